From an optimization exercise on the open Yosys and OpenROAD flow, aimed at small area; shortcuts taken in it are not production practice. Function was checked by simulation only, so behaviour that the tests miss may differ from the original. The runs stand in the order in which they began. Some may have run side by side, so a run need not build on the results above it, and the first need not be the original design. The series may have gaps, and a smaller design here may also do less where the tests do not look.

===== design.v =====
module bvm_core (
    input  wire        clk,
    input  wire        rst,
    input  wire [12:0] prog_limit,
    input  wire [15:0] max_steps,
    output reg         mem_req,
    output reg         mem_we,
    output wire [11:0] mem_addr,
    output wire [7:0]  mem_wdata,
    input  wire        mem_ready,
    input  wire [7:0]  mem_rdata,
    input  wire [3:0]  dbg_addr,
    output wire [7:0]  dbg_data,
    output reg  [2:0]  status,
    output reg  [15:0] pc,
    output wire [15:0] last_pc,
    output wire [31:0] last_word,
    output reg  [15:0] steps,
    output wire [16:0] fault_addr,
    output wire        dz_valid,
    output wire [15:0] dz_pc
);
    localparam [5:0]
        S_CLR  = 6'd0,  S_STEP = 6'd1,  S_F1   = 6'd2,  S_I1   = 6'd3,
        S_I2   = 6'd4,  S_PRB  = 6'd5,  S_RS   = 6'd6,  S_F3   = 6'd7,
        S_I3   = 6'd8,  S_EX   = 6'd9,  S_E1   = 6'd10, S_E2   = 6'd11,
        S_SH   = 6'd12, S_M0   = 6'd13, S_MI   = 6'd14, S_D0   = 6'd15,
        S_D1   = 6'd16, S_DI   = 6'd17, S_DQ   = 6'd18, S_WB   = 6'd19,
        S_WB2  = 6'd20, S_NX   = 6'd21, S_LUI  = 6'd22, S_AU1  = 6'd23,
        S_AU2  = 6'd24, S_AU3  = 6'd25, S_LK   = 6'd26, S_JT   = 6'd27,
        S_JR   = 6'd28, S_EA   = 6'd29, S_LDR  = 6'd30, S_LDI  = 6'd31,
        S_STA  = 6'd32, S_STW  = 6'd33, S_STI  = 6'd34, S_R4   = 6'd35,
        S_B1   = 6'd36, S_B2   = 6'd37, S_BT   = 6'd38, S_FLT  = 6'd39,
        S_END  = 6'd40, S_PAD  = 6'd41, S_DONE = 6'd42;
    localparam [3:0] X0 = 4'd0, XRP = 4'd1, XA = 4'd2, XASHL = 4'd3, XASHR = 4'd4,
                     XQ = 4'd5, XPCLO = 4'd6, XLPLO = 4'd7, XLPHI = 4'd8;
    localparam [3:0] Y0 = 4'd0, YRP = 4'd1, YRPQ = 4'd2, YB = 4'd3, YIMLO = 4'd4,
                     YIMHI = 4'd5, YJLO = 4'd6, YJHI = 4'd7, YC4 = 4'd8, YRD = 4'd9;
    localparam [1:0] A_SUM = 2'd0, A_X = 2'd1, A_CV = 2'd2;
    reg  [5:0]  st;
    reg  [2:0]  cnt;
    reg         h;           
    reg         is3, sel;    
    reg  [1:0]  ecode;       
    reg         C;           
    reg  [7:0]  A, Q;
    reg  [15:0] lp;
    reg  [31:0] lw;
    reg         dzv;
    reg  [3:0]  off;
    reg  [127:0] ring;        
    assign last_pc    = lp;
    assign last_word  = lw;
    assign dz_pc      = lp;
    assign dz_valid   = dzv;
    assign fault_addr = {1'b0, Q, A};
    assign mem_addr   = pc[11:0];
    assign mem_wdata  = A;
    wire [4:0] grp    = lw[7:3];
    wire isR    = (grp == 5'd1);
    wire isI    = (grp == 5'd2);
    wire isSHI  = (grp == 5'd3);
    wire isU    = (grp == 5'd4);
    wire isLD   = (grp == 5'd5);
    wire isST   = (grp == 5'd6);
    wire isBR   = (grp == 5'd7);
    wire isJAL  = (grp == 5'd8);
    wire isJALR = (grp == 5'd9);
    wire [3:0] op = isR ? lw[11:8] : isI ? {1'b0, lw[2:0]} : (lw[8] ? 4'd8 : 4'd7);
    wire [1:0] size = lw[1:0];
    wire [3:0] rs1f = isR ? lw[19:16] : isSHI ? lw[27:24] : (isST | isBR) ? lw[11:8] : lw[15:12];
    wire [3:0] rs2f = isR ? lw[23:20] : lw[15:12];
    wire [3:0] rdf  = (isR | isSHI | isU) ? lw[15:12] : lw[11:8];
    reg        rsel2, inc1;
    wire [3:0] ra   = (status != 3'd0) ? dbg_addr : (rsel2 ? rs2f + {3'd0, inc1} : rs1f);
    wire [3:0] phys = ra - off;
    wire [7:0] rp   = ring[{phys, 3'd0} +: 8];
    assign dbg_data = rp;
    wire [7:0] bop = isR ? rp : isI ? lw[23:16] : {3'd0, lw[20:16]};
    reg  [3:0] xsel, ysel;
    reg        yinv, lmode, lconst, clr0;
    reg  [1:0] cinsel;    
    reg        qin;
    reg  [7:0] X, Yr;
    always @* begin
        case (xsel)
            XRP:     X = rp;
            XA:      X = A;
            XASHL:   X = {A[6:0], qin};
            XASHR:   X = {1'b0, A[7:1]};
            XQ:      X = Q;
            XPCLO:   X = pc[7:0];
            XLPLO:   X = lp[7:0];
            XLPHI:   X = lp[15:8];
            default: X = 8'd0;
        endcase
        case (ysel)
            YRP:     Yr = rp;
            YRPQ:    Yr = Q[7] ? rp : 8'd0;
            YB:      Yr = bop;
            YIMLO:   Yr = lw[23:16];
            YIMHI:   Yr = lw[31:24];
            YJLO:    Yr = lw[19:12];
            YJHI:    Yr = lw[27:20];
            YC4:     Yr = 8'd4;
            YRD:     Yr = mem_rdata;
            default: Yr = 8'd0;
        endcase
    end
    wire [7:0] Y = Yr ^ {8{yinv}};
    wire       cin = (cinsel == 2'd1) | ((cinsel == 2'd2) & C);
    reg  [8:0] cc;
    reg  [7:0] sum, cv;
    integer i;
    always @* begin
        cc[0] = cin;
        for (i = 0; i < 8; i = i + 1) begin
            cv[i]     = lmode ? lconst : cc[i];
            sum[i]    = X[i] ^ Y[i] ^ cv[i];
            cc[i + 1] = (X[i] & Y[i]) | (X[i] & cv[i]) | (Y[i] & cv[i]);
        end
    end
    wire       cout = cc[8];
    wire [7:0] cvec = cc[8:1];
    wire [7:0] rot_in = {sum[7:1], sum[0] & ~clr0};
    wire inreg = (pc[15:13] == 3'd0) && (pc[12:0] < prog_limit);
    wire [7:0] rd8 = mem_rdata;
    wire rd_sel = (rd8 == 8'h08) || (rd8 == 8'h18) || (rd8 == 8'h20);
    wire rd_valid_ns =
        (rd8 >= 8'h10 && rd8 <= 8'h16) || (rd8 >= 8'h28 && rd8 <= 8'h2A) ||
        (rd8 >= 8'h30 && rd8 <= 8'h32) || (rd8 >= 8'h38 && rd8 <= 8'h3D) ||
        (rd8 == 8'h40) || (rd8 == 8'h48) || (rd8 == 8'hFF);
    wire sel_valid = (lw[31:24] == 8'h08) ? (rd8[3:0] <= 4'd8) : (rd8[3:0] <= 4'd1);
    wire br_eq  = (sum == 8'd0);
    wire br_ovf = (A[7] != rp[7]) && (sum[7] != A[7]);
    wire br_lt  = sum[7] ^ br_ovf;
    reg  br_taken;
    always @* begin
        case (lw[2:0])
            3'd0: br_taken = br_eq;
            3'd1: br_taken = ~br_eq;
            3'd2: br_taken = br_lt;
            3'd3: br_taken = ~br_lt & ~br_eq;
            3'd4: br_taken = br_lt | br_eq;
            default: br_taken = ~br_lt;
        endcase
    end
    wire div_ok = A[7] | cout;
    wire is_shift = (op == 4'd7) || (op == 4'd8);
    reg        rot, aload, qload, qshift, lwsh, lwzero, lpload, we, stepinc, tog;
    reg  [1:0] asel;
    reg  [5:0] nst;
    reg  [2:0] ncnt;
    reg        set_dz, set_status;
    reg  [1:0] necode;
    reg        set_flags;
    always @* begin
        xsel = X0; ysel = Y0; yinv = 1'b0; lmode = 1'b0; lconst = 1'b0; clr0 = 1'b0;
        cinsel = 2'd0; qin = 1'b0;
        rot = 1'b0; aload = 1'b0; asel = A_SUM; qload = 1'b0; qshift = 1'b0;
        lwsh = 1'b0; lwzero = 1'b0; lpload = 1'b0; we = 1'b0; stepinc = 1'b0; tog = 1'b0;
        rsel2 = 1'b0; inc1 = 1'b0;
        mem_req = 1'b0; mem_we = 1'b0;
        nst = st; ncnt = cnt; set_dz = 1'b0; set_status = 1'b0; necode = ecode;
        set_flags = 1'b0;
        case (st)
            S_CLR: begin
                rot = 1'b1; aload = 1'b1; lpload = 1'b1; lwsh = 1'b1; lwzero = 1'b1; we = 1'b1;
                if (off == 4'd15) nst = S_STEP;
            end
            S_STEP: begin
                if (steps == max_steps) begin
                    set_status = 1'b1; necode = 2'd0;   
                    nst = S_DONE;
                end else begin
                    lpload = 1'b1; ncnt = 3'd0; nst = S_F1;
                end
            end
            S_F1: begin
                if (!inreg) begin
                    nst = S_FLT;
                end else begin
                    mem_req = 1'b1;
                    if (mem_ready) begin
                        lwsh = 1'b1;
                        if (cnt[0] == 1'b0) begin
                            set_flags = 1'b1;
                            if (rd_sel) nst = S_I1;
                            else if (rd_valid_ns) nst = S_I2;
                            else begin nst = S_END; ncnt = 3'd1; necode = 2'd2; end
                        end else begin
                            if (sel_valid) nst = S_I2;
                            else begin nst = S_END; ncnt = 3'd2; necode = 2'd2; end
                        end
                    end
                end
            end
            S_I1, S_I2, S_I3, S_LDI, S_STI: begin
                rot = 1'b1; tog = 1'b1; xsel = XPCLO; cinsel = h ? 2'd2 : 2'd1;
                if (h) begin
                    ncnt = cnt + 3'd1;
                    case (st)
                        S_I1:  nst = S_F1;
                        S_I2:  nst = S_PRB;
                        S_I3:  nst = (cnt[1:0] == 2'd3) ? S_EX : S_F3;
                        S_LDI: nst = S_LDR;
                        default: nst = S_STA;
                    endcase
                end
            end
            S_PRB: begin
                if (!inreg) begin
                    nst = S_FLT; ncnt = sel ? 3'd2 : 3'd1;
                end else if (cnt[1:0] == (is3 ? 2'd2 : 2'd3)) begin
                    nst = S_RS;
                end else begin
                    nst = S_I2;
                end
            end
            S_RS: begin
                rot = 1'b1; tog = 1'b1; xsel = h ? XLPHI : XLPLO;
                if (h) begin ncnt = 3'd0; nst = S_F3; end
            end
            S_F3: begin
                if (cnt[1:0] == 2'd3 && is3) begin
                    lwsh = 1'b1; lwzero = 1'b1; nst = S_EX;
                end else begin
                    mem_req = 1'b1;
                    if (mem_ready) begin lwsh = 1'b1; nst = S_I3; end
                end
            end
            S_EX: begin
                ncnt = 3'd0;
                if (isR | isI | isSHI) begin
                    if (op == 4'd2) nst = S_M0;
                    else if (op == 4'd3) nst = S_D0;
                    else nst = S_E1;
                end else if (isU) begin
                    nst = lw[8] ? S_AU1 : S_LUI;
                end else if (isLD | isST) begin
                    nst = S_EA;
                end else if (isBR) begin
                    nst = S_B1;
                end else if (isJAL | isJALR) begin
                    nst = S_LK;
                end else begin
                    stepinc = 1'b1; ncnt = 3'd4; necode = 2'd1; nst = S_END;
                end
            end
            S_E1: begin
                xsel = XRP; aload = 1'b1;
                nst = is_shift ? S_SH : S_E2;
            end
            S_E2: begin
                rsel2 = 1'b1; xsel = XA; ysel = YB; aload = 1'b1;
                case (op)
                    4'd1: begin yinv = 1'b1; cinsel = 2'd1; end
                    4'd4: begin lmode = 1'b1; asel = A_CV; end
                    4'd5: begin lmode = 1'b1; lconst = 1'b1; asel = A_CV; end
                    4'd6: begin lmode = 1'b1; end
                    default: ;
                endcase
                nst = S_WB;
            end
            S_SH: begin
                rsel2 = 1'b1;
                if (bop[7:3] != 5'd0) begin
                    xsel = X0; aload = 1'b1; asel = A_X; nst = S_WB;
                end else if (cnt == bop[2:0]) begin
                    nst = S_WB;
                end else begin
                    xsel = (op == 4'd8) ? XASHR : XASHL; aload = 1'b1; asel = A_X;
                    ncnt = cnt + 3'd1;
                end
            end
            S_M0: begin
                rsel2 = 1'b1; xsel = X0; ysel = YB; qload = 1'b1; aload = 1'b1; asel = A_X;
                nst = S_MI;
            end
            S_MI: begin
                xsel = XASHL; ysel = YRPQ; aload = 1'b1; qshift = 1'b1;
                ncnt = cnt + 3'd1;
                if (cnt == 3'd7) nst = S_WB;
            end
            S_D0: begin
                xsel = XRP; qload = 1'b1; nst = S_D1;
            end
            S_D1: begin
                rsel2 = 1'b1; xsel = X0; aload = 1'b1; asel = A_X;
                if (bop == 8'd0) begin set_dz = 1'b1; nst = S_NX; end
                else nst = S_DI;
            end
            S_DI: begin
                rsel2 = 1'b1; xsel = XASHL; qin = Q[7]; ysel = YB; yinv = 1'b1; cinsel = 2'd1;
                aload = 1'b1; asel = div_ok ? A_SUM : A_X;
                qshift = 1'b1;
                ncnt = cnt + 3'd1;
                if (cnt == 3'd7) nst = S_DQ;
            end
            S_DQ: begin
                xsel = XQ; aload = 1'b1; asel = A_X; nst = S_WB;
            end
            S_WB: begin
                if (off == rdf) begin
                    we = 1'b1;
                    if (isLD) begin
                        if (size == 2'd2) begin
                            xsel = XQ; aload = 1'b1; asel = A_X; nst = S_WB2;
                        end else nst = S_R4;
                    end else if (isJAL) nst = S_JT;
                    else if (isJALR) nst = S_JR;
                    else nst = S_NX;
                end
            end
            S_WB2: begin
                we = 1'b1; nst = S_R4;
            end
            S_NX: begin
                stepinc = 1'b1; nst = S_STEP;
            end
            S_LUI: begin
                ysel = YIMHI; aload = 1'b1; nst = S_WB;
            end
            S_AU1: begin
                rot = 1'b1; xsel = XPCLO; nst = S_AU2;
            end
            S_AU2: begin
                xsel = XPCLO; ysel = YIMLO; aload = 1'b1; nst = S_AU3;
            end
            S_AU3: begin
                rot = 1'b1; xsel = XPCLO; nst = S_WB;
            end
            S_LK: begin
                rot = 1'b1; tog = 1'b1; xsel = XPCLO; aload = 1'b1;
                if (h) nst = S_WB;
            end
            S_JT: begin
                rot = 1'b1; tog = 1'b1; xsel = XPCLO;
                ysel = h ? YJHI : YJLO; cinsel = h ? 2'd2 : 2'd0;
                if (h) begin stepinc = 1'b1; nst = S_STEP; end
            end
            S_JR: begin
                rot = 1'b1; tog = 1'b1;
                if (!h) begin xsel = XRP; ysel = YIMLO; clr0 = 1'b1; end
                else begin xsel = X0; ysel = YIMHI; cinsel = 2'd2; end
                if (h) begin stepinc = 1'b1; nst = S_STEP; end
            end
            S_EA: begin
                rot = 1'b1; tog = 1'b1;
                if (!h) begin xsel = XRP; ysel = YIMLO; end
                else begin xsel = X0; ysel = YIMHI; cinsel = 2'd2; end
                if (h) begin ncnt = 3'd0; nst = isLD ? S_LDR : S_STA; end
            end
            S_LDR: begin
                mem_req = 1'b1;
                if (mem_ready) begin
                    ysel = YRD;
                    if (cnt[0] == 1'b0) begin
                        aload = 1'b1;
                        nst = (size == 2'd2) ? S_LDI : S_WB;
                    end else begin
                        qload = 1'b1; nst = S_WB;
                    end
                end
            end
            S_STA: begin
                rsel2 = 1'b1; inc1 = (cnt[1:0] == 2'd1);
                aload = 1'b1; asel = A_X;
                xsel = ((cnt[1:0] == 2'd0) || (cnt[1:0] == 2'd1 && size == 2'd2)) ? XRP : X0;
                nst = S_STW;
            end
            S_STW: begin
                mem_req = 1'b1; mem_we = 1'b1;
                if (mem_ready) begin
                    if (cnt[1:0] == ((size == 2'd0) ? 2'd0 : (size == 2'd1) ? 2'd1 : 2'd3))
                        nst = S_R4;
                    else
                        nst = S_STI;
                end
            end
            S_R4: begin
                rot = 1'b1; tog = 1'b1;
                if (!h) begin xsel = XLPLO; ysel = YC4; end
                else begin xsel = XLPHI; cinsel = 2'd2; end
                if (h) begin stepinc = 1'b1; nst = S_STEP; end
            end
            S_B1: begin
                xsel = XRP; aload = 1'b1; nst = S_B2;
            end
            S_B2: begin
                rsel2 = 1'b1; xsel = XA; ysel = YRP; yinv = 1'b1; cinsel = 2'd1;
                nst = br_taken ? S_BT : S_NX;
            end
            S_BT: begin
                rot = 1'b1; tog = 1'b1; xsel = XPCLO;
                ysel = h ? YIMHI : YIMLO; cinsel = h ? 2'd2 : 2'd0;
                if (h) begin stepinc = 1'b1; nst = S_STEP; end
            end
            S_FLT: begin
                rot = 1'b1; tog = 1'b1; xsel = XPCLO;
                if (!h) aload = 1'b1;
                else begin qload = 1'b1; necode = 2'd3; nst = S_END; end
            end
            S_END: begin
                rot = 1'b1; tog = 1'b1; xsel = h ? XLPHI : XLPLO;
                if (h) nst = S_PAD;
            end
            S_PAD: begin
                if (cnt[2]) begin
                    set_status = 1'b1; nst = S_DONE;
                end else begin
                    lwsh = 1'b1; lwzero = 1'b1; ncnt = cnt + 3'd1;
                end
            end
            default: ;   
        endcase
    end
    reg [7:0] anext;
    always @* begin
        case (asel)
            A_X:     anext = X;
            A_CV:    anext = cvec;
            default: anext = sum;
        endcase
    end
    always @(posedge clk) begin
        ring <= {we ? A : ring[7:0], ring[127:8]};
        if (rst) begin
            off    <= 4'd0;
            st     <= S_CLR;
            status <= 3'd0;
            steps  <= 16'd0;
            dzv    <= 1'b0;
            h      <= 1'b0;
            A      <= 8'd0;
        end else begin
            off   <= off + 4'd1;
            st    <= nst;
            cnt   <= ncnt;
            ecode <= necode;
            dzv   <= set_dz;
            if (tog) h <= ~h;
            if (set_flags) begin
                is3 <= (rd8 == 8'h08);
                sel <= rd_sel;
            end
            if (set_status) status <= (st == S_STEP) ? 3'd4 : {1'b0, ecode};
            if (stepinc) steps <= steps + 16'd1;
            if (st == S_CLR) steps <= 16'd0;
            if (rot) begin
                pc[7:0]  <= pc[15:8];
                pc[15:8] <= rot_in;
                C        <= cout;
            end
            if (aload) A <= anext;
            if (qload) Q <= sum;
            else if (qshift) Q <= {Q[6:0], div_ok};
            if (lwsh) lw <= {lwzero ? 8'd0 : mem_rdata, lw[31:8]};
            if (lpload) lp <= pc;
        end
    end
endmodule

===== run.sh =====
#!/bin/bash
# synth_recipe.tcl (not shown) runs the flow's synth.tcl, then flattens the netlist and writes it again
# the make line also repeats each setting of config.mk as NAME=value (left out here)
make -C /OpenROAD-flow-scripts/flow DESIGN_CONFIG=/design/flow/config.mk WORK_HOME=/design/flow/orfs CLKGATE_MAP_FILE= SYNTH_SCRIPT=/design/flow/synth_recipe.tcl finish

===== config.mk =====
export PLATFORM = sky130hd
export DESIGN_NAME = bvm_core
export DESIGN_NICKNAME = bvm_core
export VERILOG_FILES = /design/flow/design.v
export SDC_FILE = /design/flow/constraint.sdc
export NUM_CORES = 4
export LEC_CHECK = 0
export CAP_MARGIN = 20
export CORE_MARGIN = 2
export CORE_UTILIZATION = 40
export SLEW_MARGIN = 20

===== constraint.sdc =====
create_clock -name core_clock -period 14.0 [get_ports {clk}]
set_input_delay 2.8000 -clock core_clock [delete_from_list [all_inputs] [get_ports {clk}]]
set_output_delay 2.8000 -clock core_clock [all_outputs]
set_load 0.01 [all_outputs]

==> results of run 1 <==
-- metrics by stage --
step	util [%]	std cells	area, sq um
6_report	49.49	2069	17100
5_1_grt	49.48	2068	17090
4_1_cts	49.37	2066	17050
3_5_place_dp	46.70	2018	16130
3_3_place_gp	46.70	2018	16130
2_1_floorplan	-	1464	14020
-- cell usage after synthesis (15+ instances only) --
| cell | count |
|---|---|
| nor4_1 | 16 |
| ha_1 | 26 |
| a21oi_1 | 107 |
| a31oi_1 | 17 |
| mux2i_1 | 29 |
| mux4_2 | 41 |
| xnor2_1 | 36 |
| and2_1 | 15 |
| nand3_1 | 36 |
| nand2_1 | 108 |
| o21ai_0 | 56 |
| nor2b_1 | 19 |
| nor2_1 | 135 |
| xor2_1 | 19 |
| buf_4 | 37 |
| dfxtp_1 | 167 |
| nand2b_1 | 30 |
| edfxtp_1 | 80 |
| inv_1 | 50 |
| nand4_1 | 20 |
| a211oi_1 | 17 |
| nor3_1 | 50 |
| mux2_2 | 21 |
| clkbuf_1 | 57 |
-- flip-flops by register name, indices dropped and copies added (netlist names), 2 cells and up --
register,count
lw,32
Q,8
off,4
ring,128
ecode,2
status,3
lp,16
A,8
steps,16
pc,16
cnt,3
st,6
-- area by class of cell --
| type | instances | share of cell area, % |
|---|---|---|
| antenna | 1 | 0.01464 |
| clock buffer | 38 | 4.853 |
| clock inverter | 10 | 0.5489 |
| tap | 455 | 3.330 |
| inverter | 52 | 1.142 |
| sequential | 247 | 33.61 |
| multi-input combinational | 1044 | 43.85 |
| timing repair buffer | 222 | 12.65 |
-- path summary, 6_finish.rpt --
path                      start            endpoint  slack (ns)
max                 dbg_addr[1]  st[5]$_SDFFE_PP0P_        1.27
min            ring[74]$_DFF_P_    ring[66]$_DFF_P_        0.34
max reg2reg  st[4]$_SDFFE_PP0P_  st[5]$_SDFFE_PP0P_        1.62
min reg2reg    ring[74]$_DFF_P_    ring[66]$_DFF_P_        0.34
-- per-layer routing --
metal  GRT usage [%]  up-vias  routed length, microns
met2           40.32      702                   21410
met3           3.800       89                    4267
met1           37.14     6002                   21110
met5               0        -                       0
li1                -     5694                       -
met4           6.686        0                    1154
-- cells by family after synthesis --
| group | after synthesis | synth area share (%) |
|---|---|---|
| simple gates | 492 | 17.47 |
| fa+ha+maj | 36 | 3.677 |
| buf+inv | 173 | 5.837 |
| mux | 91 | 10.34 |
| other cells | 1 | 0.02675 |
| compound gates | 369 | 18.23 |
| xor+xnor | 55 | 3.436 |
| flops | 247 | 40.98 |
==> results.sh, run 1 <==
export IMPL_cts_buffers=27
export IMPL_gp_congestion=0.9853
export IMPL_gr_total_overflow=0
export IMPL_yosysTopAreaCell="dfxtp_1"
export IMPL_hp_class="flip-flop to flip-flop"
export IMPL_synth_async_reset_ratio_pct=0
export IMPL_cap_violations=0
export IMPL_worst_setup_path_start_kind="primary input"
export IMPL_wl_microns=47940
export IMPL_end_kind="flip-flop"
export IMPL_criticalPathCategory="primary input to flip-flop"
export IMPL_drc=0
export IMPL_critical_path_slowest_cell="fa_2"
export IMPL_synth_area_sq_um=14020
export IMPL_path_depth=44
export IMPL_rsz0062_at_grt="no"
export IMPL_hold_ws_ns=0.3370
export IMPL_syn_inst=1464
export IMPL_dieWidth_microns=191.2
export IMPL_avgViaCountPerCell=6.035
export IMPL_status="finished clean"
export IMPL_die_area_sq_um=36560
export IMPL_cts_sinks=247
export IMPL_antenna_left=0
export IMPL_finalSetupTns_ns=0
export IMPL_clock_skew_ns=0.01543
export IMPL_final_common_cell="clkdlybuf4s50_1"
export IMPL_cts_hold_buf=0
export IMPL_clockBufferDepth=3
export IMPL_slowest_delay_ns=1.02
export IMPL_wire_per_inst_microns=23.17
export IMPL_synth_seq_cells=247
export IMPL_grt_pass1_wl_microns=72600
export IMPL_cp_required_ns=14.47
export IMPL_first_pass_iters=7
export IMPL_path_clk_slew_ns=0.06
export IMPL_coreArea_sq_um=34540
export IMPL_yosys_most_used_dff="dfxtp_1"
export IMPL_critPathMostFrequentCell="a21oi_1"
export IMPL_fp_dieH_microns=191.2
export IMPL_io_buffers=189
export IMPL_fin_ws_ns=1.265
export IMPL_area_growth_pct=21.94
export IMPL_fp_row_count=68
export IMPL_crit_buf_inv=3
export IMPL_mostFrequentLayoutCells="clkdlybuf4s50_1 (189), dfxtp_1 (167), nor2_1 (135)"
export IMPL_synthesis_nets=1543
export IMPL_htree_levels=1
export IMPL_fill_cells=3225
export IMPL_place_hpwl_microns=35830
export IMPL_grt_max_degree=36
export IMPL_cts_resized=0
export IMPL_ys_seq_area_share_pct=40.98
export IMPL_cp_arrival_ns=13.20
export IMPL_vias=12490
export IMPL_yosys_top_cells_area="dfxtp_1 (24%), edfxtp_1 (17%), mux4_2 (6.6%)"
export IMPL_r2r_cells=48
export IMPL_clk_latency_ns=0.56
export IMPL_grt_pass1_vias=11750
export IMPL_synth_top_area_share_pct=23.85
export IMPL_antenna_found_initial=1
export IMPL_io_pins=191
export IMPL_synth_cell_types=89
export IMPL_synth_edf_count=80
export IMPL_drt_iter0_markers=1438
export IMPL_pre_cts_ws_ns=0.9383
export IMPL_path_delay_family="adder cells"
export IMPL_slew_headroom_pct=25.73
export IMPL_start_util_pct=40.59
export IMPL_root_buffer="clkbuf_16"
export IMPL_seq_area_sq_um=5746
export IMPL_fmaxAchievable_ghz=0.07853
export IMPL_period_minus_slack_ns=12.73
export IMPL_hold_viol_final=0
export IMPL_syn_avg_cell_area_sq_um=9.576
export IMPL_grt_use_total_pct=25.77
export IMPL_multi_input_area_sq_um=7496
export IMPL_drv_slew=0
export IMPL_layout_nets=1673
export IMPL_min_path_cells=0
export IMPL_setup_viol_count_final=0
export IMPL_cts_tree="done"
export IMPL_worstMarginPinSlew_ns=1.114
export IMPL_drive_gt1_share_pct=10.42
export IMPL_fin_crit_sh_pct=90.96
export IMPL_yosysWarnings=1
export IMPL_critPathMaxFanout=30
export IMPL_post_cts_repair_setup_buffers=0
Power of run 1 is not shown: the default activity estimate is doubtful for this run.
==> run 2: changes to the inputs <==
--- a/config.mk
+++ b/config.mk
@@ -5,7 +5,8 @@
 export SDC_FILE = /design/flow/constraint.sdc
 export NUM_CORES = 4
 export LEC_CHECK = 0
+export ABC_AREA = 1
 export CAP_MARGIN = 20
 export CORE_MARGIN = 2
-export CORE_UTILIZATION = 40
+export CORE_UTILIZATION = 60
 export SLEW_MARGIN = 20
==> run 2 against run 1 <==
Net effect:
- still clean
- hold slack improved by 0.011 ns
- critical path depth rose by 8
- die area fell by 36%
- sequential cell count did not move
- non-clock buffer count fell by 23
- design area fell by 6.3%
- sequential share of layout area rose by 2.3 points
- register-to-register slack improved by 0.25 ns
==> results.sh, run 2 <==
export IMPL_status="finished clean"
export IMPL_wl_microns=45280
export IMPL_first_pass_iters=8
export IMPL_htree_levels=1
export IMPL_regMostFlops="ring"
export IMPL_gr_total_overflow=0
export IMPL_crit_buf_inv=12
export IMPL_coreArea_sq_um=21760
export IMPL_synth_cell_types=60
export IMPL_grt_pass1_vias=12620
export IMPL_cts_resized=0
export IMPL_yosysTopAreaCell="dfxtp_1"
export IMPL_synth_most_common_cell="nand2_1"
export IMPL_io_buffers=189
export IMPL_layout_nets=1918
export IMPL_dieWidth_microns=152.5
export IMPL_fmaxAchievable_ghz=0.07998
export IMPL_cp_arrival_ns=12.93
export IMPL_grt_use_total_pct=37.75
export IMPL_grt_pass1_wl_microns=69880
export IMPL_largest_reg_flops=128
export IMPL_fp_row_count=54
export IMPL_antenna_found_initial=0
export IMPL_path_depth=52
export IMPL_ys_seq_area_share_pct=43.42
export IMPL_synthesis_nets=1772
export IMPL_synth_async_reset_ratio_pct=0
export IMPL_root_buffer="clkbuf_16"
export IMPL_critical_path_slowest_cell="fa_1"
export IMPL_drc=0
export IMPL_finalSetupTns_ns=0
export IMPL_cp_required_ns=14.43
export IMPL_path_delay_family="adder cells"
export IMPL_worst_setup_path_start_kind="primary input"
export IMPL_drive_gt1_share_pct=6.189
export IMPL_clk_latency_ns=0.56
export IMPL_fin_crit_sh_pct=89.31
export IMPL_yosysWarnings=1
export IMPL_cts_buffers=25
export IMPL_start_util_pct=60.82
export IMPL_worstMarginPinSlew_ns=1.096
export IMPL_gp_congestion=1.083
export IMPL_setup_viol_count_final=0
export IMPL_hold_viol_final=0
export IMPL_slew_headroom_pct=25.06
export IMPL_min_path_cells=0
export IMPL_synth_top_cells_by_count="nand2_1 (334), inv_1 (248), dfxtp_1 (167)"
export IMPL_syn_inst=1693
export IMPL_cts_hold_buf=0
export IMPL_io_pins=191
export IMPL_antenna_left=0
export IMPL_synth_area_sq_um=13230
export IMPL_grt_max_degree=69
export IMPL_clock_skew_ns=0.01394
export IMPL_cts_sinks=247
export IMPL_critPathMostFrequentCell="fa_1"
export IMPL_reg_largest_list="ring: 128 flops, lw: 32 flops"
export IMPL_syn_avg_cell_area_sq_um=7.815
export IMPL_seq_area_sq_um=5746
export IMPL_criticalPathCategory="primary input to flip-flop"
export IMPL_period_minus_slack_ns=12.50
export IMPL_synth_edf_count=80
export IMPL_rsz0062_at_grt="no"
export IMPL_drt_iter0_markers=1764
export IMPL_critPathMaxFanout=26
export IMPL_fill_cells=1615
export IMPL_mostFrequentLayoutCells="nand2_1 (334), inv_1 (248), clkdlybuf4s50_1 (189)"
export IMPL_end_kind="flip-flop"
export IMPL_drv_slew=0
export IMPL_final_common_cell="nand2_1"
export IMPL_post_cts_repair_setup_buffers=0
export IMPL_clockBufferDepth=3
export IMPL_area_growth_pct=21.09
export IMPL_avgViaCountPerCell=6.192
export IMPL_cts_tree="done"
export IMPL_synth_top_area_share_pct=25.27
export IMPL_place_hpwl_microns=33480
export IMPL_path_clk_slew_ns=0.06
export IMPL_die_area_sq_um=23260
export IMPL_yosys_most_used_dff="dfxtp_1"
export IMPL_yosys_top_cells_area="dfxtp_1 (25%), edfxtp_1 (18%), nand2_1 (9.5%)"
export IMPL_cap_violations=0
export IMPL_vias=13240
export IMPL_wire_per_inst_microns=21.18
export IMPL_multi_input_area_sq_um=6077
export IMPL_slowest_delay_ns=0.50
export IMPL_hp_class="flip-flop to flip-flop"
export IMPL_synth_seq_cells=247
export IMPL_antenna_cells=0
export IMPL_fp_dieH_microns=152.5
export IMPL_r2r_cells=57
## run 2: cell types whose count changed after synthesis, moves of 19 or more
cell      delta
nand2b_1    -30
nand2_1    +226
o21ai_0     +39
mux2i_1     -24
nand3_1     +56
inv_1      +198
mux4_2      -41
xnor2_1     -26
nor2b_1     -19
clkbuf_1    -27
## run 2: per-stage QoR
stage	hold slack [ns]	utilization (%)	cells	worst slack (ns)	instance area, sq um
after floorplan	0.3259	-	1693	3.207	13230
after global placement	0.3293	69.39	2091	1.745	15100
after detailed placement	0.3344	69.39	2091	1.215	15100
after CTS	0.3470	73.59	2137	1.762	16010
after global routing	0.3547	73.64	2138	0.7600	16020
final	0.3483	73.64	2138	1.496	16020
## run 2: routing by layer
layer	GRT usage, %	wire length [microns]
met1	49.15	17100
met2	61.65	20640
met3	6.655	5058
met4	17.64	2479
met5	0	0
## run 2: cells by family after synthesis
kind of cell / count (synthesis) / synth area share [%]
AO/OA/AOI/OAI: 323 / 15.32
XOR/XNOR: 34 / 2.251
adder cells (fa/ha/maj): 35 / 3.820
buffers and inverters: 337 / 10.81
flip-flops: 247 / 43.42
multiplexers: 8 / 0.6336
other: 1 / 0.02834
AND/OR/NAND/NOR: 708 / 23.72
## run 2: cell type report
class	count	area share, %
Timing Repair Buffer	199	12.30
Tap cell	280	2.187
Multi-Input combinational cell	1109	37.93
Inverter	257	6.021
Clock inverter	12	1.140
Clock buffer	34	4.561
Sequential cell	247	35.86
## run 2: worst paths after layout
| kind | from | endpoint | slack (ns) |
|---|---|---|---|
| setup / recovery | dbg_addr[0] | st[4]$_SDFFE_PP0P_ | 1.50 |
| hold reg to reg | ring[63]$_DFF_P_ | ring[55]$_DFF_P_ | 0.35 |
| setup reg to reg | lw[3]$_DFFE_PP_ | st[4]$_SDFFE_PP0P_ | 1.87 |
| hold / removal | ring[63]$_DFF_P_ | ring[55]$_DFF_P_ | 0.35 |
Power of run 2 is not shown: the default activity estimate is doubtful for this run.
==> run 3: changes to the inputs <==
==> flow/run.sh (new file) <==
#!/bin/bash
cp standard.sh standard_sh_copy.txt
export BUFFER_PORTS_ARGS="-buffer_cell sky130_fd_sc_hd__buf_1"
bash standard.sh > standard_run.log 2>&1
==> standard.sh (new file) <==
#!/bin/bash
# synth_recipe.tcl (not shown) runs the flow's synth.tcl, then flattens the netlist and writes it again
# the make line also repeats each setting of config.mk as NAME=value (left out here)
make -C /OpenROAD-flow-scripts/flow DESIGN_CONFIG=/design/flow/config.mk WORK_HOME=/design/flow/orfs CLKGATE_MAP_FILE= SYNTH_SCRIPT=/design/flow/synth_recipe.tcl "${@:-finish}"
--- a/config.mk
+++ b/config.mk
@@ -9,4 +9,5 @@
 export CAP_MARGIN = 20
 export CORE_MARGIN = 2
 export CORE_UTILIZATION = 60
+export CTS_BUF_LIST = sky130_fd_sc_hd__clkbuf_4
 export SLEW_MARGIN = 20
removed: run.sh
==> run 3 against run 2 <==
Net effect:
- still clean on timing, DRC and antenna
- sequential share of layout area up 3.2 points
- routed wire length shrank 1.3%
- register-to-register slack improved by 0.22 ns
- setup slack better by 0.60 ns
- global-route usage shrank 0.063 points
- non-clock buffer count shrank 2
- utilization shrank 6.0 points
- highest routed layer is now met5
==> results.sh, run 3 <==
export IMPL_synthesis_nets=1772
export IMPL_cp_required_ns=14.66
export IMPL_path_delay_family="adder cells"
export IMPL_hold_viol_final=0
export IMPL_vias=13160
export IMPL_antenna_found_initial=3
export IMPL_finalSetupTns_ns=0
export IMPL_synth_most_common_cell="nand2_1"
export IMPL_final_common_cell="nand2_1"
export IMPL_path_depth=58
export IMPL_coreArea_sq_um=21760
export IMPL_drt_iter0_markers=1564
export IMPL_gr_total_overflow=0
export IMPL_period_minus_slack_ns=11.91
export IMPL_critPathMaxFanout=21
export IMPL_synth_async_reset_ratio_pct=0
export IMPL_mostFrequentLayoutCells="nand2_1 (334), inv_1 (248), buf_1 (189)"
export IMPL_clock_skew_ns=0.03669
export IMPL_synth_edf_count=80
export IMPL_layout_cells_non_filler=2204
export IMPL_first_pass_iters=6
export IMPL_drv_slew=0
export IMPL_avgViaCountPerCell=5.972
export IMPL_setup_viol_count_final=0
export IMPL_yosys_top_cells_area="dfxtp_1 (25%), edfxtp_1 (18%), nand2_1 (9.5%)"
export IMPL_htree_levels=2
export IMPL_yosysWarnings=1
export IMPL_worstMarginPinSlew_ns=1.083
export IMPL_start_util_pct=60.82
export IMPL_clockBufferDepth=3
export IMPL_synth_top_area_share_pct=25.27
export IMPL_fill_cells=1803
export IMPL_worst_setup_path_start_kind="flip-flop"
export IMPL_cp_arrival_ns=12.57
export IMPL_grt_pass1_vias=12590
export IMPL_io_pins=191
export IMPL_dieWidth_microns=152.5
export IMPL_fp_dieH_microns=152.5
export IMPL_placed_cells=2090
export IMPL_criticalPathCategory="flip-flop to flip-flop"
export IMPL_clk_latency_ns=0.76
export IMPL_grt_pass1_wl_microns=69400
export IMPL_multi_input_area_sq_um=6090
export IMPL_r2r_cells=58
export IMPL_drive_gt1_share_pct=8.736
export IMPL_place_hpwl_microns=33520
export IMPL_hold_ws_ns=0.3279
export IMPL_slew_headroom_pct=27.24
export IMPL_hp_class="flip-flop to flip-flop"
export IMPL_wire_per_inst_microns=20.28
export IMPL_path_clk_slew_ns=0.07
export IMPL_yosys_most_used_dff="dfxtp_1"
export IMPL_cts_hold_buf=0
export IMPL_crit_buf_inv=14
export IMPL_fin_crit_sh_pct=85.05
export IMPL_cts_resized=0
export IMPL_cts_tree="done"
export IMPL_reg_largest_list="ring: 128 flops, lw: 32 flops"
export IMPL_synth_area_sq_um=13230
export IMPL_cts_sinks=247
export IMPL_grt_use_total_pct=37.69
export IMPL_root_buffer="clkbuf_4"
export IMPL_fp_row_count=54
export IMPL_die_area_sq_um=23260
export IMPL_syn_avg_cell_area_sq_um=7.815
export IMPL_post_cts_repair_setup_buffers=0
export IMPL_yosysTopAreaCell="dfxtp_1"
export IMPL_seq_area_sq_um=5746
export IMPL_cts_buffers=60
export IMPL_regMostFlops="ring"
export IMPL_drc=0
export IMPL_io_buffers=189
export IMPL_antenna_left=0
export IMPL_gp_congestion=1.024
export IMPL_critical_path_slowest_cell="clkinv_1"
export IMPL_wl_microns=44710
export IMPL_ys_seq_area_share_pct=43.42
export IMPL_grt_max_degree=69
export IMPL_cap_violations=0
export IMPL_status="finished clean"
export IMPL_synth_top_cells_by_count="nand2_1 (334), inv_1 (248), dfxtp_1 (167)"
export IMPL_synth_seq_cells=247
export IMPL_synth_cell_types=60
export IMPL_min_path_cells=0
export IMPL_area_growth_pct=11.26
export IMPL_end_kind="flip-flop"
export IMPL_slowest_delay_ns=0.69
export IMPL_fmaxAchievable_ghz=0.08398
export IMPL_rsz0062_at_grt="no"
export IMPL_syn_inst=1693
export IMPL_largest_reg_flops=128
export IMPL_layout_nets=1951
[run 3: cells by family after synthesis]
logic type               share of synthesized area, %
AO/OA/AOI/OAI                                   15.32
XOR/XNOR                                        2.251
adder cells (fa/ha/maj)                         3.820
buffers and inverters                           10.81
flip-flops                                      43.42
multiplexers                                   0.6336
other                                         0.02834
AND/OR/NAND/NOR                                 23.72
[run 3: stage by stage]
stage | setup WS [ns] | util [%] | area [sq um]
after detailed placement | 1.641 | 63.92 | 13910
final | 2.093 | 67.67 | 14720
after global placement | 2.036 | 63.92 | 13910
after CTS | 2.238 | 67.60 | 14710
after floorplan | 3.207 | - | 13230
after global routing | 0.9999 | 67.67 | 14720
[run 3: cell type report]
class / instances / share of cell area (%)
Tap cell: 280 / 2.380
Timing Repair Buffer: 197 / 5.227
Sequential cell: 247 / 39.03
Inverter: 257 / 6.553
Clock inverter: 19 / 0.6374
Clock buffer: 94 / 4.793
Antenna cell: 1 / 0.01700
Multi-Input combinational cell: 1109 / 41.37
[run 3: final timing paths]
path / to / from / slack (ns)
max: st[5]$_SDFFE_PP0P_ / lw[3]$_DFFE_PP_ / 2.09
min: ring[31]$_DFF_P_ / ring[39]$_DFF_P_ / 0.33
max reg2reg: st[5]$_SDFFE_PP0P_ / lw[3]$_DFFE_PP_ / 2.09
min reg2reg: ring[31]$_DFF_P_ / ring[39]$_DFF_P_ / 0.33
[run 3: worst register-to-register path, delay by kind of cell, from the launching register on]
| family | cells | cell delay (ns) |
|---|---|---|
| adders and majority gates | 9 | 3.85 |
| muxes | 1 | 0.27 |
| and+or+nand+nor | 16 | 2.28 |
| xor gates and xnor gates | 1 | 0.17 |
| buffers and inverters | 14 | 2.52 |
| AOI/OAI and AO/OA | 17 | 2.23 |
| DFF | 1 | 0.54 |
[run 3: metal layers]
metal  vias up  part of all wire [%]  track usage [%]
li1       6084                     -                -
met1      6091                    40            49.62
met2       814                    45            59.70
met3       169                    11            8.163
met4         4                   5.0            17.72
met5         -                 0.058                0
Power of run 3 is not shown: the default activity estimate is doubtful for this run.
==> run 4: changes to the inputs <==
--- a/design.v
+++ b/design.v
@@ -34,7 +34,7 @@
         S_END  = 6'd40, S_PAD  = 6'd41, S_DONE = 6'd42;
     localparam [3:0] X0 = 4'd0, XRP = 4'd1, XA = 4'd2, XASHL = 4'd3, XASHR = 4'd4,
                      XQ = 4'd5, XPCLO = 4'd6, XLPLO = 4'd7, XLPHI = 4'd8;
-    localparam [3:0] Y0 = 4'd0, YRP = 4'd1, YRPQ = 4'd2, YB = 4'd3, YIMLO = 4'd4,
+    localparam [3:0] Y0 = 4'd0, YRP = 4'd1, YRPQ = 4'd2, YSH = 4'd3, YIMLO = 4'd4,
                      YIMHI = 4'd5, YJLO = 4'd6, YJHI = 4'd7, YC4 = 4'd8, YRD = 4'd9;
     localparam [1:0] A_SUM = 2'd0, A_X = 2'd1, A_CV = 2'd2;
     reg  [5:0]  st;
@@ -76,7 +76,6 @@
     wire [3:0] phys = ra - off;
     wire [7:0] rp   = ring[{phys, 3'd0} +: 8];
     assign dbg_data = rp;
-    wire [7:0] bop = isR ? rp : isI ? lw[23:16] : {3'd0, lw[20:16]};
     reg  [3:0] xsel, ysel;
     reg        yinv, lmode, lconst, clr0;
     reg  [1:0] cinsel;    
@@ -97,7 +96,7 @@
         case (ysel)
             YRP:     Yr = rp;
             YRPQ:    Yr = Q[7] ? rp : 8'd0;
-            YB:      Yr = bop;
+            YSH:     Yr = {3'd0, lw[20:16]};
             YIMLO:   Yr = lw[23:16];
             YIMHI:   Yr = lw[31:24];
             YJLO:    Yr = lw[19:12];
@@ -146,6 +145,7 @@
         endcase
     end
     wire div_ok = A[7] | cout;
+    wire [3:0] ysel_b = isR ? YRP : isI ? YIMLO : YSH;
     wire is_shift = (op == 4'd7) || (op == 4'd8);
     reg        rot, aload, qload, qshift, lwsh, lwzero, lpload, we, stepinc, tog;
     reg  [1:0] asel;
@@ -252,7 +252,7 @@
                 nst = is_shift ? S_SH : S_E2;
             end
             S_E2: begin
-                rsel2 = 1'b1; xsel = XA; ysel = YB; aload = 1'b1;
+                rsel2 = 1'b1; xsel = XA; ysel = ysel_b; aload = 1'b1;
                 case (op)
                     4'd1: begin yinv = 1'b1; cinsel = 2'd1; end
                     4'd4: begin lmode = 1'b1; asel = A_CV; end
@@ -263,10 +263,10 @@
                 nst = S_WB;
             end
             S_SH: begin
-                rsel2 = 1'b1;
-                if (bop[7:3] != 5'd0) begin
+                rsel2 = 1'b1; ysel = ysel_b;
+                if (Yr[7:3] != 5'd0) begin
                     xsel = X0; aload = 1'b1; asel = A_X; nst = S_WB;
-                end else if (cnt == bop[2:0]) begin
+                end else if (cnt == Yr[2:0]) begin
                     nst = S_WB;
                 end else begin
                     xsel = (op == 4'd8) ? XASHR : XASHL; aload = 1'b1; asel = A_X;
@@ -274,7 +274,7 @@
                 end
             end
             S_M0: begin
-                rsel2 = 1'b1; xsel = X0; ysel = YB; qload = 1'b1; aload = 1'b1; asel = A_X;
+                rsel2 = 1'b1; xsel = X0; ysel = ysel_b; qload = 1'b1; aload = 1'b1; asel = A_X;
                 nst = S_MI;
             end
             S_MI: begin
@@ -286,12 +286,12 @@
                 xsel = XRP; qload = 1'b1; nst = S_D1;
             end
             S_D1: begin
-                rsel2 = 1'b1; xsel = X0; aload = 1'b1; asel = A_X;
-                if (bop == 8'd0) begin set_dz = 1'b1; nst = S_NX; end
+                rsel2 = 1'b1; xsel = X0; aload = 1'b1; asel = A_X; ysel = ysel_b;
+                if (Yr == 8'd0) begin set_dz = 1'b1; nst = S_NX; end
                 else nst = S_DI;
             end
             S_DI: begin
-                rsel2 = 1'b1; xsel = XASHL; qin = Q[7]; ysel = YB; yinv = 1'b1; cinsel = 2'd1;
+                rsel2 = 1'b1; xsel = XASHL; qin = Q[7]; ysel = ysel_b; yinv = 1'b1; cinsel = 2'd1;
                 aload = 1'b1; asel = div_ok ? A_SUM : A_X;
                 qshift = 1'b1;
                 ncnt = cnt + 3'd1;
==> flow/run.sh (replaced) <==
#!/bin/bash
# The standard layout with three changes:
#  1. synthesis maps the logic with a leaner, area-oriented ABC script
#     (flow/abc_area.script); the rest of the synthesis, including the
#     flip-flop mapping and register names, is the standard one;
#  2. the port buffers use the smallest buffer cell;
#  3. clock tree synthesis without dummy loads, with larger sink clusters.
set -euo pipefail
here=$(pwd)

# 1. synthesis, with a copy of the ORFS scripts whose ABC scripts are replaced
rm -rf "$here/scripts_area"
cp -r "$FLOW_HOME/scripts" "$here/scripts_area"
cp "$here/flow/abc_area.script" "$here/scripts_area/abc_area.script"
cp "$here/flow/abc_area.script" "$here/scripts_area/abc_speed.script"
SCRIPTS_DIR="$here/scripts_area" bash standard.sh synth > "$here/synth.log" 2>&1

# 2.-3. the rest of the standard flow
export BUFFER_PORTS_ARGS="-buffer_cell sky130_fd_sc_hd__buf_1"
export CTS_ARGS="-sink_clustering_enable -repair_clock_nets -dont_use_dummy_load -sink_clustering_size 16 -sink_clustering_max_diameter 50 -buf_list "sky130_fd_sc_hd__clkbuf_8 sky130_fd_sc_hd__clkbuf_16""
bash standard.sh > "$here/layout.log" 2>&1
==> flow/abc_area.script (new file) <==
strash
ifraig
dc2
strash
&get -n
&dch -f
&nf -R 1000
&put
--- a/config.mk
+++ b/config.mk
@@ -9,5 +9,4 @@
 export CAP_MARGIN = 20
 export CORE_MARGIN = 2
 export CORE_UTILIZATION = 60
-export CTS_BUF_LIST = sky130_fd_sc_hd__clkbuf_4
 export SLEW_MARGIN = 20
==> run 4 against run 3 <==
Net effect:
- still clean on timing, DRC and antenna
- via count fell by 19%
- critical path depth is 12 lower
- synthesized cell count decreased by 31%
- highest routed layer is now met4
==> results.sh, run 4 <==
export IMPL_status="finished clean"
export IMPL_dieWidth_microns=144.9
export IMPL_fin_crit_sh_pct=92.99
export IMPL_wire_per_inst_microns=23.15
export IMPL_grt_max_degree=33
export IMPL_start_util_pct=61.17
export IMPL_cts_resized=0
export IMPL_ys_seq_area_share_pct=48.26
export IMPL_die_area_sq_um=20980
export IMPL_path_clk_slew_ns=0.09
export IMPL_worstMarginPinSlew_ns=1.057
export IMPL_coreArea_sq_um=19460
export IMPL_wl_microns=37680
export IMPL_mostFrequentLayoutCells="buf_1 (189), dfxtp_1 (167), nor2_1 (116)"
export IMPL_yosys_top_cells_area="dfxtp_1 (28%), edfxtp_1 (20%), mux4_2 (6.1%)"
export IMPL_io_buffers=189
export IMPL_grt_use_total_pct=35.36
export IMPL_critPathMaxFanout=16
export IMPL_grt_pass1_vias=9897
export IMPL_htree_levels=1
export IMPL_fp_row_count=51
export IMPL_antenna_found_initial=0
export IMPL_avgViaCountPerCell=6.581
export IMPL_synth_top_area_share_pct=28.08
export IMPL_clk_latency_ns=0.56
export IMPL_io_pins=191
export IMPL_rsz0062_at_grt="no"
export IMPL_cts_tree="done"
export IMPL_fin_ws_ns=0.9815
export IMPL_place_hpwl_microns=28390
export IMPL_finalSetupTns_ns=0
export IMPL_fill_cells=1545
export IMPL_reg_largest_list="ring: 128 flops, lw: 32 flops"
export IMPL_synth_async_reset_ratio_pct=0
export IMPL_synth_cell_types=53
export IMPL_root_buffer="clkbuf_8"
export IMPL_drive_gt1_share_pct=6.383
export IMPL_synth_seq_cells=247
export IMPL_drv_slew=0
export IMPL_antenna_cells=0
export IMPL_layout_cells_non_filler=1628
export IMPL_syn_avg_cell_area_sq_um=10.24
export IMPL_cts_buffers=25
export IMPL_criticalPathCategory="flip-flop to flip-flop"
export IMPL_hold_viol_final=0
export IMPL_slew_headroom_pct=29.00
export IMPL_cap_violations=0
export IMPL_synth_top_cells_by_count="dfxtp_1 (167), nor2_1 (116), nand2_1 (106)"
export IMPL_cp_required_ns=14.46
export IMPL_critPathMostFrequentCell="fa_1"
export IMPL_gp_congestion=1.047
export IMPL_fmaxAchievable_ghz=0.07681
export IMPL_synth_area_sq_um=11910
export IMPL_synthesis_nets=1242
export IMPL_slowest_delay_ns=0.65
export IMPL_final_common_cell="buf_1"
export IMPL_post_cts_repair_setup_buffers=0
export IMPL_placed_cells=1603
export IMPL_hp_class="flip-flop to flip-flop"
export IMPL_regMostFlops="ring"
export IMPL_yosys_most_used_dff="dfxtp_1"
export IMPL_drt_iter0_markers=1320
export IMPL_cts_sinks=247
export IMPL_cts_hold_buf=0
export IMPL_vias=10710
export IMPL_critical_path_slowest_cell="fa_1"
export IMPL_yosysWarnings=1
export IMPL_grt_pass1_wl_microns=56550
export IMPL_synth_edf_count=80
export IMPL_area_growth_pct=11.06
export IMPL_worst_setup_path_start_kind="flip-flop"
export IMPL_synth_most_common_cell="dfxtp_1"
export IMPL_end_kind="flip-flop"
export IMPL_largest_reg_flops=128
export IMPL_clockBufferDepth=3
export IMPL_gr_total_overflow=0
export IMPL_first_pass_iters=7
export IMPL_min_path_cells=0
export IMPL_r2r_cells=46
export IMPL_fp_dieH_microns=144.9
export IMPL_layout_nets=1444
export IMPL_pre_cts_ws_ns=0.7629
export IMPL_cp_arrival_ns=13.48
export IMPL_period_minus_slack_ns=13.02
export IMPL_yosysTopAreaCell="dfxtp_1"
export IMPL_setup_viol_count_final=0
export IMPL_drc=0
export IMPL_antenna_left=0
export IMPL_syn_inst=1163
export IMPL_clock_skew_ns=0.07206
==> run 4: cell types whose count changed after synthesis, sizes merged, moves of 16 or more <==
cell,change
clkinv,+37
nor2b,+18
a21oi,-31
clkbuf,-30
mux4,+32
nor2,-37
nand4,-18
nand2,-246
nand3,-62
o21ai,-49
nor3,+18
nand2b,+16
inv,-254
and3,+21
==> run 4: worst paths after layout <==
path | from | end | slack, ns
max | st[2]$_SDFFE_PP0P_ | st[0]$_SDFFE_PP0P_ | 0.98
min | ring[88]$_DFF_P_ | ring[80]$_DFF_P_ | 0.33
max reg2reg | st[2]$_SDFFE_PP0P_ | st[0]$_SDFFE_PP0P_ | 0.98
min reg2reg | ring[88]$_DFF_P_ | ring[80]$_DFF_P_ | 0.33
==> run 4: final cells by class <==
class / count / area, sq um / share of cell area, %
multi-input cells: 839 / 5768 / 43.63
clock buffers: 25 / 344.1 / 2.602
repair buffers: 212 / 882.1 / 6.672
inverters: 40 / 150.1 / 1.136
well taps: 265 / 331.6 / 2.508
flip-flops and latches: 247 / 5746 / 43.46
==> run 4: routing by layer <==
metal	up-vias	global-route usage [%]	share of wire (%)
met5	-	0	0
met4	0	14.51	4.6
met3	168	7.864	11
met2	704	55.71	46
met1	5089	47.64	39
li1	4753	-	-
==> run 4: kinds of logic after synthesis <==
logic type	share of synthesized area [%]
adders and majority gates	4.246
buffers and inverters	3.594
muxes	8.513
and+or+nand+nor	18.47
other	0.03150
AOI/OAI and AO/OA	14.24
xor gates and xnor gates	2.648
DFF	48.26
==> run 4: metrics by stage <==
stage	hold WS [ns]	util (%)	instance area, sq um
2_1_floorplan	0.3259	-	11910
3_3_place_gp	0.3290	66.14	12870
3_5_place_dp	0.3321	66.14	12870
4_1_cts	0.3361	67.91	13220
5_1_grt	0.3425	67.93	13220
6_report	0.3287	67.93	13220
==> run 4: worst max-delay path, delay by kind of cell (launching register included) <==
kind / cells / cell delay [ns]
buffers and inverters: 2 / 0.47
AND/OR/NAND/NOR: 17 / 4.33
flip-flops: 1 / 0.52
multiplexers: 1 / 0.33
adder cells (fa/ha/maj): 10 / 4.20
AO/OA/AOI/OAI: 16 / 3.05
Power of run 4 is not shown: the default activity estimate is doubtful for this run.
==> run 5: changes to the inputs <==
--- a/flow/run.sh
+++ b/flow/run.sh
@@ -17,5 +17,5 @@
 
 # 2.-3. the rest of the standard flow
 export BUFFER_PORTS_ARGS="-buffer_cell sky130_fd_sc_hd__buf_1"
-export CTS_ARGS="-sink_clustering_enable -repair_clock_nets -dont_use_dummy_load -sink_clustering_size 16 -sink_clustering_max_diameter 50 -buf_list "sky130_fd_sc_hd__clkbuf_8 sky130_fd_sc_hd__clkbuf_16""
+export CTS_ARGS="-sink_clustering_enable -repair_clock_nets -dont_use_dummy_load -sink_clustering_size 12 -sink_clustering_max_diameter 40 -buf_list sky130_fd_sc_hd__clkbuf_8"
 bash standard.sh > "$here/layout.log" 2>&1
==> run 5 against run 4 <==
Net effect:
- still clean on timing, DRC and antenna
- sequential cell count is the same
- utilization is 0.35 points higher
- global-route usage grew 0.26 points
- count of clock-buffer cells in the layout rose by 5
- routed wire length increased by 0.32%
- largest cell class unchanged
- highest routed layer unchanged
==> results.sh, run 5 <==
export IMPL_fp_dieH_microns=144.9
export IMPL_place_hpwl_microns=28390
export IMPL_synth_seq_cells=247
export IMPL_cp_required_ns=14.40
export IMPL_synth_async_reset_ratio_pct=0
export IMPL_final_common_cell="buf_1"
export IMPL_grt_max_degree=33
export IMPL_syn_inst=1163
export IMPL_worstMarginPinSlew_ns=1.041
export IMPL_cts_sinks=247
export IMPL_cts_tree="done"
export IMPL_slowest_delay_ns=0.64
export IMPL_coreArea_sq_um=19460
export IMPL_grt_pass1_vias=9953
export IMPL_grt_pass1_wl_microns=56870
export IMPL_die_area_sq_um=20980
export IMPL_antenna_left=0
export IMPL_synth_edf_count=80
export IMPL_synthMuxAreaShare_pct=8.513
export IMPL_vias=10620
export IMPL_regMostFlops="ring"
export IMPL_layout_nets=1449
export IMPL_synthAdderAreaFrac_pct=4.246
export IMPL_antenna_found_initial=0
export IMPL_worst_setup_path_start_kind="flip-flop"
export IMPL_start_util_pct=61.17
export IMPL_synth_top_area_share_pct=28.08
export IMPL_finalSetupTns_ns=0
export IMPL_htree_levels=1
export IMPL_clockBufferDepth=3
export IMPL_period_minus_slack_ns=13.11
export IMPL_clk_latency_ns=0.59
export IMPL_area_growth_pct=11.63
export IMPL_critical_path_slowest_cell="fa_1"
export IMPL_fmaxAchievable_ghz=0.07628
export IMPL_mostFrequentLayoutCells="buf_1 (189), dfxtp_1 (167), nor2_1 (116)"
export IMPL_antenna_cells=0
export IMPL_hold_viol_final=0
export IMPL_drv_slew=0
export IMPL_drive_gt1_share_pct=6.725
export IMPL_clock_skew_ns=0.1022
export IMPL_io_pins=191
export IMPL_end_kind="flip-flop"
export IMPL_reg2reg_slack_ns=0.89
export IMPL_dieWidth_microns=144.9
export IMPL_yosys_most_used_dff="dfxtp_1"
export IMPL_first_pass_iters=8
export IMPL_yosysTopAreaCell="dfxtp_1"
export IMPL_gr_total_overflow=0
export IMPL_synthesis_nets=1242
export IMPL_reg_largest_list="ring: 128 flops, lw: 32 flops"
export IMPL_critPathMostFrequentCell="fa_1"
export IMPL_cp_arrival_ns=13.50
export IMPL_status="finished clean"
export IMPL_synth_compound_area_share_pct=14.24
export IMPL_critPathMaxFanout=12
export IMPL_synth_cell_types=53
export IMPL_grt_use_total_pct=35.62
export IMPL_rsz0062_at_grt="no"
export IMPL_synthSimpleGateAreaFrac_pct=18.47
export IMPL_yosys_top_cells_area="dfxtp_1 (28%), edfxtp_1 (20%), mux4_2 (6.1%)"
export IMPL_fin_crit_sh_pct=93.64
export IMPL_gp_congestion=1.047
export IMPL_avgViaCountPerCell=6.505
export IMPL_fp_row_count=51
export IMPL_largest_reg_flops=128
export IMPL_hp_class="flip-flop to flip-flop"
export IMPL_synth_comb_area_leader="simple AND/OR/NAND/NOR gates"
export IMPL_path_clk_slew_ns=0.07
export IMPL_synth_top_cells_by_count="dfxtp_1 (167), nor2_1 (116), nand2_1 (106)"
export IMPL_syn_avg_cell_area_sq_um=10.24
export IMPL_cts_buffers=30
export IMPL_setup_viol_count_final=0
export IMPL_synth_most_common_cell="dfxtp_1"
export IMPL_root_buffer="clkbuf_8"
export IMPL_io_buffers=189
export IMPL_yosysWarnings=1
export IMPL_synth_xor_area_share_pct=2.648
export IMPL_drc=0
export IMPL_wl_microns=37800
export IMPL_drt_iter0_markers=1369
export IMPL_ys_seq_area_share_pct=48.26
export IMPL_cap_violations=0
export IMPL_slew_headroom_pct=30.04
export IMPL_fill_cells=1545
export IMPL_synth_area_sq_um=11910
export IMPL_wire_per_inst_microns=23.15
export IMPL_criticalPathCategory="flip-flop to flip-flop"
run 5: logic make-up (layout without fill, tap and decap cells):
group / after synthesis / count (layout)
AO/OA/AOI/OAI: 253 / 253
XOR/XNOR: 36 / 36
adder cells (fa/ha/maj): 35 / 35
buffers and inverters: 77 / 282
flip-flops: 247 / 247
multiplexers: 60 / 60
other: 1 / 1
AND/OR/NAND/NOR: 454 / 454
run 5: timing repair:
| action | 4_1_cts | 5_1_grt |
|---|---|---|
| hold endpoints to repair | 0 | 0 |
| endpoints found under the setup margin | 0 | 1 |
| hold buffers | 0 | 0 |
| setup buffers | 0 | 0 |
| gates resized for setup | 0 | 1 |
run 5: worst paths after layout:
| kind | startpoint | end | depth (start not counted) |
|---|---|---|---|
| setup / recovery | st[2]$_SDFFE_PP0P_ | st[0]$_SDFFE_PP0P_ | 44 |
| hold reg to reg | ring[28]$_DFF_P_ | ring[20]$_DFF_P_ | 0 |
| setup reg to reg | st[2]$_SDFFE_PP0P_ | st[0]$_SDFFE_PP0P_ | 44 |
| hold / removal | ring[28]$_DFF_P_ | ring[20]$_DFF_P_ | 0 |
run 5: cell type report:
cell class              instances  area (sq um)  area share, %
multi-input cells             839          5768          43.40
flip-flops and latches        247          5746          43.23
repair buffers                212         882.1          6.637
clock buffers                  30         412.9          3.107
well taps                     265         331.6          2.495
inverters                      40         150.1          1.130
run 5: worst max-delay path: cells and delay by family (launching register included):
kind	cells	cell delay [ns]
multiplexers	2	0.64
flip-flops	1	0.53
adder cells (fa/ha/maj)	10	4.19
AO/OA/AOI/OAI	16	3.30
AND/OR/NAND/NOR	14	3.93
buffers and inverters	2	0.33
run 5: layer usage:
metal,routed length [microns],up-vias,GRT usage (%)
met5,0,-,0
met4,1758,0,14.56
met3,3897,154,7.963
met2,17250,690,56.01
met1,14900,5011,48.09
li1,-,4767,-
run 5: stage by stage:
step	setup WS, ns	hold slack (ns)	utilization, %	cell area (sq um)	instances
after floorplan	0.8310	0.3259	-	11910	1163
after global placement	1.055	0.3290	66.14	12870	1603
after detailed placement	0.7629	0.3321	66.14	12870	1603
after CTS	0.8664	0.2901	68.26	13290	1633
after global routing	0.1719	0.2816	68.29	13290	1633
final	0.8908	0.2892	68.29	13290	1633
Power of run 5 is not shown: the default activity estimate is doubtful for this run.
==> run 6: changes to the inputs <==
--- a/flow/run.sh
+++ b/flow/run.sh
@@ -17,5 +17,5 @@
 
 # 2.-3. the rest of the standard flow
 export BUFFER_PORTS_ARGS="-buffer_cell sky130_fd_sc_hd__buf_1"
-export CTS_ARGS="-sink_clustering_enable -repair_clock_nets -dont_use_dummy_load -sink_clustering_size 12 -sink_clustering_max_diameter 40 -buf_list sky130_fd_sc_hd__clkbuf_8"
+export CTS_ARGS="-sink_clustering_enable -repair_clock_nets -dont_use_dummy_load -sink_clustering_size 16 -sink_clustering_max_diameter 50 -buf_list sky130_fd_sc_hd__clkbuf_8"
 bash standard.sh > "$here/layout.log" 2>&1
==> run 6 against run 5 <==
Net effect:
- first-iteration DRC count decreased by 3.6%
- fmax increased by 0.70%
- design area decreased by 0.52%
- sequential cell count unchanged
- hold slack improved by 0.040 ns
- utilization decreased by 0.35 points
- via count increased by 0.87%
- largest cell class unchanged
==> results.sh, run 6 <==
export IMPL_criticalPathCategory="flip-flop to flip-flop"
export IMPL_clockBufferDepth=3
export IMPL_synth_cell_types=53
export IMPL_yosysWarnings=1
export IMPL_crit_buf_inv=2
export IMPL_hold_end="ring[80]$_DFF_P_"
export IMPL_synth_seq_cells=247
export IMPL_root_buffer="clkbuf_8"
export IMPL_place_hpwl_microns=28390
export IMPL_synth_most_common_cell="dfxtp_1"
export IMPL_io_buffers=189
export IMPL_fin_crit_sh_pct=92.99
export IMPL_min_from="ring[88]$_DFF_P_"
export IMPL_rsz0062_at_grt="no"
export IMPL_fmaxAchievable_ghz=0.07681
export IMPL_grt_max_degree=33
export IMPL_layout_nets=1444
export IMPL_slowest_delay_ns=0.65
export IMPL_end_kind="flip-flop"
export IMPL_cp_arrival_ns=13.48
export IMPL_yosysTopAreaCell="dfxtp_1"
export IMPL_critical_path_slowest_cell="fa_1"
export IMPL_r2r_cells=46
export IMPL_grt_pass1_vias=9897
export IMPL_cts_hold_buf=0
export IMPL_hp_class="flip-flop to flip-flop"
export IMPL_dieWidth_microns=144.9
export IMPL_cts_tree="done"
export IMPL_min_path_cells=0
export IMPL_path_clk_slew_ns=0.09
export IMPL_synth_top_cells_by_count="dfxtp_1 (167), nor2_1 (116), nand2_1 (106)"
export IMPL_syn_avg_cell_area_sq_um=10.24
export IMPL_synthesis_nets=1242
export IMPL_vias=10710
export IMPL_critPathMostFrequentCell="fa_1"
export IMPL_period_minus_slack_ns=13.02
export IMPL_syn_inst=1163
export IMPL_final_common_cell="buf_1"
export IMPL_drt_iter0_markers=1320
export IMPL_reg2reg_slack_ns=0.98
export IMPL_critPathMaxFanout=16
export IMPL_worstReg2RegEnd="st[0]$_SDFFE_PP0P_"
export IMPL_setup_viol_count_final=0
export IMPL_cap_violations=0
export IMPL_clk_latency_ns=0.56
export IMPL_coreArea_sq_um=19460
export IMPL_fp_dieH_microns=144.9
export IMPL_yosys_most_used_dff="dfxtp_1"
export IMPL_mostFrequentLayoutCells="buf_1 (189), dfxtp_1 (167), nor2_1 (116)"
export IMPL_antenna_cells=0
export IMPL_synth_top_area_share_pct=28.08
export IMPL_drc=0
export IMPL_yosys_top_cells_area="dfxtp_1 (28%), edfxtp_1 (20%), mux4_2 (6.1%)"
export IMPL_fp_row_count=51
export IMPL_grt_use_total_pct=35.36
export IMPL_hold_viol_final=0
export IMPL_first_pass_iters=7
export IMPL_r2r_start="st[2]$_SDFFE_PP0P_"
export IMPL_drive_gt1_share_pct=6.383
export IMPL_status="finished clean"
export IMPL_start_util_pct=61.17
export IMPL_synth_edf_count=80
export IMPL_die_area_sq_um=20980
export IMPL_area_growth_pct=11.06
export IMPL_io_pins=191
export IMPL_cts_buffers=25
export IMPL_wire_per_inst_microns=23.15
export IMPL_gp_congestion=1.047
export IMPL_largest_reg_flops=128
export IMPL_antenna_found_initial=0
export IMPL_cts_resized=0
export IMPL_gr_total_overflow=0
export IMPL_grt_pass1_wl_microns=56550
export IMPL_slew_headroom_pct=29.00
export IMPL_clock_skew_ns=0.07206
export IMPL_synth_async_reset_ratio_pct=0
export IMPL_finalSetupTns_ns=0
export IMPL_worst_setup_path_start_kind="flip-flop"
export IMPL_wl_microns=37680
export IMPL_post_cts_repair_setup_buffers=0
export IMPL_avgViaCountPerCell=6.581
export IMPL_ys_seq_area_share_pct=48.26
export IMPL_synth_area_sq_um=11910
export IMPL_htree_levels=1
export IMPL_regMostFlops="ring"
export IMPL_drv_slew=0
export IMPL_antenna_left=0
export IMPL_cp_required_ns=14.46
export IMPL_worstMarginPinSlew_ns=1.057
export IMPL_cts_sinks=247
export IMPL_reg_largest_list="ring: 128 flops, lw: 32 flops"
export IMPL_path_delay_family="simple AND/OR/NAND/NOR gates"
==> run 6: area by class of cell <==
| type | instances | area (sq um) |
|---|---|---|
| Multi-Input combinational cell | 839 | 5768 |
| Tap cell | 265 | 331.6 |
| Fill cell | 1545 | 6241 |
| Inverter | 40 | 150.1 |
| Timing Repair Buffer | 212 | 882.1 |
| Clock buffer | 25 | 344.1 |
| Sequential cell | 247 | 5746 |
==> run 6: layer usage <==
metal  share of wire [%]  global-route usage (%)
met3                  11                   7.864
met4                 4.6                   14.51
met1                  39                   47.64
met5                   0                       0
met2                  46                   55.71
==> run 6: logic make-up after synthesis <==
| kind of cell | synth area share (%) |
|---|---|
| other | 0.03150 |
| XOR/XNOR | 2.648 |
| multiplexers | 8.513 |
| AO/OA/AOI/OAI | 14.24 |
| buffers and inverters | 3.594 |
| AND/OR/NAND/NOR | 18.47 |
| flip-flops | 48.26 |
| adder cells (fa/ha/maj) | 4.246 |
==> run 6: how the worst max path moves through the flow <==
stage / start / end / slack (ns) / cells after the start
2_1_floorplan: dbg_addr[0] / st[0]$_SDFFE_PP0P_ / 0.83 / 35
3_3_place_gp: dbg_addr[0] / st[0]$_SDFFE_PP0P_ / 1.05 / 38
3_5_place_dp: dbg_addr[0] / st[0]$_SDFFE_PP0P_ / 0.76 / 40
4_1_cts: st[2]$_SDFFE_PP0P_ / st[0]$_SDFFE_PP0P_ / 0.96 / 46
5_1_grt: st[2]$_SDFFE_PP0P_ / st[0]$_SDFFE_PP0P_ / 0.25 / 46
6_report: st[2]$_SDFFE_PP0P_ / st[0]$_SDFFE_PP0P_ / 0.98 / 46
==> run 6: through the flow <==
step | util, % | hold slack (ns) | instance area [sq um] | cells | setup slack (ns)
after CTS | 67.91 | 0.3361 | 13220 | 1628 | 0.9636
after floorplan | - | 0.3259 | 11910 | 1163 | 0.8310
final | 67.93 | 0.3287 | 13220 | 1628 | 0.9815
after global placement | 66.14 | 0.3290 | 12870 | 1603 | 1.055
after detailed placement | 66.14 | 0.3321 | 12870 | 1603 | 0.7629
after global routing | 67.93 | 0.3425 | 13220 | 1628 | 0.2479
Power of run 6 is not shown: the default activity estimate is doubtful for this run.
==> run 7: changes to the inputs <==
--- a/config.mk
+++ b/config.mk
@@ -8,5 +8,5 @@
 export ABC_AREA = 1
 export CAP_MARGIN = 20
 export CORE_MARGIN = 2
-export CORE_UTILIZATION = 60
+export CORE_UTILIZATION = 75
 export SLEW_MARGIN = 20
==> run 7 against run 6 <==
Net effect:
- the run now fails in 5_1_grt
- synthesized area did not move
- synthesized cell count did not move
==> results.sh, run 7 <==
export IMPL_cts_sinks=247
export IMPL_yosysTopAreaCell="dfxtp_1"
export IMPL_grt_use_total_pct=62.38
export IMPL_haltStage="5_1_grt"
export IMPL_synthesis_nets=1242
export IMPL_yosysWarnings=1
export IMPL_ys_seq_area_share_pct=48.26
export IMPL_syn_inst=1163
export IMPL_synth_edf_count=80
export IMPL_synth_cell_types=53
export IMPL_dieWidth_microns=130.0
export IMPL_yosys_top_cells_area="dfxtp_1 (28%), edfxtp_1 (20%), mux4_2 (6.1%)"
export IMPL_start_util_pct=75.77
export IMPL_io_buffers=189
export IMPL_yosys_most_used_dff="dfxtp_1"
export IMPL_fp_row_count=46
export IMPL_status="aborted with a tool error"
export IMPL_grt_max_degree=33
export IMPL_clockBufferDepth=3
export IMPL_gp_congestion=1.144
export IMPL_synth_async_reset_ratio_pct=0
export IMPL_gr_total_overflow=2
export IMPL_synth_top_area_share_pct=28.08
export IMPL_tool_error="[ERROR GRT-0232] Routing congestion too high. Check the congestion heatmap in the GUI."
export IMPL_root_buffer="clkbuf_8"
export IMPL_synth_seq_cells=247
export IMPL_fp_dieH_microns=130.0
export IMPL_cts_buffers=23
export IMPL_cts_hold_buf=0
export IMPL_pre_cts_ws_ns=0.2188
export IMPL_place_hpwl_microns=33090
export IMPL_syn_avg_cell_area_sq_um=10.24
export IMPL_synth_most_common_cell="dfxtp_1"
export IMPL_synth_top_cells_by_count="dfxtp_1 (167), nor2_1 (116), nand2_1 (106)"
export IMPL_io_pins=191
export IMPL_synth_area_sq_um=11910
export IMPL_htree_levels=1
==> run 7: timing repair <==
item | in CTS
setup endpoints to repair | 1
setup buffers | 0
resized for setup | 1
==> run 7: metal layers <==
layer,overflow,GRT usage (%)
met5,0,12.65
met4,1,50.09
met3,0,38.50
met2,1,84.91
met1,0,68.34
==> run 7: stage by stage <==
step                cells  cell area (sq um)  hold WS, ns
CTS                  1572              13090       0.2892
detailed placement   1549              12770       0.3319
global placement     1549              12770       0.3282
floorplan            1163              11910       0.3259
==> run 7: cell families after synthesis <==
group           count (synthesis)  share of synthesized area, %
flops                         247                         48.26
simple gates                  454                         18.47
compound gates                253                         14.24
xor+xnor                       36                         2.648
mux                            60                         8.513
buf+inv                        77                         3.594
fa+ha+maj                      35                         4.246
other cells                     1                       0.03150
==> run 7: worst max path at each step <==
stage | startpoint | end | slack (ns) | cells past startpoint
2_1_floorplan | dbg_addr[0] | st[0]$_SDFFE_PP0P_ | 0.83 | 35
3_3_place_gp | dbg_addr[0] | st[0]$_SDFFE_PP0P_ | 0.74 | 39
3_5_place_dp | dbg_addr[0] | st[0]$_SDFFE_PP0P_ | 0.22 | 39
4_1_cts | st[4]$_SDFFE_PP0P_ | st[0]$_SDFFE_PP0P_ | 0.29 | 45
==> run 8: changes to the inputs <==
--- a/flow/run.sh
+++ b/flow/run.sh
@@ -17,5 +17,5 @@
 
 # 2.-3. the rest of the standard flow
 export BUFFER_PORTS_ARGS="-buffer_cell sky130_fd_sc_hd__buf_1"
-export CTS_ARGS="-sink_clustering_enable -repair_clock_nets -dont_use_dummy_load -sink_clustering_size 16 -sink_clustering_max_diameter 50 -buf_list sky130_fd_sc_hd__clkbuf_8"
+export CTS_ARGS="-sink_clustering_enable -repair_clock_nets -dont_use_dummy_load -sink_clustering_size 12 -sink_clustering_max_diameter 40 -buf_list sky130_fd_sc_hd__clkbuf_4"
 bash standard.sh > "$here/layout.log" 2>&1
--- a/config.mk
+++ b/config.mk
@@ -8,5 +8,5 @@
 export ABC_AREA = 1
 export CAP_MARGIN = 20
 export CORE_MARGIN = 2
-export CORE_UTILIZATION = 75
+export CORE_UTILIZATION = 60
 export SLEW_MARGIN = 20
==> run 8 against run 7 <==
Net effect:
- synthesized area is the same
- synthesized cell count unchanged
- the run now finishes clean
==> results.sh, run 8 <==
export IMPL_first_pass_iters=8
export IMPL_use_met3_pct=7.996
export IMPL_io_buffers=189
export IMPL_finalSetupTns_ns=0
export IMPL_largest_reg_flops=128
export IMPL_placed_area_sq_um=12870
export IMPL_yosysTopAreaCell="dfxtp_1"
export IMPL_yosys_most_used_dff="dfxtp_1"
export IMPL_drive_gt1_share_pct=6.725
export IMPL_post_cts_repair_setup_buffers=0
export IMPL_cap_violations=0
export IMPL_cts_buffers=30
export IMPL_place_hpwl_microns=28390
export IMPL_gr_total_overflow=0
export IMPL_slowest_delay_ns=0.65
export IMPL_regMostFlops="ring"
export IMPL_period_minus_slack_ns=13.14
export IMPL_clock_skew_ns=0.1318
export IMPL_fin_area_sq_um=13110
export IMPL_critPathMaxFanout=12
export IMPL_criticalPathCategory="flip-flop to flip-flop"
export IMPL_start_util_pct=61.17
export IMPL_fill_cells=1579
export IMPL_cts_sinks=247
export IMPL_yosys_top_cells_area="dfxtp_1 (28%), edfxtp_1 (20%), mux4_2 (6.1%)"
export IMPL_avgViaCountPerCell=6.551
export IMPL_rsz0062_at_grt="no"
export IMPL_grtUsageMet1_pct=48.30
export IMPL_wire_per_inst_microns=22.95
export IMPL_cts_hold_buf=0
export IMPL_cts_tree="done"
export IMPL_grt_use_total_pct=35.48
export IMPL_r2r_start="st[2]$_SDFFE_PP0P_"
export IMPL_status="finished clean"
export IMPL_critical_path_slowest_cell="fa_1"
export IMPL_r2r_cells=44
export IMPL_end_kind="flip-flop"
export IMPL_synth_top_cells_by_count="dfxtp_1 (167), nor2_1 (116), nand2_1 (106)"
export IMPL_synth_cell_types=53
export IMPL_cp_required_ns=14.50
export IMPL_worst_setup_path_start_kind="flip-flop"
export IMPL_fp_row_count=51
export IMPL_synth_edf_count=80
export IMPL_coreArea_sq_um=19460
export IMPL_grt_pass1_wl_microns=56700
export IMPL_setup_viol_count_final=0
export IMPL_worstMarginPinSlew_ns=1.024
export IMPL_syn_avg_cell_area_sq_um=10.24
export IMPL_area_growth_pct=10.08
export IMPL_grt_max_degree=33
export IMPL_antenna_found_initial=1
export IMPL_synthesis_nets=1242
export IMPL_synth_area_sq_um=11910
export IMPL_drc=0
export IMPL_min_path_cells=0
export IMPL_synth_seq_cells=247
export IMPL_clk_latency_ns=0.73
export IMPL_hold_end="ring[20]$_DFF_P_"
export IMPL_antenna_left=0
export IMPL_min_from="ring[28]$_DFF_P_"
export IMPL_reg_largest_list="ring: 128 flops, lw: 32 flops"
export IMPL_final_common_cell="buf_1"
export IMPL_grt_pass1_vias=9974
export IMPL_slew_headroom_pct=31.23
export IMPL_synth_top_area_share_pct=28.08
export IMPL_synth_async_reset_ratio_pct=0
export IMPL_clockBufferDepth=3
export IMPL_die_area_sq_um=20980
export IMPL_drt_iter0_markers=1279
export IMPL_hold_viol_final=0
export IMPL_io_pins=191
export IMPL_layout_nets=1449
export IMPL_fmaxAchievable_ghz=0.07612
export IMPL_dieWidth_microns=144.9
export IMPL_mostFrequentLayoutCells="buf_1 (189), dfxtp_1 (167), nor2_1 (116)"
export IMPL_vias=10710
export IMPL_htree_levels=1
export IMPL_worstReg2RegEnd="st[0]$_SDFFE_PP0P_"
export IMPL_reg2reg_slack_ns=0.86
export IMPL_synth_most_common_cell="dfxtp_1"
export IMPL_fin_crit_sh_pct=93.84
export IMPL_drv_slew=0
export IMPL_gp_congestion=1.047
export IMPL_root_buffer="clkbuf_4"
export IMPL_grt_use_met2_pct=54.87
export IMPL_ys_seq_area_share_pct=48.26
export IMPL_fp_dieH_microns=144.9
export IMPL_cp_arrival_ns=13.64
export IMPL_critPathMostFrequentCell="fa_1"
export IMPL_wl_microns=37510
export IMPL_hp_class="flip-flop to flip-flop"
export IMPL_syn_inst=1163
export IMPL_path_clk_slew_ns=0.11
export IMPL_grt_busiest_layer="met2"
export IMPL_yosysWarnings=1
==> run 8: cell counts after synthesis <==
Identical to the previous run, type by type.
==> run 8: worst max-delay path: cells and delay by family, from the launching register on <==
family,cells,cell delay [ns]
adders and majority gates,10,4.23
and+or+nand+nor,14,3.93
DFF,1,0.53
AOI/OAI and AO/OA,16,3.31
muxes,2,0.63
buffers and inverters,2,0.33
==> run 8: stage by stage <==
stage | hold slack (ns) | util [%] | setup WS, ns | instances
2_1_floorplan | 0.3259 | - | 0.8310 | 1163
3_3_place_gp | 0.3290 | 66.14 | 1.055 | 1603
3_5_place_dp | 0.3321 | 66.14 | 0.7629 | 1603
4_1_cts | 0.2704 | 67.30 | 0.8378 | 1633
5_1_grt | 0.2733 | 67.34 | 0.1734 | 1634
6_report | 0.2842 | 67.34 | 0.8626 | 1634
==> run 8: layout make-up <==
cell class                 instances  area, sq um  area share (%)
tap                              265        331.6           2.530
timing repair buffer             212        882.1           6.731
inverter                          40        150.1           1.146
sequential                       247         5746           43.84
antenna                            1        2.502         0.01909
multi-input combinational        839         5768           44.01
clock buffer                      30        225.2           1.719
==> run 8: logic make-up after synthesis <==
family / after synthesis / synth area share, %
compound gates: 253 / 14.24
simple gates: 454 / 18.47
mux: 60 / 8.513
other cells: 1 / 0.03150
fa+ha+maj: 35 / 4.246
flops: 247 / 48.26
buf+inv: 77 / 3.594
xor+xnor: 36 / 2.648
==> run 8: timing repair <==
item	4_1_cts	5_1_grt
gates resized for setup	0	1
endpoints found under the hold margin	0	0
endpoints found under the setup margin	0	1
==> run 8: how the worst max path moves through the flow <==
stage / startpoint / end / slack (ns)
6_report: st[2]$_SDFFE_PP0P_ / st[0]$_SDFFE_PP0P_ / 0.86
5_1_grt: st[2]$_SDFFE_PP0P_ / st[0]$_SDFFE_PP0P_ / 0.17
4_1_cts: st[2]$_SDFFE_PP0P_ / st[0]$_SDFFE_PP0P_ / 0.84
3_5_place_dp: dbg_addr[0] / st[0]$_SDFFE_PP0P_ / 0.76
2_1_floorplan: dbg_addr[0] / st[0]$_SDFFE_PP0P_ / 0.83
3_3_place_gp: dbg_addr[0] / st[0]$_SDFFE_PP0P_ / 1.05
==> run 8: metal layers <==
metal | vias up | wire (microns)
met1 | 5065 | 14660
met4 | 0 | 1815
met2 | 709 | 17020
li1 | 4767 | -
met5 | - | 0
met3 | 164 | 4013
Power of run 8 is not shown: the default activity estimate is doubtful for this run.
==> run 9: changes to the inputs <==
--- a/flow/run.sh
+++ b/flow/run.sh
@@ -17,5 +17,5 @@
 
 # 2.-3. the rest of the standard flow
 export BUFFER_PORTS_ARGS="-buffer_cell sky130_fd_sc_hd__buf_1"
-export CTS_ARGS="-sink_clustering_enable -repair_clock_nets -dont_use_dummy_load -sink_clustering_size 12 -sink_clustering_max_diameter 40 -buf_list sky130_fd_sc_hd__clkbuf_4"
+export CTS_ARGS="-sink_clustering_enable -repair_clock_nets -dont_use_dummy_load -sink_clustering_size 10 -sink_clustering_max_diameter 30 -buf_list sky130_fd_sc_hd__clkbuf_4"
 bash standard.sh > "$here/layout.log" 2>&1
==> run 9 against run 8 <==
Net effect:
- first-iteration DRC count rose by 3.4%
- via count rose by 2.4%
- global-route usage rose by 0.49 points
- critical endpoint unchanged
==> results.sh, run 9 <==
export IMPL_end_kind="flip-flop"
export IMPL_mostFrequentLayoutCells="buf_1 (189), dfxtp_1 (167), nor2_1 (116)"
export IMPL_fp_dieH_microns=144.9
export IMPL_reg_largest_list="ring: 128 flops, lw: 32 flops"
export IMPL_worstReg2RegEnd="st[0]$_SDFFE_PP0P_"
export IMPL_drive_gt1_share_pct=7.737
export IMPL_crit_start="st[2]$_SDFFE_PP0P_"
export IMPL_wire_per_inst_microns=23.13
export IMPL_worst_setup_path_start_kind="flip-flop"
export IMPL_gp_congestion=1.047
export IMPL_start_util_pct=61.17
export IMPL_endpoint="st[0]$_SDFFE_PP0P_"
export IMPL_synth_area_sq_um=11910
export IMPL_fp_row_count=51
export IMPL_fin_crit_sh_pct=94.07
export IMPL_grt_pass1_vias=10130
export IMPL_first_pass_iters=8
export IMPL_cts_sinks=247
export IMPL_dieWidth_microns=144.9
export IMPL_r2r_cells=46
export IMPL_placed_area_sq_um=12870
export IMPL_reg2reg_slack_ns=0.83
export IMPL_yosysTopAreaCell="dfxtp_1"
export IMPL_htree_levels=2
export IMPL_die_area_sq_um=20980
export IMPL_fmaxAchievable_ghz=0.07593
export IMPL_r2r_start="st[2]$_SDFFE_PP0P_"
export IMPL_clk_latency_ns=0.67
export IMPL_antenna_left=0
export IMPL_coreArea_sq_um=19460
export IMPL_drt_iter0_markers=1323
export IMPL_finalSetupTns_ns=0
export IMPL_synthesis_nets=1242
export IMPL_cp_arrival_ns=13.68
export IMPL_multi_input_area_sq_um=5768
export IMPL_status="finished clean"
export IMPL_slew_headroom_pct=28.88
export IMPL_critical_path_slowest_cell="fa_1"
export IMPL_area_growth_pct=11.05
export IMPL_grt_max_degree=33
export IMPL_period_minus_slack_ns=13.17
export IMPL_synth_top_cells_by_count="dfxtp_1 (167), nor2_1 (116), nand2_1 (106)"
export IMPL_cts_tree="done"
export IMPL_layout_nets=1464
export IMPL_clockBufferDepth=3
export IMPL_synth_cell_types=53
export IMPL_gr_total_overflow=0
export IMPL_clock_skew_ns=0.09127
export IMPL_synth_edf_count=80
export IMPL_synth_seq_cells=247
export IMPL_vias=10970
export IMPL_criticalPathCategory="flip-flop to flip-flop"
export IMPL_path_clk_slew_ns=0.09
export IMPL_cap_violations=0
export IMPL_cp_required_ns=14.51
export IMPL_root_buffer="clkbuf_4"
export IMPL_synth_most_common_cell="dfxtp_1"
export IMPL_slowest_delay_ns=0.65
export IMPL_antenna_found_initial=0
export IMPL_synth_async_reset_ratio_pct=0
export IMPL_yosys_most_used_dff="dfxtp_1"
export IMPL_cts_buffers=45
export IMPL_grt_pass1_wl_microns=57170
export IMPL_io_buffers=189
export IMPL_io_pins=191
export IMPL_synth_top_area_share_pct=28.08
export IMPL_rsz0062_at_grt="no"
export IMPL_setup_viol_count_final=0
export IMPL_syn_inst=1163
export IMPL_drc=0
export IMPL_critPathMostFrequentCell="fa_1"
export IMPL_syn_avg_cell_area_sq_um=10.24
export IMPL_ys_seq_area_share_pct=48.26
export IMPL_avgViaCountPerCell=6.646
export IMPL_fin_area_sq_um=13220
export IMPL_worstMarginPinSlew_ns=1.058
export IMPL_hp_class="flip-flop to flip-flop"
export IMPL_final_common_cell="buf_1"
export IMPL_yosysWarnings=1
export IMPL_seq_area_sq_um=5746
export IMPL_grt_use_total_pct=35.98
export IMPL_fill_cells=1573
export IMPL_post_cts_repair_setup_buffers=0
export IMPL_drv_slew=0
export IMPL_regMostFlops="ring"
export IMPL_hold_viol_final=0
export IMPL_yosys_top_cells_area="dfxtp_1 (28%), edfxtp_1 (20%), mux4_2 (6.1%)"
export IMPL_largest_reg_flops=128
export IMPL_wl_microns=38170
export IMPL_place_hpwl_microns=28390
export IMPL_critPathMaxFanout=16
run 9: cell count changes in the layout (fill, tap and decap cells not counted):
cell,before,now
clkbuf_4,30,45
diode_2,1,2
run 9: how the worst min path moves through the flow:
stage,from,end,cells after the start,slack [ns]
2_1_floorplan,ring[8]$_DFF_P_,ring[0]$_DFF_P_,0,0.33
4_1_cts,ring[50]$_DFF_P_,ring[42]$_DFF_P_,0,0.32
6_report,ring[33]$_DFF_P_,ring[25]$_DFF_P_,0,0.32
3_5_place_dp,ring[33]$_DFF_P_,ring[25]$_DFF_P_,0,0.33
3_3_place_gp,ring[107]$_DFF_P_,ring[99]$_DFF_P_,0,0.33
5_1_grt,ring[127]$_DFF_P_,ring[119]$_DFF_P_,0,0.31
run 9: timing repair:
action | 4_1_cts | 5_1_grt
resized for setup | 0 | 1
hold buffers | 0 | 0
setup endpoints to repair | 0 | 1
run 9: cell type report:
class	instances	area share (%)
diodes	2	0.03786
well taps	265	2.508
flip-flops and latches	247	43.46
multi-input cells	839	43.63
clock buffers	45	2.555
inverters	40	1.136
repair buffers	212	6.672
run 9: critical path: cells and delay by family, from the launching register on:
family | cells | cell delay [ns]
buf+inv | 2 | 0.47
mux | 1 | 0.33
compound gates | 16 | 3.12
simple gates | 17 | 4.36
fa+ha+maj | 10 | 4.22
flops | 1 | 0.53
run 9: cells by family after synthesis:
kind of cell,share of synthesized area [%]
AND/OR/NAND/NOR,18.47
AO/OA/AOI/OAI,14.24
flip-flops,48.26
buffers and inverters,3.594
multiplexers,8.513
XOR/XNOR,2.648
adder cells (fa/ha/maj),4.246
other,0.03150
run 9: per-stage QoR:
step | setup slack [ns] | hold slack (ns) | cells | utilization, %
2_1_floorplan | 0.8310 | 0.3259 | 1163 | -
3_3_place_gp | 1.055 | 0.3290 | 1603 | 66.14
3_5_place_dp | 0.7629 | 0.3321 | 1603 | 66.14
4_1_cts | 0.9203 | 0.3166 | 1648 | 67.88
5_1_grt | 0.2448 | 0.3100 | 1648 | 67.90
6_report | 0.8304 | 0.3227 | 1650 | 67.93
run 9: metal layers:
metal | GRT usage (%) | share of wire (%) | vias to the layer above
met5 | 0 | 0 | -
met4 | 16.45 | 4.9 | 0
met3 | 8.259 | 11 | 183
met2 | 55.61 | 46 | 813
met1 | 48.53 | 38 | 5165
li1 | - | - | 4805
Power of run 9 is not shown: the default activity estimate is doubtful for this run.
==> run 10: changes to the inputs <==
--- a/flow/run.sh
+++ b/flow/run.sh
@@ -17,5 +17,5 @@
 
 # 2.-3. the rest of the standard flow
 export BUFFER_PORTS_ARGS="-buffer_cell sky130_fd_sc_hd__buf_1"
-export CTS_ARGS="-sink_clustering_enable -repair_clock_nets -dont_use_dummy_load -sink_clustering_size 10 -sink_clustering_max_diameter 30 -buf_list sky130_fd_sc_hd__clkbuf_4"
+export CTS_ARGS="-sink_clustering_enable -repair_clock_nets -dont_use_dummy_load -sink_clustering_size 16 -sink_clustering_max_diameter 50 -buf_list sky130_fd_sc_hd__clkbuf_8"
 bash standard.sh > "$here/layout.log" 2>&1
--- a/config.mk
+++ b/config.mk
@@ -6,7 +6,8 @@
 export NUM_CORES = 4
 export LEC_CHECK = 0
 export ABC_AREA = 1
-export CAP_MARGIN = 20
+export CAP_MARGIN = 10
 export CORE_MARGIN = 2
 export CORE_UTILIZATION = 60
-export SLEW_MARGIN = 20
+export GPL_TIMING_DRIVEN = 0
+export SLEW_MARGIN = 10
==> run 10 against run 9 <==
Net effect:
- register-to-register slack lost 0.26 ns
- utilization is 1.7 points higher
- first-iteration DRC count shrank 4.4%
- critical path depth fell by 3
- final cell count is 0.24% higher
- via count is 1.1% lower
- sequential share of layout area shrank 1.0 points
- critical path type unchanged
- largest cell class unchanged
==> results.sh, run 10 <==
export IMPL_worstMarginPinSlew_ns=1.227
export IMPL_status="finished clean"
export IMPL_synth_top_cells_by_count="dfxtp_1 (167), nor2_1 (116), nand2_1 (106)"
export IMPL_clk_latency_ns=0.60
export IMPL_cts_sinks=247
export IMPL_synth_edf_count=80
export IMPL_yosys_most_used_dff="dfxtp_1"
export IMPL_cap_violations=0
export IMPL_synth_seq_cells=247
export IMPL_drt_iter0_markers=1265
export IMPL_path_clk_slew_ns=0.10
export IMPL_first_pass_iters=7
export IMPL_fp_row_count=51
export IMPL_vias=10840
export IMPL_ys_seq_area_share_pct=48.26
export IMPL_synth_xor_area_share_pct=2.648
export IMPL_fp_dieH_microns=144.9
export IMPL_synth_comb_area_leader="simple AND/OR/NAND/NOR gates"
export IMPL_cts_tree="done"
export IMPL_clock_skew_ns=0.1114
export IMPL_setup_viol_count_final=0
export IMPL_fin_crit_sh_pct=95.94
export IMPL_slew_headroom_pct=17.36
export IMPL_criticalPathCategory="flip-flop to flip-flop"
export IMPL_crit_buf_inv=1
export IMPL_synth_most_common_cell="dfxtp_1"
export IMPL_cp_arrival_ns=13.86
export IMPL_drive_gt1_share_pct=8.495
export IMPL_drv_slew=0
export IMPL_synthSimpleGateAreaFrac_pct=18.47
export IMPL_yosysTopAreaCell="dfxtp_1"
export IMPL_synthesis_nets=1242
export IMPL_layout_nets=1470
export IMPL_hold_ws_ns=0.2820
export IMPL_antenna_cells=0
export IMPL_path_delay_family="simple AND/OR/NAND/NOR gates"
export IMPL_antenna_found_initial=0
export IMPL_synth_async_reset_ratio_pct=0
export IMPL_io_buffers=189
export IMPL_drc=0
export IMPL_slowest_delay_ns=0.74
export IMPL_yosysWarnings=1
export IMPL_synth_top_area_share_pct=28.08
export IMPL_grt_use_total_pct=36.39
export IMPL_critPathMaxFanout=12
export IMPL_syn_avg_cell_area_sq_um=10.24
export IMPL_gr_total_overflow=0
export IMPL_synth_area_sq_um=11910
export IMPL_place_hpwl_microns=28730
export IMPL_cts_buffers=24
export IMPL_mostFrequentLayoutCells="buf_1 (188), dfxtp_1 (167), nor2_1 (114)"
export IMPL_wl_microns=39150
export IMPL_yosys_top_cells_area="dfxtp_1 (28%), edfxtp_1 (20%), mux4_2 (6.1%)"
export IMPL_fmaxAchievable_ghz=0.07445
export IMPL_start_util_pct=61.17
export IMPL_hp_class="flip-flop to flip-flop"
export IMPL_grt_max_degree=33
export IMPL_rsz0062_at_grt="no"
export IMPL_final_util_pct=69.59
export IMPL_dieWidth_microns=144.9
export IMPL_worst_setup_path_start_kind="flip-flop"
export IMPL_critical_path_slowest_cell="fa_2"
export IMPL_cp_required_ns=14.43
export IMPL_area_growth_pct=13.77
export IMPL_synthAdderAreaFrac_pct=4.246
export IMPL_wire_per_inst_microns=23.67
export IMPL_fin_ws_ns=0.5680
export IMPL_end_kind="flip-flop"
export IMPL_hold_viol_final=0
export IMPL_antenna_left=0
export IMPL_htree_levels=1
export IMPL_coreArea_sq_um=19460
export IMPL_largest_reg_flops=128
export IMPL_syn_inst=1163
export IMPL_gp_congestion=1.023
export IMPL_reg_largest_list="ring: 128 flops, lw: 32 flops"
export IMPL_die_area_sq_um=20980
export IMPL_avgViaCountPerCell=6.556
export IMPL_grt_pass1_vias=10050
export IMPL_regMostFlops="ring"
export IMPL_io_pins=191
export IMPL_root_buffer="clkbuf_8"
export IMPL_synth_cell_types=53
export IMPL_final_common_cell="buf_1"
export IMPL_pre_cts_ws_ns=-0.2600
export IMPL_clockBufferDepth=3
export IMPL_synth_compound_area_share_pct=14.24
export IMPL_grt_pass1_wl_microns=57840
export IMPL_critPathMostFrequentCell="fa_1"
export IMPL_period_minus_slack_ns=13.43
export IMPL_synthMuxAreaShare_pct=8.513
run 10: cell counts after synthesis:
Identical to the previous run, type by type.
run 10: area by class of cell:
class                      instances  area [sq um]
clock buffer                      24         330.3
sequential                       247          5746
timing repair buffer             202         879.6
multi-input combinational        839          5829
buffer                            37         277.8
tap                              265         331.6
inverter                          40         150.1
fill                            1512          5918
run 10: cell families after synthesis:
| logic type | Yosys count |
|---|---|
| buffers and inverters | 77 |
| and+or+nand+nor | 454 |
| xor gates and xnor gates | 36 |
| other | 1 |
| adders and majority gates | 35 |
| DFF | 247 |
| muxes | 60 |
| AOI/OAI and AO/OA | 253 |
run 10: worst paths after layout:
path / startpoint / end / slack (ns) / cells past startpoint
setup / recovery: st[2]$_SDFFE_PP0P_ / st[0]$_SDFFE_PP0P_ / 0.57 / 43
hold / removal: ring[12]$_DFF_P_ / ring[4]$_DFF_P_ / 0.28 / 0
setup reg to reg: st[2]$_SDFFE_PP0P_ / st[0]$_SDFFE_PP0P_ / 0.57 / 43
hold reg to reg: ring[12]$_DFF_P_ / ring[4]$_DFF_P_ / 0.28 / 0
run 10: layer usage:
| layer | GRT usage (%) | part of all wire [%] |
|---|---|---|
| met1 | 49.95 | 39 |
| met2 | 58.76 | 47 |
| met3 | 5.364 | 9.1 |
| met4 | 14.00 | 4.1 |
| met5 | 0 | 0 |
run 10: repair_timing:
item / 4_1_cts / 5_1_grt
pin swaps: 0 / 1
hold buffers: 0 / 0
resized for setup: 1 / 6
setup endpoints to repair: 4 / 4
hold endpoints to repair: 0 / 0
setup buffers: 0 / 7
run 10: per-stage QoR:
stage / instances / TNS (ns) / cell area, sq um
2_1_floorplan: 1163 / 0 / 11910
3_3_place_gp: 1617 / -2.811 / 12950
3_5_place_dp: 1623 / -0.4640 / 13090
4_1_cts: 1647 / 0 / 13430
5_1_grt: 1654 / 0 / 13540
6_report: 1654 / 0 / 13540
Power of run 10 is not shown: the default activity estimate is doubtful for this run.
==> run 11: changes to the inputs <==
--- a/config.mk
+++ b/config.mk
@@ -6,8 +6,7 @@
 export NUM_CORES = 4
 export LEC_CHECK = 0
 export ABC_AREA = 1
-export CAP_MARGIN = 10
+export CAP_MARGIN = 20
 export CORE_MARGIN = 2
-export CORE_UTILIZATION = 60
-export GPL_TIMING_DRIVEN = 0
-export SLEW_MARGIN = 10
+export CORE_UTILIZATION = 66
+export SLEW_MARGIN = 20
==> run 11 against run 10 <==
Net effect:
- still clean on timing, DRC and antenna
- sequential cell count stayed put
- register-to-register slack improved by 0.27 ns
- sequential share of layout area up 1.3 points
- synthesized area stayed put
- via count increased by 1.8%
- global-route usage increased by 4.2 points
- count of clock-buffer cells in the layout stayed put
- final cell count shrank 4.1%
- utilization increased by 4.0 points
- largest cell class unchanged
==> results.sh, run 11 <==
export IMPL_synth_edf_count=80
export IMPL_wire_per_inst_microns=25.16
export IMPL_antenna_left=0
export IMPL_drive_gt1_share_pct=5.965
export IMPL_gp_congestion=1.014
export IMPL_regMostFlops="ring"
export IMPL_synth_area_sq_um=11910
export IMPL_synth_most_common_cell="dfxtp_1"
export IMPL_pre_cts_ws_ns=0.7236
export IMPL_clock_skew_ns=0.09621
export IMPL_place_hpwl_microns=29120
export IMPL_fp_row_count=49
export IMPL_cts_tree="done"
export IMPL_drc=0
export IMPL_antenna_found_initial=0
export IMPL_synth_async_reset_ratio_pct=0
export IMPL_first_pass_iters=11
export IMPL_clk_latency_ns=0.60
export IMPL_worstMarginPinSlew_ns=1.113
export IMPL_hold_viol_final=0
export IMPL_avgViaCountPerCell=6.953
export IMPL_critPathMaxFanout=20
export IMPL_synth_seq_cells=247
export IMPL_fmaxAchievable_ghz=0.07600
export IMPL_cap_violations=0
export IMPL_status="finished clean"
export IMPL_grt_use_total_pct=40.59
export IMPL_final_common_cell="buf_1"
export IMPL_root_buffer="clkbuf_8"
export IMPL_largest_reg_flops=128
export IMPL_clockBufferDepth=3
export IMPL_critPathMostFrequentCell="fa_1"
export IMPL_gr_total_overflow=0
export IMPL_setup_viol_count_final=0
export IMPL_cts_sinks=247
export IMPL_synth_top_cells_by_count="dfxtp_1 (167), nor2_1 (116), nand2_1 (106)"
export IMPL_rsz0062_at_grt="no"
export IMPL_grt_pass1_vias=10610
export IMPL_slowest_delay_ns=0.66
export IMPL_period_minus_slack_ns=13.16
export IMPL_mostFrequentLayoutCells="buf_1 (189), dfxtp_1 (167), nor2_1 (116)"
export IMPL_io_pins=191
export IMPL_hp_class="flip-flop to flip-flop"
export IMPL_finalSetupTns_ns=0
export IMPL_reg2reg_slack_ns=0.84
export IMPL_area_growth_pct=10.32
export IMPL_worst_setup_path_start_kind="flip-flop"
export IMPL_dieWidth_microns=138.3
export IMPL_yosysTopAreaCell="dfxtp_1"
export IMPL_syn_inst=1163
export IMPL_crit_buf_inv=2
export IMPL_synth_cell_types=53
export IMPL_fp_dieH_microns=138.3
export IMPL_yosysWarnings=1
export IMPL_fin_ws_ns=0.8419
export IMPL_vias=11040
export IMPL_drv_slew=0
export IMPL_die_area_sq_um=19130
export IMPL_ys_seq_area_share_pct=48.26
export IMPL_grt_pass1_wl_microns=61240
export IMPL_cts_hold_buf=0
export IMPL_critical_path_slowest_cell="fa_1"
export IMPL_fin_crit_sh_pct=93.99
export IMPL_reg_largest_list="ring: 128 flops, lw: 32 flops"
export IMPL_cp_arrival_ns=13.58
export IMPL_synthesis_nets=1242
export IMPL_htree_levels=1
export IMPL_drt_iter0_markers=1728
export IMPL_yosys_top_cells_area="dfxtp_1 (28%), edfxtp_1 (20%), mux4_2 (6.1%)"
export IMPL_criticalPathCategory="flip-flop to flip-flop"
export IMPL_slew_headroom_pct=25.82
export IMPL_end_kind="flip-flop"
export IMPL_syn_avg_cell_area_sq_um=10.24
export IMPL_grt_max_degree=33
export IMPL_layout_nets=1439
export IMPL_start_util_pct=66.73
export IMPL_synth_top_area_share_pct=28.08
export IMPL_yosys_most_used_dff="dfxtp_1"
export IMPL_cts_resized=0
export IMPL_io_buffers=189
export IMPL_cp_required_ns=14.43
export IMPL_cts_buffers=24
export IMPL_coreArea_sq_um=17840
export IMPL_post_cts_repair_setup_buffers=0
export IMPL_antenna_cells=0
export IMPL_path_delay_family="simple AND/OR/NAND/NOR gates"
export IMPL_path_clk_slew_ns=0.10
export IMPL_wl_microns=39930
run 11: cell counts after synthesis:
No cell type changed its count.
run 11: area by class of cell:
cell class	instances	area, sq um
multi-input cells	839	5769
fillers	1244	4707
repair buffers	208	852.1
well taps	229	286.5
clock buffers	24	330.3
flip-flops and latches	247	5746
inverters	40	150.1
run 11: kinds of logic (layout without fill, tap and decap cells):
| logic type | Yosys count | after routing | share of synthesized area (%) |
|---|---|---|---|
| XOR/XNOR | 36 | 36 | 2.648 |
| AO/OA/AOI/OAI | 253 | 253 | 14.24 |
| flip-flops | 247 | 247 | 48.26 |
| AND/OR/NAND/NOR | 454 | 454 | 18.47 |
| buffers and inverters | 77 | 272 | 3.594 |
| adder cells (fa/ha/maj) | 35 | 35 | 4.246 |
| multiplexers | 60 | 60 | 8.513 |
| other | 1 | 1 | 0.03150 |
run 11: worst paths after layout:
| path | to | startpoint | cells after the start |
|---|---|---|---|
| worst max-delay path | st[0]$_SDFFE_PP0P_ | st[2]$_SDFFE_PP0P_ | 46 |
| worst min-delay path | ring[76]$_DFF_P_ | ring[84]$_DFF_P_ | 0 |
| worst max register to register | st[0]$_SDFFE_PP0P_ | st[2]$_SDFFE_PP0P_ | 46 |
| worst min register to register | ring[76]$_DFF_P_ | ring[84]$_DFF_P_ | 0 |
run 11: worst register-to-register path: cells and delay by family, from the launching register on:
kind / cells / cell delay, ns
fa+ha+maj: 10 / 4.23
simple gates: 17 / 4.46
compound gates: 16 / 3.00
buf+inv: 2 / 0.53
flops: 1 / 0.52
mux: 1 / 0.35
run 11: metal layers:
metal	global-route usage (%)	vias to the layer above	routed length, microns	share of wire, %
met5	0	-	0	0
met1	53.21	5173	14380	36
met2	65.19	927	18510	46
met4	18.53	0	2103	5.3
li1	-	4749	-	-
met3	8.937	186	4942	12
run 11: metrics by stage:
stage | instances | hold slack [ns] | instance area [sq um] | util, %
after floorplan | 1163 | 0.3259 | 11910 | -
after global placement | 1563 | 0.3271 | 12800 | 71.74
after detailed placement | 1563 | 0.3342 | 12800 | 71.74
after CTS | 1587 | 0.2992 | 13130 | 73.59
after global routing | 1587 | 0.2939 | 13130 | 73.62
final | 1587 | 0.2887 | 13130 | 73.62
Power of run 11 is not shown: the default activity estimate is doubtful for this run.
==> run 12: changes to the inputs <==
--- a/design.v
+++ b/design.v
@@ -31,8 +31,9 @@
         S_JR   = 6'd28, S_EA   = 6'd29, S_LDR  = 6'd30, S_LDI  = 6'd31,
         S_STA  = 6'd32, S_STW  = 6'd33, S_STI  = 6'd34, S_R4   = 6'd35,
         S_B1   = 6'd36, S_B2   = 6'd37, S_BT   = 6'd38, S_FLT  = 6'd39,
-        S_END  = 6'd40, S_PAD  = 6'd41, S_DONE = 6'd42;
-    localparam [3:0] X0 = 4'd0, XRP = 4'd1, XA = 4'd2, XASHL = 4'd3, XASHR = 4'd4,
+        S_END  = 6'd40, S_PAD  = 6'd41, S_DONE = 6'd42,
+        S_AR   = 6'd43;
+    localparam [3:0] X0 = 4'd0, XA = 4'd2, XASHL = 4'd3, XASHR = 4'd4,
                      XQ = 4'd5, XPCLO = 4'd6, XLPLO = 4'd7, XLPHI = 4'd8;
     localparam [3:0] Y0 = 4'd0, YRP = 4'd1, YRPQ = 4'd2, YSH = 4'd3, YIMLO = 4'd4,
                      YIMHI = 4'd5, YJLO = 4'd6, YJHI = 4'd7, YC4 = 4'd8, YRD = 4'd9;
@@ -83,7 +84,6 @@
     reg  [7:0] X, Yr;
     always @* begin
         case (xsel)
-            XRP:     X = rp;
             XA:      X = A;
             XASHL:   X = {A[6:0], qin};
             XASHR:   X = {1'b0, A[7:1]};
@@ -238,7 +238,7 @@
                 end else if (isU) begin
                     nst = lw[8] ? S_AU1 : S_LUI;
                 end else if (isLD | isST) begin
-                    nst = S_EA;
+                    nst = S_AR;
                 end else if (isBR) begin
                     nst = S_B1;
                 end else if (isJAL | isJALR) begin
@@ -248,7 +248,7 @@
                 end
             end
             S_E1: begin
-                xsel = XRP; aload = 1'b1;
+                ysel = YRP; aload = 1'b1;
                 nst = is_shift ? S_SH : S_E2;
             end
             S_E2: begin
@@ -283,7 +283,7 @@
                 if (cnt == 3'd7) nst = S_WB;
             end
             S_D0: begin
-                xsel = XRP; qload = 1'b1; nst = S_D1;
+                ysel = YRP; qload = 1'b1; nst = S_D1;
             end
             S_D1: begin
                 rsel2 = 1'b1; xsel = X0; aload = 1'b1; asel = A_X; ysel = ysel_b;
@@ -308,7 +308,7 @@
                             xsel = XQ; aload = 1'b1; asel = A_X; nst = S_WB2;
                         end else nst = S_R4;
                     end else if (isJAL) nst = S_JT;
-                    else if (isJALR) nst = S_JR;
+                    else if (isJALR) nst = S_AR;
                     else nst = S_NX;
                 end
             end
@@ -341,13 +341,17 @@
             end
             S_JR: begin
                 rot = 1'b1; tog = 1'b1;
-                if (!h) begin xsel = XRP; ysel = YIMLO; clr0 = 1'b1; end
+                if (!h) begin xsel = XA; ysel = YIMLO; clr0 = 1'b1; end
                 else begin xsel = X0; ysel = YIMHI; cinsel = 2'd2; end
                 if (h) begin stepinc = 1'b1; nst = S_STEP; end
             end
+            S_AR: begin
+                ysel = YRP; aload = 1'b1;
+                nst = isJALR ? S_JR : S_EA;
+            end
             S_EA: begin
                 rot = 1'b1; tog = 1'b1;
-                if (!h) begin xsel = XRP; ysel = YIMLO; end
+                if (!h) begin xsel = XA; ysel = YIMLO; end
                 else begin xsel = X0; ysel = YIMHI; cinsel = 2'd2; end
                 if (h) begin ncnt = 3'd0; nst = isLD ? S_LDR : S_STA; end
             end
@@ -365,8 +369,8 @@
             end
             S_STA: begin
                 rsel2 = 1'b1; inc1 = (cnt[1:0] == 2'd1);
-                aload = 1'b1; asel = A_X;
-                xsel = ((cnt[1:0] == 2'd0) || (cnt[1:0] == 2'd1 && size == 2'd2)) ? XRP : X0;
+                aload = 1'b1;
+                ysel = ((cnt[1:0] == 2'd0) || (cnt[1:0] == 2'd1 && size == 2'd2)) ? YRP : Y0;
                 nst = S_STW;
             end
             S_STW: begin
@@ -385,7 +389,7 @@
                 if (h) begin stepinc = 1'b1; nst = S_STEP; end
             end
             S_B1: begin
-                xsel = XRP; aload = 1'b1; nst = S_B2;
+                ysel = YRP; aload = 1'b1; nst = S_B2;
             end
             S_B2: begin
                 rsel2 = 1'b1; xsel = XA; ysel = YRP; yinv = 1'b1; cinsel = 2'd1;
==> run 12 against run 11 <==
Net effect:
- still clean
- count of clock-buffer cells in the layout increased by 1
- non-clock buffer count increased by 4
- final cell count increased by 0.95%
- utilization increased by 0.21 points
- via count increased by 3.5%
==> results.sh, run 12 <==
export IMPL_coreArea_sq_um=17840
export IMPL_synth_cell_types=54
export IMPL_cts_tree="done"
export IMPL_slew_headroom_pct=33.38
export IMPL_io_buffers=189
export IMPL_vias=11420
export IMPL_synthMuxAreaShare_pct=8.262
export IMPL_grt_use_total_pct=43.09
export IMPL_drv_slew=0
export IMPL_grt_max_degree=33
export IMPL_clk_latency_ns=0.59
export IMPL_fp_dieH_microns=138.3
export IMPL_synthAdderAreaFrac_pct=4.246
export IMPL_largest_reg_flops=128
export IMPL_yosysWarnings=1
export IMPL_worstReg2RegEnd="st[5]$_SDFFE_PP0P_"
export IMPL_grt_pass1_vias=10960
export IMPL_fmaxAchievable_ghz=0.07529
export IMPL_reg2reg_slack_ns=0.72
export IMPL_criticalPathCategory="flip-flop to flip-flop"
export IMPL_syn_inst=1173
export IMPL_yosysTopAreaCell="dfxtp_1"
export IMPL_synth_comb_area_leader="simple AND/OR/NAND/NOR gates"
export IMPL_synth_top_area_share_pct=28.08
export IMPL_synth_top_cells_by_count="dfxtp_1 (167), nand2_1 (134), nor2_1 (119)"
export IMPL_worst_setup_path_start_kind="flip-flop"
export IMPL_synth_most_common_cell="dfxtp_1"
export IMPL_hold_end="ring[93]$_DFF_P_"
export IMPL_yosys_top_cells_area="dfxtp_1 (28%), edfxtp_1 (20%), mux4_2 (6.1%)"
export IMPL_r2r_start="st[1]$_SDFFE_PP0P_"
export IMPL_r2r_cells=46
export IMPL_finalSetupTns_ns=0
export IMPL_critical_path_slowest_cell="xor2_2"
export IMPL_period_minus_slack_ns=13.28
export IMPL_critPathMostFrequentCell="fa_1"
export IMPL_drive_gt1_share_pct=6.191
export IMPL_synth_seq_cells=247
export IMPL_first_pass_iters=10
export IMPL_cp_arrival_ns=13.65
export IMPL_setup_viol_count_final=0
export IMPL_mostFrequentLayoutCells="buf_1 (189), dfxtp_1 (167), nand2_1 (134)"
export IMPL_reg_largest_list="ring: 128 flops, lw: 32 flops"
export IMPL_drt_iter0_markers=2007
export IMPL_cts_sinks=247
export IMPL_crit_start="st[1]$_SDFFE_PP0P_"
export IMPL_hold_viol_final=0
export IMPL_root_buffer="clkbuf_8"
export IMPL_synthSimpleGateAreaFrac_pct=19.36
export IMPL_wire_per_inst_microns=26.52
export IMPL_synth_edf_count=80
export IMPL_start_util_pct=66.72
export IMPL_synth_xor_area_share_pct=2.943
export IMPL_antenna_cells=0
export IMPL_path_clk_slew_ns=0.09
export IMPL_end_kind="flip-flop"
export IMPL_min_path_cells=0
export IMPL_syn_avg_cell_area_sq_um=10.15
export IMPL_synthesis_nets=1252
export IMPL_synth_async_reset_ratio_pct=0
export IMPL_fill_cells=1206
export IMPL_regMostFlops="ring"
export IMPL_layout_nets=1454
export IMPL_antenna_found_initial=0
export IMPL_cp_required_ns=14.37
export IMPL_synth_area_sq_um=11900
export IMPL_yosys_most_used_dff="dfxtp_1"
export IMPL_fp_row_count=49
export IMPL_avgViaCountPerCell=7.127
export IMPL_cts_resized=0
export IMPL_cap_violations=0
export IMPL_die_area_sq_um=19130
export IMPL_antenna_left=0
export IMPL_area_growth_pct=10.65
export IMPL_clockBufferDepth=3
export IMPL_dieWidth_microns=138.3
export IMPL_ys_seq_area_share_pct=48.27
export IMPL_cts_buffers=25
export IMPL_worstMarginPinSlew_ns=0.9917
export IMPL_gp_congestion=1.063
export IMPL_htree_levels=1
export IMPL_pre_cts_ws_ns=0.7033
export IMPL_min_from="ring[101]$_DFF_P_"
export IMPL_grt_pass1_wl_microns=64110
export IMPL_rsz0062_at_grt="no"
export IMPL_crit_buf_inv=1
export IMPL_final_common_cell="buf_1"
export IMPL_wl_microns=42480
export IMPL_critPathMaxFanout=14
export IMPL_fin_crit_sh_pct=94.87
export IMPL_place_hpwl_microns=31240
export IMPL_fin_ws_ns=0.7175
export IMPL_path_delay_family="simple AND/OR/NAND/NOR gates"
export IMPL_status="finished clean"
export IMPL_hp_class="flip-flop to flip-flop"
export IMPL_slowest_delay_ns=0.75
export IMPL_post_cts_repair_setup_buffers=0
export IMPL_gr_total_overflow=0
export IMPL_synth_compound_area_share_pct=13.26
export IMPL_drc=0
export IMPL_cts_hold_buf=0
export IMPL_clock_skew_ns=0.1230
export IMPL_io_pins=191
## run 12: cells by family after synthesis
kind of cell,Yosys count
buffers and inverters,78
AOI/OAI and AO/OA,235
muxes,57
and+or+nand+nor,480
other,1
xor gates and xnor gates,40
adders and majority gates,35
DFF,247
## run 12: metal layers
layer  up-vias  share of wire [%]  global-route usage (%)
li1       4766                  -                       -
met1      5274                 35                   53.78
met2      1074                 46                   69.12
met3       303                 12                   9.976
met4         0                7.7                   25.40
met5         -                  0                       0
## run 12: worst max-delay path by stage
stage,to,depth (start not counted)
global route,st[0]$_SDFFE_PP0P_,48
floorplan,st[5]$_SDFFE_PP0P_,37
CTS,st[5]$_SDFFE_PP0P_,47
detailed placement,st[5]$_SDFFE_PP0P_,40
global placement,st[5]$_SDFFE_PP0P_,40
finish,st[5]$_SDFFE_PP0P_,46
## run 12: layout make-up
class	instances	area, sq um	share of cell area (%)
Sequential cell	247	5746	43.62
Multi-Input combinational cell	848	5759	43.73
Clock buffer	25	344.1	2.612
Inverter	41	153.9	1.168
Timing Repair Buffer	212	882.1	6.697
Tap cell	229	286.5	2.175
## run 12: through the flow
| step | cell area (sq um) | hold WS, ns | instances | utilization, % |
|---|---|---|---|---|
| 4_1_cts | 13160 | 0.2683 | 1602 | 73.78 |
| 6_report | 13170 | 0.2677 | 1602 | 73.83 |
| 2_1_floorplan | 11900 | 0.3259 | 1173 | - |
| 5_1_grt | 13170 | 0.2707 | 1602 | 73.83 |
| 3_3_place_gp | 12820 | 0.3281 | 1577 | 71.85 |
| 3_5_place_dp | 12820 | 0.3354 | 1577 | 71.85 |
Power of run 12 is not shown: the default activity estimate is doubtful for this run.

## what the ideal ports hide
Ports are ideal in the flow. The routed layouts listed here were re-timed in OpenROAD.
Step 1: set_driving_cell puts a clkbuf_16 on clk and a buf_2 on each other input, an assumption about the parent block.
Step 2 adds t to the input delays and takes it off the output delays; t is the mean of the earliest and latest rising clock arrival at the registers after step 1. Input paths then give back, and output paths get back, about the clock's delay inside the block.
Slacks: no drivers / after step 1 / after step 2; pairs: no drivers / after step 1.
run	t (ns)	setup WS [ns]	hold WS [ns]	worst data-port slew with drivers (ns)	cell pins on the clock port's net
run 1	0.609	1.265 / 1.284 / 0.676	0.337 / 0.337 / 0.337	0.05	1
run 2	0.601	1.496 / 1.524 / 0.923	0.348 / 0.348 / 0.348	0.04	1
run 3	0.786	2.093 / 2.093 / 1.481	0.328 / 0.328 / 0.328	0.03	1
run 4	0.569	0.982 / 0.982 / 0.594	0.329 / 0.329 / 0.329	0.05	1
run 5	0.588	0.891 / 0.891 / 0.502	0.289 / 0.289 / 0.289	0.05	1
run 6	0.569	0.982 / 0.982 / 0.594	0.329 / 0.329 / 0.329	0.05	1
run 8	0.704	0.863 / 0.863 / 0.483	0.284 / 0.284 / 0.284	0.04	1
run 9	0.662	0.830 / 0.830 / 0.433	0.323 / 0.323 / 0.323	0.04	1
run 10	0.590	0.568 / 0.568 / 0.173	0.282 / 0.282 / 0.282	0.05	1
run 11	0.600	0.842 / 0.842 / 0.426	0.289 / 0.289 / 0.289	0.04	1
run 12	0.576	0.718 / 0.718 / 0.375	0.268 / 0.268 / 0.268	0.05	1
After both steps setup and hold are still met in every run listed. The setup slack of run 3, which loses most, moves by 0.000 ns with the drivers and by -0.612 ns with both steps.
